Source: an optimization exercise on an open RTL-to-GDS flow (aim: small area). Production flows keep margins and buffers that such runs may drop.
At most, simulation tests tie the RTL to the original design; equivalence was not proved.
Order is by start time. A run may have started before the one above it ended, and the first run may already hold edits.
Some runs may be left out. An edit can pass the tests and still lose a function that they never use.
The RTL of run 2 was laid out without a check of its function.
Power is estimated from default activity; no workload was simulated.

[flow/design.v]
module tick_gen #(
    parameter integer P  = 32767,
    parameter integer CW = 15
) (
    input  wire clk,
    input  wire rst,
    input  wire en,
    output wire ev
);
    reg [CW-1:0] cnt;
    assign ev = en && (cnt == 0);
    always @(posedge clk) begin
        if (rst)
            cnt <= P[CW-1:0];
        else if (!en || cnt == 0)
            cnt <= P[CW-1:0];
        else
            cnt <= cnt - 1'b1;
    end
endmodule
module pulse_gen #(
    parameter integer BL = 16384,
    parameter integer BH = 16384,
    parameter integer CW = 15
) (
    input  wire clk,
    input  wire rst,
    output wire blink
);
    reg [CW-1:0] ph;
    assign blink = (ph >= BL);
    always @(posedge clk) begin
        if (rst)
            ph <= {CW{1'b0}};
        else if (ph == BL + BH - 1)
            ph <= {CW{1'b0}};
        else
            ph <= ph + 1'b1;
    end
endmodule
module edge_debouncer #(
    parameter integer W = 10
) (
    input  wire clk,
    input  wire rst,
    input  wire i,
    output wire out
);
    reg [W-1:0] c;
    assign out = (c == 0);
    always @(posedge clk) begin
        if (rst)
            c <= 1;
        else if (c == 1)
            c <= i ? 2 : 1;
        else if (c == 0)
            c <= 1;
        else
            c <= c + 1'b1;
    end
endmodule
module button_input #(
    parameter integer W = 10
) (
    input  wire clk,
    input  wire rst,
    input  wire raw,
    output wire pressed
);
    reg s1, s2, prev;
    wire edge_det = s2 && !prev;
    always @(posedge clk) begin
        if (rst) begin
            s1   <= 1'b0;
            s2   <= 1'b0;
            prev <= 1'b0;
        end else begin
            s1   <= raw;
            s2   <= s1;
            prev <= s2;
        end
    end
    edge_debouncer #(.W(W)) deb (
        .clk(clk),
        .rst(rst),
        .i  (edge_det),
        .out(pressed)
    );
endmodule
module bcd_converter (
    input  wire [6:0] v,
    output wire [3:0] tens,
    output wire [3:0] ones
);
    assign tens = v / 7'd10;
    assign ones = v % 7'd10;
endmodule
module seven_seg (
    input  wire [3:0] d,
    output reg  [6:0] p
);
    always @(*) begin
        case (d)
            4'h0: p = 7'b0111111;
            4'h1: p = 7'b0000110;
            4'h2: p = 7'b1011011;
            4'h3: p = 7'b1001111;
            4'h4: p = 7'b1100110;
            4'h5: p = 7'b1101101;
            4'h6: p = 7'b1111101;
            4'h7: p = 7'b0000111;
            4'h8: p = 7'b1111111;
            4'h9: p = 7'b1101111;
            4'hA: p = 7'b1110111;
            4'hB: p = 7'b1111100;
            4'hC: p = 7'b1011000;
            4'hD: p = 7'b1011110;
            4'hE: p = 7'b1111001;
            default: p = 7'b1110001;
        endcase
    end
endmodule
module display_mux #(
    parameter integer P_S = 31
) (
    input  wire        clk,
    input  wire        rst,
    input  wire [31:0] digits,      
    input  wire [7:0]  editing,
    input  wire [7:0]  dp_in,
    input  wire        blink,
    output wire [2:0]  sel_idx,
    output wire [7:0]  sel_onehot,
    output wire [6:0]  seg,
    output wire        dp
);
    reg  [2:0] idx;
    wire       scan_ev;
    reg  [3:0] digit;
    wire [6:0] pattern;
    wire       blank = editing[idx] && !blink;
    tick_gen #(.P(P_S), .CW(5)) tg_scan (
        .clk(clk),
        .rst(rst),
        .en (1'b1),
        .ev (scan_ev)
    );
    seven_seg enc (
        .d(digit),
        .p(pattern)
    );
    always @(*) begin
        case (idx)
            3'd0: digit = digits[3:0];
            3'd1: digit = digits[7:4];
            3'd2: digit = digits[11:8];
            3'd3: digit = digits[15:12];
            3'd4: digit = digits[19:16];
            3'd5: digit = digits[23:20];
            3'd6: digit = digits[27:24];
            default: digit = digits[31:28];
        endcase
    end
    always @(posedge clk) begin
        if (rst)
            idx <= 3'd0;
        else if (scan_ev)
            idx <= idx + 1'b1;
    end
    assign sel_idx    = idx;
    assign sel_onehot = 8'b1 << idx;
    assign seg        = blank ? 7'b0000000 : pattern;
    assign dp         = dp_in[idx] && !blank;
endmodule
module time_core (
    input  wire       clk,
    input  wire       rst,
    input  wire [4:0] seed_h,
    input  wire [5:0] seed_m,
    input  wire [5:0] seed_s,
    input  wire       tick,
    input  wire       inc_h,
    input  wire       dec_h,
    input  wire       inc_m,
    input  wire       dec_m,
    output reg  [4:0] hours,
    output reg  [5:0] minutes,
    output reg  [5:0] seconds
);
    reg [4:0] h_next;
    reg [5:0] m_next;
    reg [5:0] s_next;
    reg signed [2:0] hd;      
    reg signed [2:0] cm;      
    reg signed [6:0] h_sum;   
    always @(*) begin
        h_next = hours;
        m_next = minutes;
        s_next = seconds;
        hd     = 3'sd0;
        cm     = 3'sd0;
        h_sum  = 7'sd0;
        if (tick) begin
            if (seconds == 6'd59) begin
                s_next = 6'd0;
                if (minutes == 6'd59) begin
                    m_next = 6'd0;
                    h_next = (hours == 5'd23) ? 5'd0 : hours + 5'd1;
                end else begin
                    m_next = minutes + 6'd1;
                end
            end else begin
                s_next = seconds + 6'd1;
            end
        end else begin
            if (inc_h)
                hd = 3'sd1;
            else if (dec_h)
                hd = -3'sd1;
            if (inc_m) begin
                if (minutes == 6'd59) begin
                    m_next = 6'd0;
                    cm     = 3'sd1;
                end else begin
                    m_next = minutes + 6'd1;
                end
            end else if (dec_m) begin
                if (minutes == 6'd0) begin
                    m_next = 6'd59;
                    cm     = -3'sd1;
                end else begin
                    m_next = minutes - 6'd1;
                end
            end
            h_sum = $signed({2'b00, hours}) + hd + cm;
            if (h_sum < 0)
                h_next = h_sum[4:0] + 5'd24;
            else if (h_sum >= 24)
                h_next = h_sum[4:0] - 5'd24;
            else
                h_next = h_sum[4:0];
        end
    end
    always @(posedge clk) begin
        if (rst) begin
            hours   <= seed_h;
            minutes <= seed_m;
            seconds <= seed_s;
        end else begin
            hours   <= h_next;
            minutes <= m_next;
            seconds <= s_next;
        end
    end
endmodule
module timecore_clock (
    input  wire       clk,
    input  wire       rst,           
    input  wire [4:0] seed_hours,    
    input  wire [5:0] seed_minutes,
    input  wire [5:0] seed_seconds,
    input  wire       tick_en,
    input  wire       raw_ih,        
    input  wire       raw_dh,
    input  wire       raw_im,
    input  wire       raw_dm,
    input  wire [7:0] editing,
    input  wire [7:0] dp_in,
    output wire [2:0] sel_idx,
    output wire [7:0] sel_onehot,
    output wire [6:0] seg,
    output wire       dp,
    output wire [4:0] hours,
    output wire [5:0] minutes,
    output wire [5:0] seconds
);
    localparam integer P_T = 32767;
    localparam integer BL  = 16384;
    localparam integer BH  = 16384;
    localparam integer P_S = 31;
    localparam integer W   = 10;
    wire tick;
    wire blink;
    wire p_ih, p_dh, p_im, p_dm;
    tick_gen #(.P(P_T), .CW(15)) tg_sec (
        .clk(clk),
        .rst(rst),
        .en (tick_en),
        .ev (tick)
    );
    pulse_gen #(.BL(BL), .BH(BH), .CW(15)) pg (
        .clk  (clk),
        .rst  (rst),
        .blink(blink)
    );
    button_input #(.W(W)) btn_ih (.clk(clk), .rst(rst), .raw(raw_ih), .pressed(p_ih));
    button_input #(.W(W)) btn_dh (.clk(clk), .rst(rst), .raw(raw_dh), .pressed(p_dh));
    button_input #(.W(W)) btn_im (.clk(clk), .rst(rst), .raw(raw_im), .pressed(p_im));
    button_input #(.W(W)) btn_dm (.clk(clk), .rst(rst), .raw(raw_dm), .pressed(p_dm));
    time_core tc (
        .clk    (clk),
        .rst    (rst),
        .seed_h (seed_hours),
        .seed_m (seed_minutes),
        .seed_s (seed_seconds),
        .tick   (tick),
        .inc_h  (p_ih),
        .dec_h  (p_dh),
        .inc_m  (p_im),
        .dec_m  (p_dm),
        .hours  (hours),
        .minutes(minutes),
        .seconds(seconds)
    );
    wire [3:0] h10, h1, m10, m1, s10, s1;
    bcd_converter bcd_h (.v({2'b00, hours}),  .tens(h10), .ones(h1));
    bcd_converter bcd_m (.v({1'b0, minutes}), .tens(m10), .ones(m1));
    bcd_converter bcd_s (.v({1'b0, seconds}), .tens(s10), .ones(s1));
    wire [31:0] digits = {4'd0, 4'd0, h10, h1, m10, m1, s10, s1};
    display_mux #(.P_S(P_S)) mux (
        .clk       (clk),
        .rst       (rst),
        .digits    (digits),
        .editing   (editing),
        .dp_in     (dp_in),
        .blink     (blink),
        .sel_idx   (sel_idx),
        .sel_onehot(sel_onehot),
        .seg       (seg),
        .dp        (dp)
    );
endmodule
[flow/run.sh]
#!/bin/bash
# synth_recipe.tcl (not shown) runs the flow's synth.tcl, then flattens the netlist and writes it again
# the make line also repeats each setting of config.mk as NAME=value (left out here)
make -C /OpenROAD-flow-scripts/flow DESIGN_CONFIG=/design/flow/config.mk WORK_HOME=/design/flow/orfs CLKGATE_MAP_FILE= SYNTH_SCRIPT=/design/flow/synth_recipe.tcl finish
[flow/config.mk]
export PLATFORM = sky130hd
export DESIGN_NAME = timecore_clock
export DESIGN_NICKNAME = timecore_clock
export VERILOG_FILES = /design/flow/design.v
export SDC_FILE = /design/flow/constraint.sdc
export NUM_CORES = 4
export LEC_CHECK = 0
export CAP_MARGIN = 20
export CORE_MARGIN = 2
export CORE_UTILIZATION = 40
export PLACE_DENSITY = 0.6
export SLEW_MARGIN = 20
[flow/constraint.sdc]
create_clock -name core_clock -period 10.0 [get_ports {clk}]
set_input_delay 2.0000 -clock core_clock [delete_from_list [all_inputs] [get_ports {clk}]]
set_output_delay 2.0000 -clock core_clock [all_outputs]
set_load 0.01 [all_outputs]
==> results.tsv, run 1 <==
stage	metric	value	unit
place	placer congestion estimate	0.878	
sta	Worst Setup Slack, final	2570	ps
sta	Tmin final	7430	ps
setup_path	Data required, critical path	8000	ps
synth	Synth cell types	77	
final_layout	Final nets	969	
sta	final setup fails	0	
floorplanning	die height	135	um
global_routing	largest net degree at the start of global routing	72	
min_path	Worst Hold Path Cells	1	
setup_path	CP startpoint	mux.idx[0]	
clock_tree	root buf cell	clkbuf_16	
floorplanning	Starting Density	0.412	
global_routing	gr usage total	0.174	
global_routing	vias in the first global route	5322	
power_and_ir_drop	Pwr Density	203	nW/um^2
synth	Synth area leader	dfxtp_1	
global_routing	remaining global-route overflow	0	
floorplanning	CORE AREA	16700	um^2
drt	Post-DRT Antenna Nets	0	
min_path	Min-Delay Path Class	reg2reg	
clock_tree	CTS Hold Bufs	0	
sta	Worst Tran Pin Value	832	ps
clock_tree	TritonCTS Buffers	9	
flow_run	Max-cap violations	0	
final_layout	Fillers	1636	
global_routing	global-route met3 utilization	0.0374	
clock_tree	clock buffer depth	2	
setup_path	CP Max Fanout	11	
final_layout	most frequent cells in the layout	nand2_1, nor2_1, dfxtp_1, clkdlybuf4s50_1, inv_1	
power_and_ir_drop	P_leak	3.14	nW
synth	sequential fraction of the synthesis area	0.336	
power_and_ir_drop	Power, Total	1.65	mW
clock_tree	number of H-tree levels	3	
final_layout	Post-Layout Cell Count	1102	
clock_tree	post-CTS sizing	0	
outcome	status	complete, no violations	
setup_path	R2R Setup Slk	5350	ps
sta	RSZ-0062 raised after global routing	no	
synth	synthesized instance count	816	
clock_tree	Clock transition at path regs	70	ps
sta	Setup TNS	0	ps
clock_tree	clk latency of the worst-skew pair	350	ps
min_path	Worst Min Path Start	mux.tg_scan.cnt[0]	
setup_path	worst path arrival time	5430	ps
global_routing	initial antenna violation count	0	
setup_path	start of the worst register-to-register path	tc.minutes[3]	
floorplanning	# rows	47	
synth	Syn Area/Cell	8.43	um^2
clock_tree	clk sink count	107	
synth	synthesized cell area	6880	um^2
sta	Rel. slew slack	0.444	
drt	WL per Instance	14.0	um
place	Detailed Place HPWL	11500	um
setup_path	CP startpoint kind	flop	
synth	Syn Nets	908	
sta	crit share post-route	0.743	
floorplanning	die area	18300	um^2
sta	maximum achievable frequency	135	MHz
sta	Hold Vio Cnt, Final	0	
final_layout	diode count	0	
setup_path	worst r2r path cells	17	
setup_path	Crit Path Category	reg2out	
synth	Primary FF master, synth	dfxtp_1	
place	placed cells	1086	
drt	vias after detailed routing	5699	
synth	yosys warns	8	
drt	1st-pass router iterations	4	
min_path	Worst Hold Path EP	mux.tg_scan.cnt[0]	
setup_path	FF-to-FF End	tc.hours[3]	
global_routing	wire length of the first global-routing pass	25700	um
global_routing	met2 usage in global routing	0.277	
sta	Clock Skews	8.24	ps
floorplanning	Top Ports	76	
synth	post-synth top area share	0.262	
synth	synth top area cells	dfxtp_1, ha_1, edfxtp_1, nand2_1, nor2_1	
synth	async set-reset flop share out of synthesis	0	
clock_tree	CTS tree	built	
floorplanning	Horiz. Die Dim	135	um
synth	post-synthesis register bit count	107	
place	Port Buffers	75	
synth	Post-synth EDFFs	17	
drt	final WL	15400	um
clock_tree	Post-CTS Setup Inserts	0	
sta	Max Slew Vio Count	0	
place	dpl ws	2980	ps
setup_path	crit path capture type	output pin	
global_routing	busiest grt layer	met2	
final_layout	layout overhead on the synthesized area	17.7	%
final_layout	most common cell after layout, fill and taps aside	nand2_1	
global_routing	met1 GRT Util	0.237	
final_layout	layout cell share with drive strength beyond 1	0.0510	
final_layout	Core Util, Final	0.485	
drt	DRC errors left	0	
drt	Starting DRT DRC Count	354	
drt	via/cell ratio	5.17	
power_and_ir_drop	VDD IR max	0.122	mV
-- worst max-delay path, stage by stage, from the launching register on --
cell,delay (ps)
dfxtp_1,590
inv_1,120
ha_1,370
mux2i_1,190
mux2_2,340
inv_2,90
ha_1,180
nand2_1,60
o22ai_1,300
a2bb2oi_1,210
o221ai_1,180
a211oi_2,430
nor2_1,130
a211o_1,310
nand2_1,140
inv_1,110
ha_1,210
mux2_1,290
o32ai_1,240
clkdlybuf4s50_1,580
-- Yosys cell counts, types with 3 or more instances --
library cell,instances
mux2_2,5
nor2b_1,17
nand2_1,97
ha_1,45
nor4_1,4
or3_1,3
inv_1,49
buf_2,4
o221ai_1,3
xnor2_1,35
a21oi_1,35
nor2_1,93
dfxtp_1,90
nand4b_1,4
mux4_2,4
xor2_1,37
or4_1,10
buf_1,3
edfxtp_1,17
o31ai_1,6
a21o_1,10
o211ai_1,3
a211oi_1,6
a31oi_1,4
nand3b_1,3
fa_1,7
and3_1,6
nand2b_1,11
nor3_1,20
mux2i_1,14
nor3b_1,3
o21ai_0,32
nand3_1,43
nand4_1,9
o22ai_1,3
and2_1,10
clkbuf_1,16
-- metrics by stage --
| stage | area [um^2] | hold WS, ps |
|---|---|---|
| 2_1_floorplan | 6880 | 371 |
| 3_5_place_dp | 7790 | 393 |
| 3_3_place_gp | 7790 | 384 |
| 5_1_grt | 8100 | 431 |
| 6_report | 8100 | 405 |
| 4_1_cts | 8100 | 411 |
-- registers in the layout, indices dropped and copies added, names as in the netlist, 5 cells and up --
name / flops
btn_dh.deb.c: 10
btn_ih.deb.c: 10
btn_dm.deb.c: 10
tg_sec.cnt: 15
mux.tg_scan.cnt: 5
btn_im.deb.c: 10
pg.ph: 15
tc.minutes: 6
tc.seconds: 6
tc.hours: 5
-- report_power, final --
group | internal (mW) | leakage, nW | switching (mW)
registers | 0.497 | 0.905 | 0.0989
clock network | 0.204 | 0.151 | 0.163
logic | 0.315 | 2.08 | 0.367
-- cell type report --
class,instances,area [um^2],share of cell area
multi-input cells,630,4250,0.524
flip-flops and latches,107,2310,0.285
repair buffers,76,753,0.0930
well taps,220,275,0.0340
clock buffers,10,239,0.0295
inverters,53,203,0.0250
clock inverters,6,71.3,0.00880
-- worst max-delay path by stage --
stage,cells past startpoint,endpoint
2_1_floorplan,20,seg[3]
3_3_place_gp,19,seg[3]
3_5_place_dp,19,seg[3]
4_1_cts,19,seg[3]
5_1_grt,19,seg[3]
6_report,19,seg[3]
-- per-layer routing --
layer | vias up | wire (um)
met5 | - | 0
met4 | 0 | 279
met3 | 19 | 635
met2 | 103 | 6950
met1 | 2627 | 7520
li1 | 2950 | -
-- kinds of logic (layout without fill, tap and decap cells) --
family	count (synthesis)	after routing	synth area share
compound gates	138	138	0.136
xor+xnor	72	72	0.0916
fa+ha+maj	52	52	0.102
buf+inv	79	145	0.0467
flops	107	107	0.336
mux	28	28	0.0529
simple gates	340	340	0.234
==> run 2: changes to the inputs <==
==> flow/design.v (replaced) <==
module timecore_clock (
    input  wire       clk,
    input  wire       rst,           
    input  wire [4:0] seed_hours,    
    input  wire [5:0] seed_minutes,
    input  wire [5:0] seed_seconds,
    input  wire       tick_en,
    input  wire       raw_ih,        
    input  wire       raw_dh,
    input  wire       raw_im,
    input  wire       raw_dm,
    input  wire [7:0] editing,
    input  wire [7:0] dp_in,
    output wire [2:0] sel_idx,
    output wire [7:0] sel_onehot,
    output wire [6:0] seg,
    output wire       dp,
    output wire [4:0] hours,
    output wire [5:0] minutes,
    output wire [5:0] seconds
);
    reg  [14:0] tq;
    wire        t_z14 = ~|tq[13:0];
    wire        tick  = tick_en & t_z14 & tq[14];
    wire        t_fb  = tq[14] ^ tq[13] ^ t_z14;
    always @(posedge clk) begin
        if (rst || !tick_en)
            tq <= 15'd0;
        else
            tq <= {tq[13:0], t_fb};
    end
    reg  [14:0] ph;
    wire        blink = ph[14];
    wire [2:0]  idx   = ph[7:5];
    always @(posedge clk) begin
        if (rst)
            ph <= 15'd0;
        else
            ph <= ph + 1'b1;
    end
    reg  [3:0] s1, s2, prev;
    reg  [9:0] db0, db1, db2, db3;
    wire [3:0] raw = {raw_dm, raw_im, raw_dh, raw_ih};
    wire [3:0] edge_det = s2 & ~prev;
    always @(posedge clk) begin
        if (rst) begin
            s1 <= 4'd0;
            s2 <= 4'd0;
        end else begin
            s1 <= raw;
            s2 <= s1;
        end
        prev <= s2;
    end
    function [10:0] deb_step;    
        input [9:0] d;
        input       e;
        reg         z9;
        begin
            z9 = ~|d[8:0];
            deb_step = {z9 & d[9], d[8:0], d[9] ^ d[6] ^ (z9 & (d[9] | e))};
        end
    endfunction
    wire [10:0] n0 = deb_step(db0, edge_det[0]);
    wire [10:0] n1 = deb_step(db1, edge_det[1]);
    wire [10:0] n2 = deb_step(db2, edge_det[2]);
    wire [10:0] n3 = deb_step(db3, edge_det[3]);
    wire p_ih = n0[10];
    wire p_dh = n1[10];
    wire p_im = n2[10];
    wire p_dm = n3[10];
    always @(posedge clk) begin
        if (rst) begin
            db0 <= 10'd0;
            db1 <= 10'd0;
            db2 <= 10'd0;
            db3 <= 10'd0;
        end else begin
            db0 <= n0[9:0];
            db1 <= n1[9:0];
            db2 <= n2[9:0];
            db3 <= n3[9:0];
        end
    end
    reg [4:0] h;
    reg [5:0] m;
    reg [5:0] s;
    wire s59 = (s == 6'd59);
    wire m59 = (m == 6'd59);
    wire m0  = (m == 6'd0);
    wire h23 = (h == 5'd23);
    wire h0  = (h == 5'd0);
    wire m_up = tick ? s59 : p_im;
    wire m_dn = !tick & !p_im & p_dm;
    wire [5:0] m_inc = m59 ? 6'd0  : m + 6'd1;
    wire [5:0] m_dec = m0  ? 6'd59 : m - 6'd1;
    wire [5:0] m_next = m_up ? m_inc : m_dn ? m_dec : m;
    wire cu = m_up & m59;
    wire cd = m_dn & m0;
    wire hu = !tick & p_ih;
    wire hdn = !tick & !p_ih & p_dh;
    reg  [4:0] h_next;
    always @(*) begin
        case ({hu, hdn, cu, cd})
            4'b0010, 4'b1000: h_next = h23 ? 5'd0 : h + 5'd1;
            4'b0001, 4'b0100: h_next = h0 ? 5'd23 : h - 5'd1;
            4'b1010:          h_next = (h == 5'd22) ? 5'd0 : h23 ? 5'd1 : h + 5'd2;
            4'b0101:          h_next = (h == 5'd1) ? 5'd23 : h0 ? 5'd22 : h - 5'd2;
            default:          h_next = h;
        endcase
    end
    wire [5:0] s_next = tick ? (s59 ? 6'd0 : s + 6'd1) : s;
    always @(posedge clk) begin
        if (rst) begin
            h <= seed_hours;
            m <= seed_minutes;
            s <= seed_seconds;
        end else begin
            h <= h_next;
            m <= m_next;
            s <= s_next;
        end
    end
    assign hours   = h;
    assign minutes = m;
    assign seconds = s;
    reg [5:0] v;
    always @(*) begin
        case (idx[2:1])
            2'd0: v = s;
            2'd1: v = m;
            2'd2: v = {1'b0, h};
            default: v = 6'd0;
        endcase
    end
    wire [3:0] digit = idx[0] ? (v / 6'd10) : (v % 6'd10);
    reg  [6:0] pattern;
    always @(*) begin
        case (digit)
            4'd0: pattern = 7'h3F;
            4'd1: pattern = 7'h06;
            4'd2: pattern = 7'h5B;
            4'd3: pattern = 7'h4F;
            4'd4: pattern = 7'h66;
            4'd5: pattern = 7'h6D;
            4'd6: pattern = 7'h7D;
            4'd7: pattern = 7'h07;
            4'd8: pattern = 7'h7F;
            default: pattern = 7'h6F;
        endcase
    end
    wire blank = editing[idx] & ~blink;
    assign sel_idx    = idx;
    assign sel_onehot = 8'b1 << idx;
    assign seg        = blank ? 7'd0 : pattern;
    assign dp         = dp_in[idx] & ~blank;
endmodule
==> flow/flow/run.sh (new file) <==
#!/bin/bash
# Standard ORFS layout, with small (buf_1) port buffers and no CTS dummy loads.
set -euo pipefail
export BUFFER_PORTS_ARGS="-buffer_cell sky130_fd_sc_hd__buf_1"
export CTS_ARGS="-sink_clustering_enable -repair_clock_nets -dont_use_dummy_load"
bash standard.sh > make_finish.log 2>&1
==> flow/standard.sh (new file) <==
#!/bin/bash
# synth_recipe.tcl (not shown) runs the flow's synth.tcl, then flattens the netlist and writes it again
# the make line also repeats each setting of config.mk as NAME=value (left out here)
make -C /OpenROAD-flow-scripts/flow DESIGN_CONFIG=/design/flow/config.mk WORK_HOME=/design/flow/orfs CLKGATE_MAP_FILE= SYNTH_SCRIPT=/design/flow/synth_recipe.tcl "${@:-finish}"
--- a/flow/config.mk
+++ b/flow/config.mk
@@ -5,6 +5,7 @@
 export SDC_FILE = /design/flow/constraint.sdc
 export NUM_CORES = 4
 export LEC_CHECK = 0
+export ABC_AREA = 1
 export CAP_MARGIN = 20
 export CORE_MARGIN = 2
 export CORE_UTILIZATION = 40
removed: flow/run.sh
==> results.tsv, run 2 <==
stage	metric	value	unit	change
outcome	status	complete, no violations		unchanged
setup_path	worst path arrival time	3570	ps	was 5430 ps
sta	Rel. slew slack	0.547		was 0.444
floorplanning	Top Ports	76		unchanged
synth	leading cell types by count after synthesis	inv_1, nor2_1, nand2_1		was nand2_1, nor2_1, dfxtp_1
clock_tree	clk sink count	99		was 107
setup_path	worst r2r path cells	16		was 17
drt	DRC errors left	0		unchanged
min_path	Worst Min Path Start	s2[3]		was mux.tg_scan.cnt[0]
drt	Post-DRT Antenna Nets	0		unchanged
drt	final WL	11400	um	was 15400 um
place	Detailed Place HPWL	8610	um	was 11500 um
flow_run	Max-cap violations	0		unchanged
synth	Syn Area/Cell	7.20	um^2	was 8.43 um^2
final_layout	diode count	0		unchanged
clock_tree	clk latency of the worst-skew pair	340	ps	was 350 ps
synth	post-synth top area share	0.315		was 0.262
floorplanning	die area	13900	um^2	was 18300 um^2
drt	via/cell ratio	4.76		was 5.17
final_layout	most common cell after layout, fill and taps aside	inv_1		was nand2_1
power_and_ir_drop	Combinational Power Share	0.172		was 0.414
power_and_ir_drop	P_leak	2.57	nW	was 3.14 nW
global_routing	gr usage total	0.169		was 0.174
sta	Setup TNS	0	ps	unchanged
sta	RSZ-0062 raised after global routing	no		unchanged
final_layout	most frequent cells in the layout	inv_1, nor2_1, nand2_1, dfxtp_1, buf_1		was nand2_1, nor2_1, dfxtp_1, clkdlybuf4s50_1, inv_1
power_and_ir_drop	Int Power	0.630	mW	was 1.02 mW
power_and_ir_drop	sequential power share	0.496		was 0.362
synth	synthesized instance count	723		was 816
final_layout	biggest regs	ph (15), tq (15)		was pg.ph (15), tg_sec.cnt (15)
setup_path	Worst path max stage delay	630	ps	was 590 ps
min_path	Worst Hold Path Cells	0		was 1
setup_path	CP Max Fanout	11		unchanged
min_path	Min-Delay Path Class	reg2reg		unchanged
drt	WL per Instance	11.8	um	was 14.0 um
synth	most numerous cell in the Yosys netlist	inv_1		was nand2_1
place	Port Buffers	75		unchanged
setup_path	worst-path cell chain	inv_2 -> nand3_1 -> nand3_2 -> inv_2 -> ha_1 -> nand2_1 -> nand2_1 -> inv_2 -> nand2_2 -> nand2_1 -> nand2_1 -> nand2_2 -> inv_2 -> nand2_2 -> nand2_2 -> a21boi_1 -> inv_1 -> ha_1 -> nand3b_1 -> nand2_1 -> nor2_1 -> nor2_1 -> buf_1		was inv_1 -> ha_1 -> mux2i_1 -> mux2_2 -> inv_2 -> ha_1 -> nand2_1 -> o22ai_1 -> a2bb2oi_1 -> o221ai_1 -> a211oi_2 -> nor2_1 -> a211o_1 -> nand2_1 -> inv_1 -> ha_1 -> mux2_1 -> o32ai_1 -> clkdlybuf4s50_1
drt	1st-pass router iterations	4		unchanged
clock_tree	TritonCTS Buffers	9		unchanged
synth	yosys warns	1		was 8
synth	post-synthesis register bit count	99		was 107
power_and_ir_drop	Switching Fraction	0.273		was 0.382
sta	Tmin final	5570	ps	was 7430 ps
synth	async set-reset flop share out of synthesis	0		unchanged
clock_tree	number of H-tree levels	3		unchanged
clock_tree	CTS tree	built		unchanged
global_routing	wire length of the first global-routing pass	19400	um	was 25700 um
min_path	Worst Hold Path EP	prev[3]		was mux.tg_scan.cnt[0]
global_routing	initial antenna violation count	0		unchanged
setup_path	Crit Path Category	reg2out		unchanged
setup_path	cell mode on critical path	nand2_1		was ha_1
place	placed cell areas	5650	um^2	was 7790 um^2
final_layout	Finished Cell Area	5870	um^2	was 8100 um^2
power_and_ir_drop	VDD IR max	0.119	mV	was 0.122 mV
floorplanning	Horiz. Die Dim	118	um	was 135 um
floorplanning	die height	118	um	was 135 um
synth	Syn Nets	782		was 908
setup_path	CP startpoint kind	flop		unchanged
drt	vias after detailed routing	4596		was 5699
synth	Primary FF master, synth	dfxtp_1		unchanged
power_and_ir_drop	Pwr Density	148	nW/um^2	was 203 nW/um^2
setup_path	start of the worst register-to-register path	m[0]		was tc.minutes[3]
sta	maximum achievable frequency	180	MHz	was 135 MHz
final_layout	layout overhead on the synthesized area	12.8	%	was 17.7%
sta	final setup fails	0		unchanged
synth	sequential fraction of the synthesis area	0.413		was 0.336
global_routing	largest net degree at the start of global routing	69		was 72
global_routing	remaining global-route overflow	0		unchanged
synth	Post-synth EDFFs	17		unchanged
place	placer congestion estimate	0.873		was 0.878
sta	Max Slew Vio Count	0		unchanged
floorplanning	# rows	41		was 47
clock_tree	Post-CTS Setup Inserts	0		unchanged
floorplanning	Starting Density	0.411		was 0.412
final_layout	layout cell share with drive strength beyond 1	0.0617		was 0.0510
final_layout	Final nets	855		was 969
clock_tree	root buf cell	clkbuf_16		unchanged
synth	Synth area leader	dfxtp_1		unchanged
clock_tree	post-CTS sizing	0		unchanged
clock_tree	Clock transition at path regs	60	ps	was 70 ps
sta	Clock Skews	16.9	ps	was 8.24 ps
sta	Hold Vio Cnt, Final	0		unchanged
drt	Starting DRT DRC Count	231		was 354
power_and_ir_drop	Switch Pwr	0.237	mW	was 0.629 mW
setup_path	crit path capture type	output pin		unchanged
clock_tree	CTS Hold Bufs	0		unchanged
floorplanning	CORE AREA	12700	um^2	was 16700 um^2
sta	Worst Tran Pin Value	680	ps	was 832 ps
setup_path	R2R Setup Slk	6920	ps	was 5350 ps
synth	synth top area cells	dfxtp_1, edfxtp_1, inv_1, nor2_1, nand2_1		was dfxtp_1, ha_1, edfxtp_1, nand2_1, nor2_1
sta	WHS	346	ps	was 405 ps
setup_path	Data required, critical path	8000	ps	about the same
clock_tree	clock buffer depth	2		unchanged
synth	synthesized cell area	5210	um^2	was 6880 um^2
global_routing	vias in the first global route	4389		was 5322
synth	Synth cell types	49		was 77
power_and_ir_drop	Clock Power Share	0.332		was 0.223
setup_path	slowest CP cell	dfxtp_1		unchanged
setup_path	FF-to-FF End	h[0]		was tc.hours[3]
sta	crit share post-route	0.557		was 0.743
[run 2: worst max-delay path: cells and delay by family (launching register included)]
kind | cells | cell delay (ps)
buffers and inverters | 6 | 670
AOI/OAI and AO/OA | 1 | 340
and+or+nand+nor | 14 | 1140
adders and majority gates | 2 | 450
DFF | 1 | 630
[run 2: area by class of cell]
| class | instances | area (um^2) |
|---|---|---|
| tap | 172 | 215 |
| timing repair buffer | 79 | 313 |
| multi-input combinational | 468 | 2440 |
| inverter | 139 | 524 |
| clock buffer | 9 | 225 |
| fill | 1289 | 6800 |
| sequential | 99 | 2150 |
[run 2: worst max path at each step]
stage                        end  slack [ps]  cells after the start        from
after floorplan           seg[4]        5270                      6  editing[4]
after global placement    seg[6]        4960                     23       ph[6]
after detailed placement  seg[6]        4800                     23       ph[6]
after CTS                 seg[6]        4420                     23       ph[6]
after global routing      seg[6]        4010                     23       ph[6]
final                     seg[6]        4430                     23       ph[6]
[run 2: per-layer routing]
layer  part of all wire  wire (um)  track usage  vias up
li1                   -          -            -     2422
met5                  0          0            0        -
met1               0.46       5240        0.206     2039
met3              0.048        548       0.0373       21
met4              0.024        277       0.0670        0
met2               0.47       5360        0.287      114
[run 2: stage by stage]
step / worst slack [ps] / power [mW] / utilization / instances
finish: 4430 / 0.867 / 0.464 / 966
global route: 4010 / 0.914 / 0.464 / 966
CTS: 4420 / 0.879 / 0.464 / 966
detailed placement: 4800 / 0.588 / 0.446 / 957
global placement: 4960 / 0.585 / 0.446 / 957
floorplan: 5270 / 0.546 / - / 723
[run 2: logic make-up (layout without fill, tap and decap cells)]
family	Yosys count	after routing	synth area share
AOI/OAI and AO/OA	104	104	0.114
xor gates and xnor gates	10	10	0.0168
adders and majority gates	19	19	0.0457
buffers and inverters	156	227	0.117
DFF	99	99	0.413
muxes	1	1	0.00192
and+or+nand+nor	334	334	0.291
[run 2: power by group through the flow]
stage | Sequential, mW | Clock [mW] | Combinational [mW]
2_1_floorplan | 0.438 | 0 | 0.109
3_3_place_gp | 0.438 | 0 | 0.146
3_5_place_dp | 0.439 | 0 | 0.149
4_1_cts | 0.430 | 0.299 | 0.150
5_1_grt | 0.431 | 0.311 | 0.171
6_report | 0.430 | 0.288 | 0.150
==> run 3: changes to the inputs <==
==> flow/design.v (replaced) <==
module timecore_clock (
    input  wire       clk,
    input  wire       rst,           
    input  wire [4:0] seed_hours,    
    input  wire [5:0] seed_minutes,
    input  wire [5:0] seed_seconds,
    input  wire       tick_en,
    input  wire       raw_ih,        
    input  wire       raw_dh,
    input  wire       raw_im,
    input  wire       raw_dm,
    input  wire [7:0] editing,
    input  wire [7:0] dp_in,
    output wire [2:0] sel_idx,
    output wire [7:0] sel_onehot,
    output wire [6:0] seg,
    output wire       dp,
    output wire [4:0] hours,
    output wire [5:0] minutes,
    output wire [5:0] seconds
);
    localparam [14:0] T_INV = 15'b010101010101010;
    reg  [14:0] tq_r;
    wire [14:0] tq    = tq_r ^ T_INV;
    wire        t_z14 = ~|tq[13:0];
    wire        tick  = tick_en & t_z14 & tq[14];
    wire        t_fb  = tq[14] ^ tq[13] ^ t_z14;
    wire        t_run = tick_en & ~rst;
    always @(posedge clk)
        tq_r <= ({tq[13:0], t_fb} & {15{t_run}}) ^ T_INV;
    localparam [4:0] L_INV = 5'b01010;
    reg  [4:0] lo_r;
    wire [4:0] lo    = lo_r ^ L_INV;
    wire       l_z4  = ~|lo[3:0];
    wire       scan  = l_z4 & lo[4];
    wire       l_fb  = lo[4] ^ lo[2] ^ l_z4;
    reg  [9:0] hi;
    wire [9:0] hc;
    assign hc[0] = scan;
    genvar k;
    generate
        for (k = 1; k < 10; k = k + 1) begin : g_hc
            assign hc[k] = hc[k-1] & hi[k-1];
        end
    endgenerate
    always @(posedge clk) begin
        lo_r <= ({lo[3:0], l_fb} & {5{~rst}}) ^ L_INV;
        hi   <= (hi ^ hc) & {10{~rst}};
    end
    wire       blink = hi[9];
    wire [2:0] idx   = hi[2:0];
    localparam [9:0] D_INV = 10'b1010101010;
    wire [3:0] raw = {raw_dm, raw_im, raw_dh, raw_ih};
    reg  [3:0] s1_n, s2, prev;
    wire [3:0] edge_det = s2 & ~prev;
    always @(posedge clk) begin
        s1_n <= ~(raw & {4{~rst}});
        s2   <= ~s1_n & {4{~rst}};
        prev <= s2;
    end
    reg  [9:0] db_r [0:3];
    wire [3:0] pressed;
    genvar b;
    generate
        for (b = 0; b < 4; b = b + 1) begin : g_btn
            wire [9:0] d  = db_r[b] ^ D_INV;
            wire       z9 = ~|d[8:0];
            wire       fb = d[9] ^ d[6] ^ (z9 & (d[9] | edge_det[b]));
            assign pressed[b] = z9 & d[9];
            always @(posedge clk)
                db_r[b] <= ({d[8:0], fb} & {10{~rst}}) ^ D_INV;
        end
    endgenerate
    wire p_ih = pressed[0];
    wire p_dh = pressed[1];
    wire p_im = pressed[2];
    wire p_dm = pressed[3];
    reg [4:0] h;
    reg [5:0] m;
    reg [5:0] s;
    wire       s59 = s[5] & s[4] & s[3] & s[1] & s[0];
    wire       sw  = tick & s59;
    wire [5:0] st;
    assign st[0] = tick;
    assign st[1] = st[0] & s[0];
    assign st[2] = st[1] & s[1];
    assign st[3] = st[2] & s[2];
    assign st[4] = st[3] & s[3];
    assign st[5] = st[4] & s[4];
    wire [5:0] s_n = (s ^ st) & ~{6{sw}};
    wire       m59 = m[5] & m[4] & m[3] & m[1] & m[0];
    wire       m0  = ~|m;
    wire       mu  = tick ? sw : p_im;
    wire       md  = ~tick & ~p_im & p_dm;
    wire [5:0] mt;
    assign mt[0] = mu | md;
    assign mt[1] = mu & m[0]         | md & ~m[0];
    assign mt[2] = mu & (&m[1:0])    | md & ~(|m[1:0]);
    assign mt[3] = mu & (&m[2:0])    | md & ~(|m[2:0]);
    assign mt[4] = mu & (&m[3:0])    | md & ~(|m[3:0]);
    assign mt[5] = mu & (&m[4:0])    | md & ~(|m[4:0]);
    wire       cu  = mu & m59;
    wire       cd  = md & m0;
    wire [5:0] m_n = cu ? 6'd0 : cd ? 6'd59 : (m ^ mt);
    function [4:0] ud24;
        input [4:0] x;
        input       u;
        input       d;
        reg   [4:0] t;
        begin
            t[0] = u | d;
            t[1] = u & x[0]      | d & ~x[0];
            t[2] = u & (&x[1:0]) | d & ~(|x[1:0]);
            t[3] = u & (&x[2:0]) | d & ~(|x[2:0]);
            t[4] = u & (&x[3:0]) | d & ~(|x[3:0]);
            ud24 = (u & x[4] & x[2] & x[1] & x[0]) ? 5'd0  :
                   (d & ~|x)                        ? 5'd23 : x ^ t;
        end
    endfunction
    wire       hu  = ~tick & p_ih;
    wire       hd  = ~tick & ~p_ih & p_dh;
    wire [4:0] h1  = ud24(h, hu, hd);
    wire [4:0] h_n = ud24(h1, cu, cd);
    always @(posedge clk) begin
        if (rst) begin
            h <= seed_hours;
            m <= seed_minutes;
            s <= seed_seconds;
        end else begin
            h <= h_n;
            m <= m_n;
            s <= s_n;
        end
    end
    assign hours   = h;
    assign minutes = m;
    assign seconds = s;
    wire [7:0] onehot = 8'b1 << idx;
    wire       blank  = |(onehot & editing) & ~blink;
    reg [5:0] v;
    always @(*) begin
        case (idx[2:1])
            2'd0:    v = s;
            2'd1:    v = m;
            2'd2:    v = {1'b0, h};
            default: v = 6'd0;
        endcase
    end
    wire [3:0] digit = idx[0] ? (v / 6'd10) : (v % 6'd10);
    reg  [6:0] pattern;
    always @(*) begin
        case (digit)
            4'd0:    pattern = 7'h3F;
            4'd1:    pattern = 7'h06;
            4'd2:    pattern = 7'h5B;
            4'd3:    pattern = 7'h4F;
            4'd4:    pattern = 7'h66;
            4'd5:    pattern = 7'h6D;
            4'd6:    pattern = 7'h7D;
            4'd7:    pattern = 7'h07;
            4'd8:    pattern = 7'h7F;
            default: pattern = 7'h6F;
        endcase
    end
    assign sel_idx    = idx;
    assign sel_onehot = onehot;
    assign seg        = blank ? 7'd0 : pattern;
    assign dp         = |(onehot & dp_in) & ~blank;
endmodule
==> flow/flow/run.sh (replaced) <==
#!/bin/bash
# Standard ORFS layout with: an area-oriented ABC script in synthesis,
# small (buf_1) port buffers, and no CTS dummy loads.
set -euo pipefail
W=$PWD
export FLOW_STD_SYNTH=$W/synth_recipe.tcl
export MY_ABC_SCRIPT=$W/flow/area.abc
export BUFFER_PORTS_ARGS="-buffer_cell sky130_fd_sc_hd__buf_1"
export CTS_ARGS="-sink_clustering_enable -repair_clock_nets -dont_use_dummy_load"
sed "s#SYNTH_SCRIPT=[^ ]*#SYNTH_SCRIPT=$W/flow/synth.tcl#" standard.sh > standard_own.sh
bash standard_own.sh > make_finish.log 2>&1
==> flow/flow/area.abc (new file) <==
strash
&get -n
&deepsyn -T 60
&put
strash
&get -n
&dch -f
&nf -R 1000
&put
==> flow/flow/synth.tcl (new file) <==
# The standard synthesis, with ABC's mapping script replaced by
# flow/area.abc (an area-oriented script) and without the half/full adder
# extraction before it, so ABC maps all the logic. Registers, names,
# flattening and renaming are those of the standard synthesis.
unset -nocomplain ::env(ADDER_MAP_FILE)
proc abc {args} {
  set i [lsearch -exact $args -script]
  if {$i >= 0} {
    lset args [expr {$i + 1}] $::env(MY_ABC_SCRIPT)
  }
  yosys abc {*}$args
}
source $::env(FLOW_STD_SYNTH)
==> results.tsv, run 3 <==
stage	metric	value	unit	change
outcome	status	complete, no violations		unchanged
drt	final WL	8870	um	was 11400 um
floorplanning	die height	103	um	was 118 um
synth	Syn Nets	485		was 782
sta	Setup TNS	0	ps	unchanged
global_routing	vias in the first global route	2986		was 4389
synth	post-synthesis register bit count	99		unchanged
synth	most numerous cell in the Yosys netlist	dfxtp_1		was inv_1
drt	1st-pass router iterations	4		unchanged
drt	DRC errors left	0		unchanged
drt	vias after detailed routing	3352		was 4596
synth	leading cell types by count after synthesis	dfxtp_1, nor2_1, nand2_1		was inv_1, nor2_1, nand2_1
final_layout	layout overhead on the synthesized area	14.2	%	was 12.8%
clock_tree	post-CTS sizing	0		unchanged
final_layout	Top reg by flops	db_r		
sta	crit share post-route	0.687		was 0.557
setup_path	crit path capture type	output pin		unchanged
setup_path	Crit Path Category	reg2out		unchanged
final_layout	Post-Layout Cell Count	660		was 966
sta	RSZ-0062 raised after global routing	no		unchanged
synth	yosys warns	2		was 1
synth	Post-synth EDFFs	0		was 17
synth	Synth cell types	43		was 49
final_layout	diode count	0		unchanged
final_layout	most frequent cells in the layout	dfxtp_1, buf_1, nor2_1, nand2_1, nand2b_1		was inv_1, nor2_1, nand2_1, dfxtp_1, buf_1
setup_path	worst path arrival time	4870	ps	was 3570 ps
setup_path	R2R Setup Slk	6400	ps	was 6920 ps
synth	synth top area cells	dfxtp_1, nor2_1, nand2b_1, nand2_1, a21oi_1		was dfxtp_1, edfxtp_1, inv_1, nor2_1, nand2_1
sta	final setup fails	0		unchanged
min_path	Worst Hold Path Cells	0		unchanged
global_routing	largest net degree at the start of global routing	91		was 69
drt	WL per Instance	13.4	um	was 11.8 um
drt	Post-DRT Antenna Nets	0		unchanged
final_layout	Fillers	987		was 1289
floorplanning	# rows	36		was 41
synth	synthesized cell area	3930	um^2	was 5210 um^2
setup_path	worst r2r path cells	13		was 16
clock_tree	clk latency of the worst-skew pair	360	ps	was 340 ps
global_routing	remaining global-route overflow	0		unchanged
place	dpl ws	3570	ps	was 4800 ps
synth	Synth area leader	dfxtp_1		unchanged
global_routing	initial antenna violation count	0		unchanged
synth	synthesized instance count	445		was 723
setup_path	CP startpoint kind	flop		unchanged
power_and_ir_drop	Pwr Density	160	nW/um^2	was 148 nW/um^2
sta	Tmin final	6870	ps	was 5570 ps
clock_tree	CTS Hold Bufs	0		unchanged
floorplanning	Top Ports	76		unchanged
clock_tree	root buf cell	clkbuf_8		was clkbuf_16
sta	Clock Skews	27.9	ps	was 16.9 ps
synth	sequential fraction of the synthesis area	0.505		was 0.413
global_routing	gr usage total	0.170		was 0.169
place	Port Buffers	75		unchanged
floorplanning	Starting Density	0.407		was 0.411
setup_path	CP Max Fanout	11		unchanged
final_layout	most common cell after layout, fill and taps aside	dfxtp_1		was inv_1
min_path	Worst Hold Path EP	prev[2]		was prev[3]
clock_tree	number of H-tree levels	3		unchanged
synth	async set-reset flop share out of synthesis	0		unchanged
sta	maximum achievable frequency	146	MHz	was 180 MHz
clock_tree	Post-CTS Setup Inserts	0		unchanged
clock_tree	Clock transition at path regs	90	ps	was 60 ps
min_path	Worst Min Path Start	s2[2]		was s2[3]
place	placer congestion estimate	0.795		was 0.873
clock_tree	clk sink count	99		unchanged
final_layout	layout cell share with drive strength beyond 1	0.0209		was 0.0617
min_path	Min-Delay Path Class	reg2reg		unchanged
setup_path	Data required, critical path	8000	ps	about the same
place	Detailed Place HPWL	6440	um	was 8610 um
synth	Primary FF master, synth	dfxtp_1		unchanged
sta	Worst Setup Slack, final	3130	ps	was 4430 ps
global_routing	wire length of the first global-routing pass	14000	um	was 19400 um
final_layout	Final nets	569		was 855
sta	Hold Vio Cnt, Final	0		unchanged
drt	via/cell ratio	5.08		was 4.76
clock_tree	CTS tree	built		unchanged
flow_run	Max-cap violations	0		unchanged
clock_tree	TritonCTS Buffers	9		unchanged
floorplanning	CORE AREA	9640	um^2	was 12700 um^2
synth	Syn Area/Cell	8.82	um^2	was 7.20 um^2
place	placed cells	651		was 957
power_and_ir_drop	P_leak	1.74	nW	was 2.57 nW
sta	Max Slew Vio Count	0		unchanged
setup_path	FF-to-FF End	h[3]		was h[0]
sta	Worst Tran Pin Value	821	ps	was 680 ps
drt	Starting DRT DRC Count	137		was 231
clock_tree	clock buffer depth	2		unchanged
sta	Rel. slew slack	0.453		was 0.547
final_layout	max reg flops	40		
floorplanning	Horiz. Die Dim	103	um	was 118 um
floorplanning	die area	10600	um^2	was 13900 um^2
final_layout	biggest regs	db_r (40), tq_r (15), hi (10)		was ph (15), tq (15)
power_and_ir_drop	VDD IR max	0.0733	mV	was 0.119 mV
synth	post-synth top area share	0.505		was 0.315
setup_path	start of the worst register-to-register path	tq_r[8]		was m[0]
run 3: changes by cell type after synthesis, sizes merged, moves of 10 or more:
cell	change
inv	-137
nand2	-80
nor2	-64
nand3	-42
nand2b	+36
o21ai	-25
ha	-19
dfxtp	+17
edfxtp	-17
a22o	+11
and2	+10
run 3: cell type report:
class / count / area (um^2) / share of cell area
Sequential cell: 99 / 1980 / 0.442
Multi-Input combinational cell: 337 / 1900 / 0.423
Timing Repair Buffer: 76 / 290 / 0.0648
Tap cell: 133 / 166 / 0.0371
Clock buffer: 9 / 124 / 0.0276
Inverter: 6 / 22.5 / 0.00502
run 3: worst max-delay path, cell delays in order, from the launching register on:
cell      delay [ps]
dfxtp_1          510
nor2b_1          540
a22o_1           220
a21oi_1           60
and2_0           210
nor2_1           190
a21oi_1          110
a21boi_0         440
xnor2_1          200
nand2_1           90
and2_0           180
or2_0            270
nor2_1           100
nor2_1            50
a22o_1           250
o21ai_0          230
o31a_1           200
nor2b_1          160
o21ai_0           90
nand2b_1          90
clkinv_1          70
and2_0           140
buf_1            120
run 3: worst max-delay path by stage:
stage,from,to,slack [ps]
final,hi[1],seg[4],3130
after floorplan,hi[1],seg[4],4170
after CTS,hi[1],seg[4],3160
after global placement,hi[1],seg[4],3870
after global routing,hi[1],seg[4],2650
after detailed placement,hi[1],seg[4],3570
run 3: power by group:
| group | internal, mW | leakage [nW] | switching [mW] |
|---|---|---|---|
| Combinational | 0.0410 | 0.866 | 0.0545 |
| Clock | 0.0809 | 0.0647 | 0.118 |
| Sequential | 0.407 | 0.809 | 0.0158 |
run 3: through the flow:
| step | utilization | hold WS [ps] | cell area (um^2) | power [mW] |
|---|---|---|---|---|
| finish | 0.465 | 346 | 4480 | 0.718 |
| detailed placement | 0.452 | 336 | 4360 | 0.528 |
| global route | 0.465 | 361 | 4480 | 0.758 |
| floorplan | - | 323 | 3930 | 0.493 |
| CTS | 0.465 | 351 | 4480 | 0.728 |
| global placement | 0.452 | 336 | 4360 | 0.526 |
run 3: per-layer routing:
| metal | vias to the layer above | part of all wire | GRT usage |
|---|---|---|---|
| met5 | - | 0 | 0 |
| met4 | 0 | 0.020 | 0.0789 |
| met3 | 12 | 0.042 | 0.0332 |
| met2 | 72 | 0.43 | 0.251 |
| met1 | 1529 | 0.51 | 0.239 |
| li1 | 1739 | - | - |
run 3: cells by family (layout without fill, tap and decap cells):
kind of cell	after synthesis	in the layout	synth area share
AOI/OAI and AO/OA	89	89	0.144
xor gates and xnor gates	10	10	0.0223
buffers and inverters	9	91	0.0115
DFF	99	99	0.505
muxes	4	4	0.0108
and+or+nand+nor	234	234	0.306
==> run 4: changes to the inputs <==
--- a/flow/flow/run.sh
+++ b/flow/flow/run.sh
@@ -6,6 +6,6 @@
 export FLOW_STD_SYNTH=$W/synth_recipe.tcl
 export MY_ABC_SCRIPT=$W/flow/area.abc
 export BUFFER_PORTS_ARGS="-buffer_cell sky130_fd_sc_hd__buf_1"
-export CTS_ARGS="-sink_clustering_enable -repair_clock_nets -dont_use_dummy_load"
+export CTS_ARGS="-sink_clustering_enable -repair_clock_nets -dont_use_dummy_load -buf_list sky130_fd_sc_hd__clkbuf_8 -sink_clustering_size 25 -sink_clustering_max_diameter 100"
 sed "s#SYNTH_SCRIPT=[^ ]*#SYNTH_SCRIPT=$W/flow/synth.tcl#" standard.sh > standard_own.sh
 bash standard_own.sh > make_finish.log 2>&1
--- a/flow/config.mk
+++ b/flow/config.mk
@@ -8,6 +8,6 @@
 export ABC_AREA = 1
 export CAP_MARGIN = 20
 export CORE_MARGIN = 2
-export CORE_UTILIZATION = 40
-export PLACE_DENSITY = 0.6
+export CORE_UTILIZATION = 60
+export PLACE_DENSITY = 0.75
 export SLEW_MARGIN = 20
==> results.tsv, run 4 <==
stage	metric	value	unit	change
floorplanning	die area	7200	um^2	was 10600 um^2
setup_path	FF-to-FF End	h[4]		was h[3]
global_routing	wire length of the first global-routing pass	14100	um	was 14000 um
floorplanning	die height	84.9	um	was 103 um
sta	Max Slew Vio Count	0		unchanged
drt	1st-pass router iterations	6		was 4
global_routing	remaining global-route overflow	0		unchanged
clock_tree	TritonCTS Buffers	9		unchanged
clock_tree	clk latency of the worst-skew pair	360	ps	about the same
synth	yosys warns	2		unchanged
clock_tree	Post-CTS Setup Inserts	0		unchanged
setup_path	start of the worst register-to-register path	tq_r[8]		unchanged
drt	Starting DRT DRC Count	209		was 137
sta	Setup TNS	0	ps	unchanged
clock_tree	CTS Hold Bufs	0		unchanged
clock_tree	clock buffer depth	2		unchanged
synth	async set-reset flop share out of synthesis	0		unchanged
final_layout	most common cell after layout, fill and taps aside	dfxtp_1		unchanged
final_layout	most frequent cells in the layout	dfxtp_1, buf_1, nor2_1, nand2_1, nand2b_1		unchanged
sta	Worst Tran Pin Value	820	ps	was 821 ps
setup_path	Crit Path Category	reg2out		unchanged
drt	via/cell ratio	5.70		was 5.08
global_routing	largest net degree at the start of global routing	91		unchanged
setup_path	crit path to	seg[4]		unchanged
sta	maximum achievable frequency	146	MHz	about the same
final_layout	layout overhead on the synthesized area	12.4	%	was 14.2%
drt	DRC errors left	0		unchanged
flow_run	Max-cap violations	0		unchanged
clock_tree	number of H-tree levels	3		unchanged
setup_path	CP Max Fanout	11		unchanged
synth	leading cell types by count after synthesis	dfxtp_1, nor2_1, nand2_1		unchanged
clock_tree	Clock transition at path regs	80	ps	was 90 ps
clock_tree	post-CTS sizing	0		unchanged
synth	most numerous cell in the Yosys netlist	dfxtp_1		unchanged
global_routing	vias in the first global route	3173		was 2986
floorplanning	Starting Density	0.618		was 0.407
sta	Hold Vio Cnt, Final	0		unchanged
global_routing	gr usage total	0.242		was 0.170
setup_path	CP startpoint	hi[1]		unchanged
final_layout	Final nets	569		unchanged
place	Detailed Place HPWL	6120	um	was 6440 um
setup_path	CP startpoint kind	flop		unchanged
synth	Syn Area/Cell	8.82	um^2	unchanged
power_and_ir_drop	Switching Fraction	0.260		was 0.263
synth	Synth cell types	43		unchanged
drt	Post-DRT Antenna Nets	0		unchanged
sta	Worst Setup Slack, final	3140	ps	was 3130 ps
place	placer congestion estimate	0.887		was 0.795
outcome	status	complete, no violations		unchanged
floorplanning	# rows	29		was 36
setup_path	Worst path max stage delay	510	ps	was 540 ps
drt	WL per Instance	13.9	um	was 13.4 um
place	placed cell areas	4290	um^2	was 4360 um^2
synth	Primary FF master, synth	dfxtp_1		unchanged
final_layout	layout cell share with drive strength beyond 1	0.0209		unchanged
drt	vias after detailed routing	3443		was 3352
final_layout	max reg flops	40		unchanged
power_and_ir_drop	Int Power	0.529	mW	about the same
sta	Tmin final	6860	ps	was 6870 ps
synth	post-synthesis register bit count	99		unchanged
sta	final setup fails	0		unchanged
sta	crit share post-route	0.686		was 0.687
synth	Syn Nets	485		unchanged
floorplanning	Top Ports	76		unchanged
global_routing	initial antenna violation count	0		unchanged
place	Port Buffers	75		unchanged
synth	synthesized instance count	445		unchanged
floorplanning	CORE AREA	6350	um^2	was 9640 um^2
final_layout	Top reg by flops	db_r		unchanged
sta	Rel. slew slack	0.454		was 0.453
synth	Post-synth EDFFs	0		unchanged
synth	post-synth top area share	0.505		unchanged
setup_path	worst path arrival time	4860	ps	was 4870 ps
drt	final WL	8380	um	was 8870 um
power_and_ir_drop	VDD IR max	0.142	mV	was 0.0733 mV
power_and_ir_drop	Pwr Density	162	nW/um^2	was 160 nW/um^2
power_and_ir_drop	Combinational Power Share	0.135		was 0.133
power_and_ir_drop	P_leak	1.74	nW	unchanged
final_layout	diode count	0		unchanged
synth	sequential fraction of the synthesis area	0.505		unchanged
sta	Clock Skews	31.5	ps	was 27.9 ps
setup_path	R2R Setup Slk	6260	ps	was 6400 ps
clock_tree	clk sink count	99		unchanged
floorplanning	Horiz. Die Dim	84.9	um	was 103 um
power_and_ir_drop	Switch Pwr	0.186	mW	was 0.189 mW
setup_path	crit path capture type	output pin		unchanged
clock_tree	root buf cell	clkbuf_8		unchanged
final_layout	biggest regs	db_r (40), tq_r (15), hi (10)		unchanged
setup_path	worst r2r path cells	13		unchanged
synth	synth top area cells	dfxtp_1, nor2_1, nand2b_1, nand2_1, a21oi_1		unchanged
setup_path	worst-path cell chain	nor2b_1 -> a22o_1 -> a21oi_1 -> and2_0 -> nor2_1 -> a21oi_1 -> a21boi_0 -> xnor2_1 -> nand2_1 -> and2_0 -> or2_0 -> nor2_1 -> nor2_1 -> a22o_1 -> o21ai_0 -> o31a_1 -> nor2b_1 -> o21ai_0 -> nand2b_1 -> clkinv_1 -> and2_0 -> buf_1		unchanged
synth	synthesized cell area	3930	um^2	unchanged
place	dpl ws	3570	ps	about the same
min_path	Min-Delay Path Class	reg2reg		unchanged
setup_path	slowest CP cell	nor2b_1		unchanged
power_and_ir_drop	sequential power share	0.591		was 0.589
sta	RSZ-0062 raised after global routing	no		unchanged
power_and_ir_drop	Clock Power Share	0.273		was 0.277
setup_path	Data required, critical path	8000	ps	about the same
final_layout	Finished Cell Area	4410	um^2	was 4480 um^2
synth	Synth area leader	dfxtp_1		unchanged
clock_tree	CTS tree	built		unchanged
==> run 4: cell counts after synthesis <==
Identical to the previous run, type by type.
==> run 4: power groups by stage <==
stage / Combinational [mW] / Clock, mW / Sequential (mW)
after floorplan: 0.0622 / 0 / 0.430
after global placement: 0.0924 / 0 / 0.431
after detailed placement: 0.0964 / 0 / 0.432
after CTS: 0.0969 / 0.201 / 0.422
after global routing: 0.109 / 0.215 / 0.425
final: 0.0968 / 0.196 / 0.423
==> run 4: per-stage QoR <==
step	total power [mW]	utilization	instances	hold slack, ps
2_1_floorplan	0.493	-	445	323
3_3_place_gp	0.524	0.675	595	336
3_5_place_dp	0.528	0.675	595	337
4_1_cts	0.720	0.695	604	355
5_1_grt	0.749	0.695	604	360
6_report	0.715	0.695	604	354
==> run 4: worst min path at each step <==
| stage | from | to | depth (start not counted) |
|---|---|---|---|
| floorplan | s2[0] | prev[0] | 0 |
| global placement | s2[0] | prev[0] | 0 |
| detailed placement | s2[0] | prev[0] | 0 |
| CTS | s2[0] | prev[0] | 0 |
| global route | s2[0] | prev[0] | 0 |
| finish | s2[0] | prev[0] | 0 |
==> run 4: cell type report <==
cell class | instances | area, um^2
timing repair buffer | 76 | 290
multi-input combinational | 337 | 1900
fill | 557 | 1940
inverter | 6 | 22.5
tap | 77 | 96.3
sequential | 99 | 1980
clock buffer | 9 | 124
==> run 4: logic make-up after synthesis <==
group                     after synthesis  synth area share
and+or+nand+nor                       234             0.306
AOI/OAI and AO/OA                      89             0.144
xor gates and xnor gates               10            0.0223
buffers and inverters                   9            0.0115
muxes                                   4            0.0108
DFF                                    99             0.505
==> run 4: worst max-delay path: cells and delay by family (launching register included) <==
kind | cells | cell delay (ps)
simple gates | 11 | 2050
compound gates | 8 | 1570
flops | 1 | 480
xor+xnor | 1 | 200
buf+inv | 2 | 190
==> run 4: metal layers <==
layer / global-route usage / vias up / part of all wire
li1: - / 1737 / -
met1: 0.313 / 1578 / 0.46
met2: 0.394 / 116 / 0.47
met3: 0.0720 / 12 / 0.060
met4: 0.0707 / 0 / 0.011
met5: 0 / - / 0
==> run 5: changes to the inputs <==
--- a/flow/design.v
+++ b/flow/design.v
@@ -119,8 +119,10 @@
     endfunction
     wire       hu  = ~tick & p_ih;
     wire       hd  = ~tick & ~p_ih & p_dh;
-    wire [4:0] h1  = ud24(h, hu, hd);
-    wire [4:0] h_n = ud24(h1, cu, cd);
+    wire signed [6:0] hs = $signed({2'b00, h}) + $signed({{6{hd}}, hu | hd})
+                         + $signed({{6{cd}}, cu | cd});
+    wire [4:0] h_n = hs < 0   ? hs[4:0] + 5'd24 :
+                     hs >= 24 ? hs[4:0] - 5'd24 : hs[4:0];
     always @(posedge clk) begin
         if (rst) begin
             h <= seed_hours;
==> flow/flow/run.sh (replaced) <==
#!/bin/bash
# Standard ORFS layout with: an area-oriented, multi-seed ABC mapping in
# synthesis (flow/synth.tcl), small (buf_1) port buffers, and no CTS dummy
# loads.
set -euo pipefail
W=$PWD
export FLOW_STD_SYNTH=$W/synth_recipe.tcl
export MY_ABC_SCRIPT=$W/flow/area.abc
export MY_ABC_SEEDS="1 2 3 4"
export MY_ABC_DIR=$W/abc_runs
mkdir -p "$MY_ABC_DIR"
export BUFFER_PORTS_ARGS="-buffer_cell sky130_fd_sc_hd__buf_1"
export CTS_ARGS="-sink_clustering_enable -repair_clock_nets -dont_use_dummy_load"
sed "s#SYNTH_SCRIPT=[^ ]*#SYNTH_SCRIPT=$W/flow/synth.tcl#" standard.sh > standard_own.sh
bash standard_own.sh > make_finish.log 2>&1
==> flow/flow/area.abc (replaced) <==
strash
&get -n
&deepsyn -T 40 -S @SEED@
&put
strash
&get -n
&dch -f
&nf -R 1000
&put
==> flow/flow/synth.tcl (replaced) <==
# The standard synthesis, with two changes to the combinational mapping:
#  * no half/full adder extraction before ABC, so ABC maps all the logic;
#  * ABC runs an area-oriented script (flow/area.abc: deep synthesis, then
#    area-recovering mapping) once per random seed in MY_ABC_SEEDS, and the
#    smallest mapped netlist is kept.
# Registers, names, flattening and renaming are those of the standard
# synthesis.
unset -nocomplain ::env(ADDER_MAP_FILE)
proc abc {args} {
  set i [lsearch -exact $args -script]
  set tpl [open $::env(MY_ABC_SCRIPT) r]
  set script [read $tpl]
  close $tpl
  set best -1
  yosys design -save my_pre_abc
  foreach seed $::env(MY_ABC_SEEDS) {
    yosys design -load my_pre_abc
    set f $::env(MY_ABC_DIR)/area_$seed.abc
    set o [open $f w]
    puts -nonewline $o [string map [list @SEED@ $seed] $script]
    close $o
    set a $args
    if {$i >= 0} { lset a [expr {$i + 1}] $f }
    yosys abc {*}$a
    yosys tee -q -o $::env(MY_ABC_DIR)/stat_$seed.txt stat -liberty [lindex $::env(LIB_FILES) 0]
    set s [open $::env(MY_ABC_DIR)/stat_$seed.txt r]
    set txt [read $s]
    close $s
    if {[regexp {Chip area for module '[^']*': ([0-9.]+)} $txt -> area]} {
      puts "MY_ABC seed $seed area $area"
      if {$best < 0 || $area < $best} {
        set best $area
        yosys design -save my_best_abc
      }
    }
  }
  puts "MY_ABC best area $best"
  yosys design -load my_best_abc
}
source $::env(FLOW_STD_SYNTH)
--- a/flow/config.mk
+++ b/flow/config.mk
@@ -8,6 +8,6 @@
 export ABC_AREA = 1
 export CAP_MARGIN = 20
 export CORE_MARGIN = 2
-export CORE_UTILIZATION = 60
-export PLACE_DENSITY = 0.75
+export CORE_UTILIZATION = 40
+export PLACE_DENSITY = 0.6
 export SLEW_MARGIN = 20
==> results.tsv, run 5 <==
stage	metric	value	unit	change
outcome	status	complete, no violations		unchanged
drt	DRC errors left	0		unchanged
final_layout	biggest regs	db_r (40), tq_r (15), hi (10)		unchanged
synth	synth top area cells	dfxtp_1, nand2_1, nor2_1, nor3_1, a21oi_1		was dfxtp_1, nor2_1, nand2b_1, nand2_1, a21oi_1
drt	vias after detailed routing	3376		was 3443
synth	Post-synth EDFFs	0		unchanged
final_layout	most common cell after layout, fill and taps aside	dfxtp_1		unchanged
final_layout	max reg flops	40		unchanged
clock_tree	clk sink count	99		unchanged
sta	Worst Tran Pin Value	772	ps	was 820 ps
min_path	Min-Delay Path Class	reg2reg		unchanged
final_layout	Top reg by flops	db_r		unchanged
global_routing	initial antenna violation count	0		unchanged
clock_tree	number of H-tree levels	3		unchanged
clock_tree	post-CTS sizing	0		unchanged
sta	Setup TNS	0	ps	unchanged
synth	Syn Area/Cell	8.57	um^2	was 8.82 um^2
clock_tree	clock buffer depth	2		unchanged
sta	RSZ-0062 raised after global routing	no		unchanged
global_routing	wire length of the first global-routing pass	14400	um	was 14100 um
clock_tree	clk latency of the worst-skew pair	360	ps	about the same
floorplanning	Top Ports	76		unchanged
place	Port Buffers	75		unchanged
floorplanning	die height	101	um	was 84.9 um
synth	most numerous cell in the Yosys netlist	dfxtp_1		unchanged
synth	sequential fraction of the synthesis area	0.526		was 0.505
sta	Clock Skews	31.8	ps	was 31.5 ps
final_layout	Post-Layout Cell Count	634		was 604
setup_path	worst path arrival time	3700	ps	was 4860 ps
global_routing	vias in the first global route	3164		was 3173
synth	Syn Nets	480		was 485
setup_path	crit path capture type	output pin		unchanged
min_path	Worst Hold Path Cells	0		unchanged
sta	Tmin final	5700	ps	was 6860 ps
synth	Synth cell types	42		was 43
setup_path	Data required, critical path	8000	ps	about the same
drt	1st-pass router iterations	4		was 6
final_layout	area of the multi-input gates	1710	um^2	was 1900 um^2
setup_path	worst r2r path cells	16		was 13
final_layout	most frequent cells in the layout	dfxtp_1, nand2_1, buf_1, nor2_1, nor3_1		was dfxtp_1, buf_1, nor2_1, nand2_1, nand2b_1
place	Detailed Place HPWL	6430	um	was 6120 um
clock_tree	CTS tree	built		unchanged
clock_tree	Post-CTS Setup Inserts	0		unchanged
clock_tree	CTS Hold Bufs	0		unchanged
synth	synthesized cell area	3770	um^2	was 3930 um^2
sta	Max Slew Vio Count	0		unchanged
synth	async set-reset flop share out of synthesis	0		unchanged
place	placed cells	625		was 595
sta	final setup fails	0		unchanged
flow_run	Max-cap violations	0		unchanged
global_routing	gr usage total	0.178		was 0.242
synth	synthesized instance count	440		was 445
setup_path	CP startpoint kind	flop		unchanged
sta	crit share post-route	0.570		was 0.686
final_layout	layout overhead on the synthesized area	14.3	%	was 12.4%
global_routing	remaining global-route overflow	0		unchanged
drt	final WL	8720	um	was 8380 um
synth	post-synth top area share	0.526		was 0.505
power_and_ir_drop	VDD IR max	0.0623	mV	was 0.142 mV
sta	Hold Vio Cnt, Final	0		unchanged
power_and_ir_drop	P_leak	1.66	nW	was 1.74 nW
floorplanning	Starting Density	0.410		was 0.618
floorplanning	# rows	35		was 29
drt	Starting DRT DRC Count	163		was 209
place	placer congestion estimate	0.841		was 0.887
final_layout	layout cell share with drive strength beyond 1	0.0229		was 0.0209
floorplanning	die area	10200	um^2	was 7200 um^2
setup_path	CP Max Fanout	14		was 11
global_routing	largest net degree at the start of global routing	55		was 91
drt	WL per Instance	13.8	um	was 13.9 um
final_layout	Fillers	932		was 557
sta	maximum achievable frequency	175	MHz	was 146 MHz
clock_tree	root buf cell	clkbuf_8		unchanged
final_layout	diode count	0		unchanged
final_layout	Register Area	1980	um^2	unchanged
setup_path	Crit Path Category	reg2out		unchanged
floorplanning	CORE AREA	9200	um^2	was 6350 um^2
power_and_ir_drop	Pwr Density	161	nW/um^2	was 162 nW/um^2
synth	leading cell types by count after synthesis	dfxtp_1, nand2_1, nor2_1		was dfxtp_1, nor2_1, nand2_1
synth	yosys warns	2		unchanged
clock_tree	Clock transition at path regs	80	ps	about the same
synth	post-synthesis register bit count	99		unchanged
sta	Rel. slew slack	0.479		was 0.454
drt	via/cell ratio	5.32		was 5.70
clock_tree	TritonCTS Buffers	9		unchanged
floorplanning	Horiz. Die Dim	101	um	was 84.9 um
drt	Post-DRT Antenna Nets	0		unchanged
synth	Primary FF master, synth	dfxtp_1		unchanged
synth	Synth area leader	dfxtp_1		unchanged
final_layout	Final nets	565		was 569
[run 5: cell count changes in the layout (fill, tap and decap cells not counted), sizes merged, moves of 4 or more]
| cell | before | now |
|---|---|---|
| a22o | 11 | 5 |
| and2 | 10 | 4 |
| nand2b | 36 | 5 |
| nand2 | 44 | 74 |
| nor3 | 23 | 29 |
| nor2b | 8 | 4 |
| and4 | 4 | 0 |
| clkinv | 6 | 16 |
[run 5: worst max-delay path, stage by stage, from the launching register on]
cell and delay [ps]:
dfxtp_1 590, nor2b_1 390, a22oi_1 160, nand2_1 140, nand2_1 130, or2_0 290
o41ai_1 750, xnor2_1 200, nor2_1 190, nor2_1 80, o21a_1 140, o21bai_1 150
buf_1 150
[run 5: cell type report]
type / instances / area share
inverters: 16 / 0.0139
multi-input cells: 322 / 0.396
flip-flops and latches: 99 / 0.460
repair buffers: 77 / 0.0691
clock buffers: 9 / 0.0288
well taps: 111 / 0.0322
[run 5: metal layers]
layer  vias up  global-route usage  part of all wire
li1       1707                   -                 -
met1      1553               0.229              0.48
met2       103               0.292              0.45
met3        13              0.0305             0.057
met4         0              0.0790             0.017
met5         -                   0                 0
[run 5: cell families after synthesis]
group           synth area share
simple gates               0.260
xor+xnor                  0.0232
buf+inv                   0.0219
mux                       0.0116
flops                      0.526
compound gates             0.157
[run 5: power by group]
group          switching (mW)  total [mW]  internal, mW
Sequential             0.0128       0.418         0.406
Combinational          0.0496      0.0812        0.0317
Clock                   0.115       0.196        0.0809
Total                   0.177       0.695         0.518
[run 5: path summary, 6_finish.rpt]
kind	start	endpoint	slack [ps]
setup / recovery	hi[1]	seg[0]	4300
hold / removal	s2[1]	prev[1]	350
setup reg to reg	tq_r[0]	h[4]	6210
hold reg to reg	s2[1]	prev[1]	350
[run 5: stage by stage]
stage	worst slack, ps	utilization	instance area [um^2]	power (mW)	hold WS (ps)
6_report	4300	0.468	4310	0.695	346
5_1_grt	3810	0.468	4310	0.730	363
4_1_cts	4310	0.468	4310	0.704	353
3_5_place_dp	4550	0.455	4180	0.508	333
3_3_place_gp	4680	0.455	4180	0.507	331
2_1_floorplan	4880	-	3770	0.476	323
==> run 6: changes to the inputs <==
--- a/flow/design.v
+++ b/flow/design.v
@@ -119,10 +119,8 @@
     endfunction
     wire       hu  = ~tick & p_ih;
     wire       hd  = ~tick & ~p_ih & p_dh;
-    wire signed [6:0] hs = $signed({2'b00, h}) + $signed({{6{hd}}, hu | hd})
-                         + $signed({{6{cd}}, cu | cd});
-    wire [4:0] h_n = hs < 0   ? hs[4:0] + 5'd24 :
-                     hs >= 24 ? hs[4:0] - 5'd24 : hs[4:0];
+    wire [4:0] h1  = ud24(h, hu, hd);
+    wire [4:0] h_n = ud24(h1, cu, cd);
     always @(posedge clk) begin
         if (rst) begin
             h <= seed_hours;
==> flow/flow/run.sh (replaced) <==
#!/bin/bash
# Standard ORFS layout with: an area-oriented ABC script in synthesis,
# small (buf_1) port buffers, and no CTS dummy loads.
set -euo pipefail
W=$PWD
export FLOW_STD_SYNTH=$W/synth_recipe.tcl
export MY_ABC_SCRIPT=$W/flow/area.abc
export BUFFER_PORTS_ARGS="-buffer_cell sky130_fd_sc_hd__buf_1"
export CTS_ARGS="-sink_clustering_enable -repair_clock_nets -dont_use_dummy_load -buf_list \"sky130_fd_sc_hd__clkbuf_4 sky130_fd_sc_hd__clkbuf_8\" -sink_clustering_size 10 -sink_clustering_max_diameter 40"
sed "s#SYNTH_SCRIPT=[^ ]*#SYNTH_SCRIPT=$W/flow/synth.tcl#" standard.sh > standard_own.sh
bash standard_own.sh > make_finish.log 2>&1
==> flow/flow/area.abc (replaced) <==
strash
&get -n
&deepsyn -T 60
&put
strash
&get -n
&dch -f
&nf -R 1000
&put
==> flow/flow/synth.tcl (replaced) <==
# The standard synthesis, with ABC's mapping script replaced by
# flow/area.abc (an area-oriented script) and without the half/full adder
# extraction before it, so ABC maps all the logic. Registers, names,
# flattening and renaming are those of the standard synthesis.
unset -nocomplain ::env(ADDER_MAP_FILE)
proc abc {args} {
  set i [lsearch -exact $args -script]
  if {$i >= 0} {
    lset args [expr {$i + 1}] $::env(MY_ABC_SCRIPT)
  }
  yosys abc {*}$args
}
source $::env(FLOW_STD_SYNTH)
--- a/flow/config.mk
+++ b/flow/config.mk
@@ -8,6 +8,6 @@
 export ABC_AREA = 1
 export CAP_MARGIN = 20
 export CORE_MARGIN = 2
-export CORE_UTILIZATION = 40
-export PLACE_DENSITY = 0.6
+export CORE_UTILIZATION = 60
+export PLACE_DENSITY = 0.75
 export SLEW_MARGIN = 20
==> results.tsv, run 6 <==
stage	metric	value	unit	change
power_and_ir_drop	P_leak	1.74	nW	was 1.66 nW
global_routing	vias in the first global route	3173		was 3164
clock_tree	clk latency of the worst-skew pair	360	ps	about the same
outcome	status	complete, no violations		unchanged
final_layout	most common cell after layout, fill and taps aside	dfxtp_1		unchanged
final_layout	Top reg by flops	db_r		unchanged
clock_tree	CTS Hold Bufs	0		unchanged
setup_path	worst-path cell chain	nor2b_1 -> a22o_1 -> a21oi_1 -> and2_0 -> nor2_1 -> a21oi_1 -> a21boi_0 -> xnor2_1 -> nand2_1 -> and2_0 -> or2_0 -> nor2_1 -> nor2_1 -> a22o_1 -> o21ai_0 -> o31a_1 -> nor2b_1 -> o21ai_0 -> nand2b_1 -> clkinv_1 -> and2_0 -> buf_1		was nor2b_1 -> a22oi_1 -> nand2_1 -> nand2_1 -> or2_0 -> o41ai_1 -> xnor2_1 -> nor2_1 -> nor2_1 -> o21a_1 -> o21bai_1 -> buf_1
sta	WHS	354	ps	was 346 ps
sta	crit share post-route	0.686		was 0.570
sta	Hold Vio Cnt, Final	0		unchanged
global_routing	largest net degree at the start of global routing	91		was 55
sta	Rel. slew slack	0.454		was 0.479
sta	Setup TNS	0	ps	unchanged
setup_path	CP startpoint kind	flop		unchanged
drt	Starting DRT DRC Count	209		was 163
synth	leading cell types by count after synthesis	dfxtp_1, nor2_1, nand2_1		was dfxtp_1, nand2_1, nor2_1
drt	via/cell ratio	5.70		was 5.32
final_layout	max reg flops	40		unchanged
sta	Tmin final	6860	ps	was 5700 ps
setup_path	worst path arrival time	4860	ps	was 3700 ps
synth	most numerous cell in the Yosys netlist	dfxtp_1		unchanged
synth	sequential fraction of the synthesis area	0.505		was 0.526
floorplanning	Starting Density	0.618		was 0.410
final_layout	Final nets	569		was 565
setup_path	buffer and inverter count on the worst path	2		was 1
synth	post-synthesis register bit count	99		unchanged
synth	yosys warns	2		unchanged
clock_tree	number of H-tree levels	3		unchanged
synth	async set-reset flop share out of synthesis	0		unchanged
synth	synth top area cells	dfxtp_1, nor2_1, nand2b_1, nand2_1, a21oi_1		was dfxtp_1, nand2_1, nor2_1, nor3_1, a21oi_1
floorplanning	die area	7200	um^2	was 10200 um^2
drt	WL per Instance	13.9	um	was 13.8 um
power_and_ir_drop	Int Power	0.529	mW	was 0.518 mW
sta	Max Slew Vio Count	0		unchanged
power_and_ir_drop	sequential power share	0.591		was 0.602
synth	post-synth top area share	0.505		was 0.526
sta	final setup fails	0		unchanged
sta	RSZ-0062 raised after global routing	no		unchanged
clock_tree	root buf cell	clkbuf_8		unchanged
synth	Syn Nets	485		was 480
final_layout	biggest regs	db_r (40), tq_r (15), hi (10)		unchanged
place	dpl ws	3570	ps	was 4550 ps
setup_path	CP Max Fanout	11		was 14
floorplanning	Horiz. Die Dim	84.9	um	was 101 um
sta	Clock Skews	31.5	ps	was 31.8 ps
synth	Synth cell types	43		was 42
synth	Synth area leader	dfxtp_1		unchanged
min_path	Min-Delay Path Class	reg2reg		unchanged
final_layout	Fillers	557		was 932
global_routing	initial antenna violation count	0		unchanged
place	Detailed Place HPWL	6120	um	was 6430 um
sta	Worst Setup Slack, final	3140	ps	was 4300 ps
final_layout	most frequent cells in the layout	dfxtp_1, buf_1, nor2_1, nand2_1, nand2b_1		was dfxtp_1, nand2_1, buf_1, nor2_1, nor3_1
setup_path	Data required, critical path	8000	ps	about the same
clock_tree	Post-CTS Setup Inserts	0		unchanged
clock_tree	post-CTS sizing	0		unchanged
drt	vias after detailed routing	3443		was 3376
final_layout	layout overhead on the synthesized area	12.4	%	was 14.3%
clock_tree	CTS tree	built		unchanged
sta	Worst Tran Pin Value	820	ps	was 772 ps
setup_path	crit path capture type	output pin		unchanged
final_layout	layout cell share with drive strength beyond 1	0.0209		was 0.0229
power_and_ir_drop	Combinational Power Share	0.135		was 0.117
clock_tree	TritonCTS Buffers	9		unchanged
final_layout	Finished Cell Area	4410	um^2	was 4310 um^2
setup_path	Worst path max stage delay	510	ps	was 750 ps
flow_run	Max-cap violations	0		unchanged
power_and_ir_drop	Pwr Density	162	nW/um^2	was 161 nW/um^2
floorplanning	CORE AREA	6350	um^2	was 9200 um^2
sta	maximum achievable frequency	146	MHz	was 175 MHz
setup_path	family with the most delay on the worst path	simple AND/OR/NAND/NOR gates		unchanged
power_and_ir_drop	VDD IR max	0.142	mV	was 0.0623 mV
drt	final WL	8380	um	was 8720 um
global_routing	wire length of the first global-routing pass	14100	um	was 14400 um
setup_path	slowest CP cell	nor2b_1		was o41ai_1
clock_tree	clock buffer depth	2		unchanged
final_layout	diode count	0		unchanged
synth	Primary FF master, synth	dfxtp_1		unchanged
clock_tree	clk sink count	99		unchanged
power_and_ir_drop	Switch Pwr	0.186	mW	was 0.177 mW
global_routing	gr usage total	0.242		was 0.178
global_routing	remaining global-route overflow	0		unchanged
place	placed cell areas	4290	um^2	was 4180 um^2
synth	synthesized instance count	445		was 440
synth	synthesized cell area	3930	um^2	was 3770 um^2
place	Port Buffers	75		unchanged
synth	Syn Area/Cell	8.82	um^2	was 8.57 um^2
synth	Post-synth EDFFs	0		unchanged
floorplanning	die height	84.9	um	was 101 um
drt	1st-pass router iterations	6		was 4
power_and_ir_drop	Clock Power Share	0.273		was 0.282
setup_path	Crit Path Category	reg2out		unchanged
floorplanning	Top Ports	76		unchanged
drt	Post-DRT Antenna Nets	0		unchanged
place	placer congestion estimate	0.887		was 0.841
floorplanning	# rows	29		was 35
power_and_ir_drop	Switching Fraction	0.260		was 0.255
clock_tree	Clock transition at path regs	80	ps	about the same
drt	DRC errors left	0		unchanged
## run 6: routing by layer
metal / track usage / up-vias / share of wire
li1: - / 1737 / -
met1: 0.313 / 1578 / 0.46
met2: 0.394 / 116 / 0.47
met3: 0.0720 / 12 / 0.060
met4: 0.0707 / 0 / 0.011
met5: 0 / - / 0
## run 6: kinds of logic (layout without fill, tap and decap cells)
| kind of cell | Yosys count | in the layout | share of synthesized area |
|---|---|---|---|
| xor+xnor | 10 | 10 | 0.0223 |
| compound gates | 89 | 89 | 0.144 |
| mux | 4 | 4 | 0.0108 |
| buf+inv | 9 | 91 | 0.0115 |
| flops | 99 | 99 | 0.505 |
| simple gates | 234 | 234 | 0.306 |
## run 6: final timing paths
kind / from / end / slack, ps / depth (start not counted)
setup / recovery: hi[1] / seg[4] / 3140 / 22
hold / removal: s2[0] / prev[0] / 350 / 0
setup reg to reg: tq_r[8] / h[4] / 6260 / 13
hold reg to reg: s2[0] / prev[0] / 350 / 0
## run 6: through the flow
step,total power [mW],std cells,utilization
4_1_cts,0.720,604,0.695
3_5_place_dp,0.528,595,0.675
6_report,0.715,604,0.695
2_1_floorplan,0.493,445,-
3_3_place_gp,0.524,595,0.675
5_1_grt,0.749,604,0.695
## run 6: final cells by class
cell class	instances	area, um^2	share of cell area
flip-flops and latches	99	1980	0.449
repair buffers	76	290	0.0658
well taps	77	96.3	0.0218
clock buffers	9	124	0.0281
inverters	6	22.5	0.00510
multi-input cells	337	1900	0.430
## run 6: power groups by stage
stage                     logic (mW)  clock network [mW]  registers [mW]
after global placement        0.0924                   0           0.431
after global routing           0.109               0.215           0.425
after floorplan               0.0622                   0           0.430
after detailed placement      0.0964                   0           0.432
after CTS                     0.0969               0.201           0.422
final                         0.0968               0.196           0.423
==> run 7: changes to the inputs <==
--- a/flow/design.v
+++ b/flow/design.v
@@ -119,8 +119,10 @@
     endfunction
     wire       hu  = ~tick & p_ih;
     wire       hd  = ~tick & ~p_ih & p_dh;
-    wire [4:0] h1  = ud24(h, hu, hd);
-    wire [4:0] h_n = ud24(h1, cu, cd);
+    wire signed [6:0] hs = $signed({2'b00, h}) + $signed({{6{hd}}, hu | hd})
+                         + $signed({{6{cd}}, cu | cd});
+    wire [4:0] h_n = hs < 0   ? hs[4:0] + 5'd24 :
+                     hs >= 24 ? hs[4:0] - 5'd24 : hs[4:0];
     always @(posedge clk) begin
         if (rst) begin
             h <= seed_hours;
==> flow/flow/run.sh (replaced) <==
#!/bin/bash
# Standard ORFS layout with: an area-oriented, multi-seed ABC mapping in
# synthesis (flow/synth.tcl), small (buf_1) port buffers, and no CTS dummy
# loads.
set -euo pipefail
W=$PWD
export FLOW_STD_SYNTH=$W/synth_recipe.tcl
export MY_ABC_SCRIPT=$W/flow/area.abc
export MY_ABC_SEEDS="1 2 3 4"
export MY_ABC_DIR=$W/abc_runs
mkdir -p "$MY_ABC_DIR"
export BUFFER_PORTS_ARGS="-buffer_cell sky130_fd_sc_hd__buf_1"
export CTS_ARGS="-sink_clustering_enable -repair_clock_nets -dont_use_dummy_load"
sed "s#SYNTH_SCRIPT=[^ ]*#SYNTH_SCRIPT=$W/flow/synth.tcl#" standard.sh > standard_own.sh
bash standard_own.sh > make_finish.log 2>&1
==> flow/flow/area.abc (replaced) <==
strash
&get -n
&deepsyn -T 40 -S @SEED@
&put
strash
amap -m
==> flow/flow/synth.tcl (replaced) <==
# The standard synthesis, with two changes to the combinational mapping:
#  * no half/full adder extraction before ABC, so ABC maps all the logic;
#  * ABC runs an area-oriented script (flow/area.abc: deep synthesis, then
#    area-only standard-cell mapping with amap) once per random seed in MY_ABC_SEEDS, and the
#    smallest mapped netlist is kept.
# Registers, names, flattening and renaming are those of the standard
# synthesis.
unset -nocomplain ::env(ADDER_MAP_FILE)
proc abc {args} {
  set i [lsearch -exact $args -script]
  set tpl [open $::env(MY_ABC_SCRIPT) r]
  set script [read $tpl]
  close $tpl
  set best -1
  yosys design -save my_pre_abc
  foreach seed $::env(MY_ABC_SEEDS) {
    yosys design -load my_pre_abc
    set f $::env(MY_ABC_DIR)/area_$seed.abc
    set o [open $f w]
    puts -nonewline $o [string map [list @SEED@ $seed] $script]
    close $o
    set a $args
    if {$i >= 0} { lset a [expr {$i + 1}] $f }
    yosys abc {*}$a
    yosys tee -q -o $::env(MY_ABC_DIR)/stat_$seed.txt stat -liberty [lindex $::env(LIB_FILES) 0]
    set s [open $::env(MY_ABC_DIR)/stat_$seed.txt r]
    set txt [read $s]
    close $s
    if {[regexp {Chip area for module '[^']*': ([0-9.]+)} $txt -> area]} {
      puts "MY_ABC seed $seed area $area"
      if {$best < 0 || $area < $best} {
        set best $area
        yosys design -save my_best_abc
      }
    }
  }
  puts "MY_ABC best area $best"
  yosys design -load my_best_abc
}
source $::env(FLOW_STD_SYNTH)
--- a/flow/config.mk
+++ b/flow/config.mk
@@ -8,6 +8,6 @@
 export ABC_AREA = 1
 export CAP_MARGIN = 20
 export CORE_MARGIN = 2
-export CORE_UTILIZATION = 60
-export PLACE_DENSITY = 0.75
+export CORE_UTILIZATION = 40
+export PLACE_DENSITY = 0.6
 export SLEW_MARGIN = 20
==> results.tsv, run 7 <==
stage	metric	value	unit	change
floorplanning	die height	100	um	was 84.9 um
drt	1st-pass router iterations	4		was 6
final_layout	biggest regs	db_r (40), tq_r (15), hi (10)		unchanged
clock_tree	Post-CTS Setup Inserts	0		unchanged
sta	final setup fails	0		unchanged
setup_path	Crit Path Category	reg2out		unchanged
sta	Clock Skews	30.1	ps	was 31.5 ps
synth	Synth cell types	41		was 43
synth	Post-synth EDFFs	0		unchanged
clock_tree	root buf cell	clkbuf_8		unchanged
synth	Syn Nets	484		was 485
final_layout	most common cell after layout, fill and taps aside	dfxtp_1		unchanged
final_layout	Finished Cell Area	4230	um^2	was 4410 um^2
drt	via/cell ratio	5.16		was 5.70
final_layout	Final nets	569		unchanged
clock_tree	clk latency of the worst-skew pair	370	ps	was 360 ps
synth	sequential fraction of the synthesis area	0.537		was 0.505
synth	Synth area leader	dfxtp_1		unchanged
global_routing	initial antenna violation count	1		was 0
place	Port Buffers	75		unchanged
synth	Syn Area/Cell	8.31	um^2	was 8.82 um^2
synth	post-synthesis register bit count	99		unchanged
setup_path	cell mode on critical path	nor2_1		
final_layout	layout cell share with drive strength beyond 1	0.0228		was 0.0209
synth	synthesized cell area	3690	um^2	was 3930 um^2
synth	Primary FF master, synth	dfxtp_1		unchanged
setup_path	Data required, critical path	8000	ps	about the same
setup_path	crit path capture type	output pin		unchanged
place	Detailed Place HPWL	6460	um	was 6120 um
clock_tree	TritonCTS Buffers	9		unchanged
sta	Rel. slew slack	0.639		was 0.454
sta	crit share post-route	0.622		was 0.686
final_layout	Fillers	917		was 557
floorplanning	CORE AREA	9110	um^2	was 6350 um^2
final_layout	layout overhead on the synthesized area	14.6	%	was 12.4%
sta	Max Slew Vio Count	0		unchanged
drt	vias after detailed routing	3289		was 3443
clock_tree	clock buffer depth	2		unchanged
clock_tree	post-CTS sizing	0		unchanged
floorplanning	Horiz. Die Dim	100	um	was 84.9 um
drt	DRC errors left	0		unchanged
synth	synthesized instance count	444		was 445
drt	Starting DRT DRC Count	196		was 209
min_path	Min-Delay Path Class	reg2reg		unchanged
drt	WL per Instance	13.5	um	was 13.9 um
setup_path	Worst path max stage delay	400	ps	was 510 ps
floorplanning	Top Ports	76		unchanged
sta	Tmin final	6220	ps	was 6860 ps
sta	Worst Tran Pin Value	541	ps	was 820 ps
final_layout	Register Area	1980	um^2	unchanged
setup_path	CP Max Fanout	6		was 11
synth	yosys warns	2		unchanged
setup_path	CP startpoint kind	flop		unchanged
global_routing	gr usage total	0.182		was 0.242
floorplanning	# rows	35		was 29
final_layout	Core Util, Final	0.464		was 0.695
flow_run	Max-cap violations	0		unchanged
setup_path	worst-path cell chain	clkinv_1 -> nor2_1 -> clkinv_1 -> o22ai_1 -> o32ai_1 -> a21oi_1 -> clkinv_1 -> o21ai_0 -> a21oi_1 -> nor2_1 -> nor2_1 -> a211oi_1 -> or2_0 -> or2_0 -> o211ai_1 -> o21ai_0 -> nor2_1 -> nor2_1 -> buf_1		was nor2b_1 -> a22o_1 -> a21oi_1 -> and2_0 -> nor2_1 -> a21oi_1 -> a21boi_0 -> xnor2_1 -> nand2_1 -> and2_0 -> or2_0 -> nor2_1 -> nor2_1 -> a22o_1 -> o21ai_0 -> o31a_1 -> nor2b_1 -> o21ai_0 -> nand2b_1 -> clkinv_1 -> and2_0 -> buf_1
final_layout	diode count	0		unchanged
place	placed cell areas	4110	um^2	was 4290 um^2
setup_path	slowest CP cell	dfxtp_1		was nor2b_1
floorplanning	Starting Density	0.405		was 0.618
setup_path	worst path arrival time	4220	ps	was 4860 ps
synth	most numerous cell in the Yosys netlist	dfxtp_1		unchanged
clock_tree	Clock transition at path regs	70	ps	was 80 ps
power_and_ir_drop	VDD IR max	0.0792	mV	was 0.142 mV
clock_tree	CTS tree	built		unchanged
final_layout	area of the multi-input gates	1500	um^2	was 1900 um^2
power_and_ir_drop	P_leak	1.58	nW	was 1.74 nW
global_routing	wire length of the first global-routing pass	14400	um	was 14100 um
global_routing	remaining global-route overflow	0		unchanged
synth	post-synth top area share	0.537		was 0.505
final_layout	Top reg by flops	db_r		unchanged
sta	Setup TNS	0	ps	unchanged
power_and_ir_drop	Pwr Density	166	nW/um^2	was 162 nW/um^2
place	placer congestion estimate	0.840		was 0.887
synth	synth top area cells	dfxtp_1, nor2_1, nand2_1, clkinv_1, o21ai_0		was dfxtp_1, nor2_1, nand2b_1, nand2_1, a21oi_1
final_layout	most frequent cells in the layout	dfxtp_1, nor2_1, buf_1, nand2_1, clkinv_1		was dfxtp_1, buf_1, nor2_1, nand2_1, nand2b_1
floorplanning	die area	10000	um^2	was 7200 um^2
outcome	status	complete, no violations		unchanged
synth	leading cell types by count after synthesis	dfxtp_1, nor2_1, nand2_1		unchanged
sta	RSZ-0062 raised after global routing	no		unchanged
sta	maximum achievable frequency	161	MHz	was 146 MHz
final_layout	max reg flops	40		unchanged
clock_tree	CTS Hold Bufs	0		unchanged
clock_tree	number of H-tree levels	3		unchanged
clock_tree	clk sink count	99		unchanged
sta	Hold Vio Cnt, Final	0		unchanged
synth	async set-reset flop share out of synthesis	0		unchanged
global_routing	vias in the first global route	3202		was 3173
drt	final WL	8620	um	was 8380 um
drt	Post-DRT Antenna Nets	0		unchanged
global_routing	largest net degree at the start of global routing	49		was 91
==> run 7: cell types whose count changed in the layout (fill, tap and decap cells not counted), sizes merged, moves of 10 or more <==
| cell | before | now |
|---|---|---|
| nand2 | 44 | 61 |
| a21oi | 28 | 11 |
| a22o | 11 | 1 |
| clkinv | 6 | 49 |
| nand2b | 36 | 1 |
| nor2 | 61 | 88 |
==> run 7: kinds of logic (layout without fill, tap and decap cells) <==
| logic type | after synthesis | after routing | synth area share |
|---|---|---|---|
| XOR/XNOR | 1 | 1 | 0.00237 |
| buffers and inverters | 52 | 135 | 0.0559 |
| AO/OA/AOI/OAI | 82 | 82 | 0.151 |
| AND/OR/NAND/NOR | 210 | 210 | 0.254 |
| flip-flops | 99 | 99 | 0.537 |
==> run 7: report_power, final <==
group          internal [mW]  switching (mW)
logic                 0.0320          0.0537
clock network         0.0808           0.115
registers              0.407          0.0131
total                  0.519           0.182
==> run 7: per-stage QoR <==
step / setup slack [ps] / cells / power, mW / hold slack (ps)
6_report: 3780 / 638 / 0.701 / 347
5_1_grt: 3200 / 638 / 0.739 / 361
4_1_cts: 3770 / 638 / 0.711 / 349
3_5_place_dp: 4170 / 629 / 0.515 / 330
3_3_place_gp: 4450 / 629 / 0.513 / 328
2_1_floorplan: 4750 / 444 / 0.480 / 322
==> run 7: area by class of cell <==
type | instances | area share
well taps | 111 | 0.0328
flip-flops and latches | 99 | 0.469
multi-input cells | 293 | 0.355
repair buffers | 77 | 0.0704
clock buffers | 9 | 0.0293
inverters | 49 | 0.0435
==> run 7: path summary, 6_finish.rpt <==
kind,start,endpoint,slack [ps],cells past startpoint
setup / recovery,hi[1],seg[1],3780,19
setup reg to reg,tq_r[8],h[4],5540,16
hold / removal,s2[0],prev[0],350,0
hold reg to reg,s2[0],prev[0],350,0
==> run 7: metal layers <==
metal	vias to the layer above	wire length [um]	GRT usage
met5	-	11	0
met4	2	168	0.0832
met3	15	564	0.0439
met2	82	4050	0.302
met1	1512	3830	0.225
li1	1678	-	-
==> run 7: critical path, delay by kind of cell (launching register included) <==
family | cells | cell delay [ps]
DFF | 1 | 400
and+or+nand+nor | 7 | 1300
buffers and inverters | 4 | 720
AOI/OAI and AO/OA | 8 | 1470
==> run 8: changes to the inputs <==
--- a/flow/design.v
+++ b/flow/design.v
@@ -34,21 +34,15 @@
     wire       l_z4  = ~|lo[3:0];
     wire       scan  = l_z4 & lo[4];
     wire       l_fb  = lo[4] ^ lo[2] ^ l_z4;
-    reg  [9:0] hi;
-    wire [9:0] hc;
-    assign hc[0] = scan;
-    genvar k;
-    generate
-        for (k = 1; k < 10; k = k + 1) begin : g_hc
-            assign hc[k] = hc[k-1] & hi[k-1];
-        end
-    endgenerate
+    reg  [2:0] idx;
+    reg  [6:0] bph;
+    wire       idx_c = scan & (&idx);
     always @(posedge clk) begin
         lo_r <= ({lo[3:0], l_fb} & {5{~rst}}) ^ L_INV;
-        hi   <= (hi ^ hc) & {10{~rst}};
+        idx  <= (idx + {2'd0, scan}) & {3{~rst}};
+        bph  <= (bph + {6'd0, idx_c}) & {7{~rst}};
     end
-    wire       blink = hi[9];
-    wire [2:0] idx   = hi[2:0];
+    wire       blink = bph[6];
     localparam [9:0] D_INV = 10'b1010101010;
     wire [3:0] raw = {raw_dm, raw_im, raw_dh, raw_ih};
     reg  [3:0] s1_n, s2, prev;
--- a/flow/flow/run.sh
+++ b/flow/flow/run.sh
@@ -6,7 +6,7 @@
 W=$PWD
 export FLOW_STD_SYNTH=$W/synth_recipe.tcl
 export MY_ABC_SCRIPT=$W/flow/area.abc
-export MY_ABC_SEEDS="1 2 3 4"
+export MY_ABC_SEEDS="1 2 3 4 5 6"
 export MY_ABC_DIR=$W/abc_runs
 mkdir -p "$MY_ABC_DIR"
 export BUFFER_PORTS_ARGS="-buffer_cell sky130_fd_sc_hd__buf_1"
==> results.tsv, run 8 <==
stage	metric	value	unit	change
outcome	status	complete, no violations		unchanged
sta	WHS	331	ps	was 347 ps
clock_tree	clk sink count	99		unchanged
final_layout	diode count	0		unchanged
place	placer congestion estimate	0.835		was 0.840
power_and_ir_drop	VDD IR max	0.0743	mV	was 0.0792 mV
drt	DRC errors left	0		unchanged
floorplanning	CORE AREA	8810	um^2	was 9110 um^2
floorplanning	Horiz. Die Dim	99.9	um	was 100 um
power_and_ir_drop	P_leak	1.58	nW	about the same
setup_path	worst path arrival time	4390	ps	was 4220 ps
drt	final WL	8530	um	was 8620 um
clock_tree	Post-CTS Setup Inserts	0		unchanged
final_layout	most common cell after layout, fill and taps aside	dfxtp_1		unchanged
power_and_ir_drop	Pwr Density	167	nW/um^2	was 166 nW/um^2
setup_path	CP startpoint kind	flop		unchanged
setup_path	Data required, critical path	8000	ps	about the same
setup_path	cell mode on critical path	nor2_1		unchanged
global_routing	initial antenna violation count	0		was 1
final_layout	max reg flops	40		unchanged
sta	crit share post-route	0.639		was 0.622
global_routing	wire length of the first global-routing pass	14300	um	was 14400 um
setup_path	crit path capture type	output pin		unchanged
drt	Post-DRT Antenna Nets	0		unchanged
synth	most numerous cell in the Yosys netlist	dfxtp_1		unchanged
setup_path	CP Max Fanout	7		was 6
floorplanning	die height	99.9	um	was 100 um
sta	Max Slew Vio Count	0		unchanged
clock_tree	Clock transition at path regs	80	ps	was 70 ps
global_routing	global-route met3 utilization	0.0327		was 0.0439
sta	maximum achievable frequency	156	MHz	was 161 MHz
synth	synth top area cells	dfxtp_1, nor2_1, nand2_1, clkinv_1, o21ai_0		unchanged
final_layout	Top reg by flops	db_r		unchanged
setup_path	slowest CP cell	a222oi_1		was dfxtp_1
global_routing	gr usage total	0.177		was 0.182
drt	vias after detailed routing	3323		was 3289
final_layout	area of the multi-input gates	1520	um^2	was 1500 um^2
global_routing	vias in the first global route	3197		was 3202
setup_path	worst-path cell chain	nor2_1 -> a222oi_1 -> clkinv_1 -> nand2_1 -> a21oi_1 -> o311ai_0 -> nor2_1 -> a222oi_1 -> nor2_1 -> nand2_1 -> nand3_1 -> o22ai_1 -> a21o_1 -> o21ai_0 -> nor2_1 -> nor2_1 -> o32ai_1 -> o21ai_0 -> buf_1		was clkinv_1 -> nor2_1 -> clkinv_1 -> o22ai_1 -> o32ai_1 -> a21oi_1 -> clkinv_1 -> o21ai_0 -> a21oi_1 -> nor2_1 -> nor2_1 -> a211oi_1 -> or2_0 -> or2_0 -> o211ai_1 -> o21ai_0 -> nor2_1 -> nor2_1 -> buf_1
synth	Synth cell types	41		unchanged
clock_tree	CTS Hold Bufs	0		unchanged
synth	sequential fraction of the synthesis area	0.539		was 0.537
drt	Starting DRT DRC Count	189		was 196
final_layout	Fillers	891		was 917
min_path	Min-Delay Path Class	reg2reg		unchanged
global_routing	busiest grt layer	met2		unchanged
clock_tree	post-CTS sizing	0		unchanged
global_routing	remaining global-route overflow	0		unchanged
synth	leading cell types by count after synthesis	dfxtp_1, nor2_1, nand2_1		unchanged
drt	1st-pass router iterations	5		was 4
final_layout	layout overhead on the synthesized area	15.1	%	was 14.6%
sta	Worst Tran Pin Value	744	ps	was 541 ps
synth	Syn Nets	481		was 484
place	Port Buffers	75		unchanged
clock_tree	TritonCTS Buffers	9		unchanged
clock_tree	CTS tree	built		unchanged
synth	Syn Area/Cell	8.34	um^2	was 8.31 um^2
floorplanning	die area	9980	um^2	was 10000 um^2
flow_run	Max-cap violations	0		unchanged
setup_path	Crit Path Category	reg2out		unchanged
floorplanning	Top Ports	76		unchanged
place	placed cells	626		was 629
synth	async set-reset flop share out of synthesis	0		unchanged
sta	RSZ-0062 raised after global routing	no		unchanged
drt	WL per Instance	13.4	um	was 13.5 um
final_layout	layout cell share with drive strength beyond 1	0.0228		unchanged
sta	Hold Vio Cnt, Final	0		unchanged
final_layout	Final nets	569		unchanged
clock_tree	clk latency of the worst-skew pair	350	ps	was 370 ps
synth	synthesized cell area	3680	um^2	was 3690 um^2
clock_tree	number of H-tree levels	3		unchanged
global_routing	largest net degree at the start of global routing	51		was 49
floorplanning	# rows	34		was 35
final_layout	Register Area	1980	um^2	unchanged
synth	post-synth top area share	0.539		was 0.537
synth	Primary FF master, synth	dfxtp_1		unchanged
synth	synthesized instance count	441		was 444
final_layout	Post-Layout Cell Count	635		was 638
global_routing	met1 GRT Util	0.217		was 0.225
place	Detailed Place HPWL	6290	um	was 6460 um
clock_tree	root buf cell	clkbuf_8		unchanged
setup_path	Worst path max stage delay	540	ps	was 400 ps
synth	yosys warns	2		unchanged
global_routing	met2 usage in global routing	0.308		was 0.302
final_layout	most frequent cells in the layout	dfxtp_1, nor2_1, buf_1, nand2_1, clkinv_1		unchanged
final_layout	biggest regs	db_r (40), tq_r (15), bph (7)		was db_r (40), tq_r (15), hi (10)
synth	Synth area leader	dfxtp_1		unchanged
sta	Rel. slew slack	0.504		was 0.639
synth	Post-synth EDFFs	0		unchanged
drt	via/cell ratio	5.23		was 5.16
sta	Setup TNS	0	ps	unchanged
sta	Tmin final	6390	ps	was 6220 ps
sta	final setup fails	0		unchanged
synth	post-synthesis register bit count	99		unchanged
floorplanning	Starting Density	0.418		was 0.405
sta	Clock Skews	24.7	ps	was 30.1 ps
clock_tree	clock buffer depth	2		unchanged
[run 8: cell types whose count changed in the layout (fill, tap and decap cells not counted), moves of 3 or more]
cell     previous run  this run
nand3_1             6        12
or2_0               7         1
a22oi_1             0         5
a31oi_1             0         4
nor2_1             88        84
nor3_1             17        14
o22ai_1             7         4
[run 8: worst max-delay path: cells and delay by family (launching register included)]
family	cells	cell delay, ps
flops	1	450
simple gates	8	900
compound gates	9	2390
buf+inv	2	350
[run 8: worst paths after layout]
kind	start	to	slack, ps	depth (start not counted)
setup / recovery	idx[2]	seg[0]	3610	19
hold / removal	s2[1]	prev[1]	330	0
setup reg to reg	tq_r[10]	h[4]	5500	16
hold reg to reg	s2[1]	prev[1]	330	0
[run 8: metrics by stage]
step / cell area, um^2 / setup slack, ps / total power [mW] / util
after global placement: 4110 / 4320 / 0.518 / 0.467
after detailed placement: 4110 / 4100 / 0.520 / 0.467
final: 4240 / 3610 / 0.709 / 0.481
after CTS: 4240 / 3720 / 0.715 / 0.481
after floorplan: 3680 / 4540 / 0.484 / -
after global routing: 4240 / 3120 / 0.742 / 0.481
[run 8: report_power, final]
part | internal [mW] | leakage [nW] | switching [mW]
clock | 0.0810 | 0.0647 | 0.116
combinational | 0.0335 | 0.707 | 0.0559
sequential | 0.407 | 0.809 | 0.0144
[run 8: cell families (layout without fill, tap and decap cells)]
family | after synthesis | count (layout) | synth area share
AO/OA/AOI/OAI | 91 | 91 | 0.165
XOR/XNOR | 2 | 2 | 0.00476
buffers and inverters | 48 | 134 | 0.0490
flip-flops | 99 | 99 | 0.539
AND/OR/NAND/NOR | 201 | 201 | 0.242
[run 8: routing by layer]
layer	up-vias	part of all wire
met3	13	0.058
met2	98	0.46
met4	0	0.016
li1	1695	-
met5	-	0
met1	1517	0.46
[run 8: cell type report]
cell class,instances,area share
flip-flops and latches,99,0.468
multi-input cells,294,0.358
repair buffers,77,0.0703
inverters,48,0.0425
well taps,108,0.0319
clock buffers,9,0.0292
==> run 9: changes to the inputs <==
--- a/flow/design.v
+++ b/flow/design.v
@@ -142,7 +142,10 @@
             default: v = 6'd0;
         endcase
     end
-    wire [3:0] digit = idx[0] ? (v / 6'd10) : (v % 6'd10);
+    wire [4:0] vq = v[5:1];
+    wire [2:0] vt = vq / 5'd5;
+    wire [2:0] vr = vq % 5'd5;
+    wire [3:0] digit = idx[0] ? {1'b0, vt} : {vr, v[0]};
     reg  [6:0] pattern;
     always @(*) begin
         case (digit)
==> results.tsv, run 9 <==
stage	metric	value	unit	change
power_and_ir_drop	Switch Pwr	0.172	mW	was 0.187 mW
synth	sequential fraction of the synthesis area	0.542		was 0.539
floorplanning	Horiz. Die Dim	99.6	um	was 99.9 um
global_routing	vias in the first global route	3112		was 3197
setup_path	worst path arrival time	4010	ps	was 4390 ps
floorplanning	CORE AREA	8810	um^2	unchanged
clock_tree	CTS tree	built		unchanged
final_layout	max reg flops	40		unchanged
synth	synthesized cell area	3660	um^2	was 3680 um^2
synth	post-synth top area share	0.542		was 0.539
floorplanning	die height	99.6	um	was 99.9 um
synth	synth top area cells	dfxtp_1, nor2_1, nand2_1, clkinv_1, o21ai_0		unchanged
sta	Clock Skews	47.0	ps	was 24.7 ps
final_layout	Top reg by flops	db_r		unchanged
clock_tree	number of H-tree levels	3		unchanged
drt	DRC errors left	0		unchanged
global_routing	largest net degree at the start of global routing	48		was 51
setup_path	start of the worst register-to-register path	tq_r[8]		was tq_r[10]
clock_tree	clock buffer depth	2		unchanged
synth	Syn Nets	479		was 481
floorplanning	die area	9920	um^2	was 9980 um^2
power_and_ir_drop	P_leak	1.57	nW	was 1.58 nW
clock_tree	post-CTS sizing	0		unchanged
final_layout	most frequent cells in the layout	dfxtp_1, nor2_1, buf_1, nand2_1, clkinv_1		unchanged
power_and_ir_drop	Clock Power Share	0.282		was 0.279
drt	Starting DRT DRC Count	142		was 189
clock_tree	clk latency of the worst-skew pair	360	ps	was 350 ps
sta	crit share post-route	0.601		was 0.639
sta	Hold Vio Cnt, Final	0		unchanged
final_layout	diode count	0		unchanged
final_layout	Final nets	567		was 569
global_routing	remaining global-route overflow	0		unchanged
clock_tree	Clock transition at path regs	80	ps	about the same
sta	Worst Tran Pin Value	788	ps	was 744 ps
drt	final WL	8190	um	was 8530 um
global_routing	initial antenna violation count	0		unchanged
outcome	status	complete, no violations		unchanged
sta	Setup TNS	0	ps	unchanged
setup_path	crit path capture type	output pin		unchanged
power_and_ir_drop	VDD IR max	0.0807	mV	was 0.0743 mV
setup_path	Worst path max stage delay	510	ps	was 540 ps
synth	Primary FF master, synth	dfxtp_1		unchanged
setup_path	buffer and inverter count on the worst path	5		was 2
sta	Max Slew Vio Count	0		unchanged
drt	Post-DRT Antenna Nets	0		unchanged
place	placer congestion estimate	0.873		was 0.835
min_path	Worst Min Path Start	s2[3]		was s2[1]
final_layout	Post-Layout Cell Count	633		was 635
global_routing	gr usage total	0.170		was 0.177
synth	Post-synth EDFFs	0		unchanged
power_and_ir_drop	sequential power share	0.607		was 0.595
setup_path	CP startpoint	idx[1]		was idx[2]
setup_path	worst-path cell chain	clkinv_1 -> nand2_1 -> clkinv_1 -> a222oi_1 -> clkinv_1 -> nor2_1 -> nor2_1 -> o21ai_0 -> o21a_1 -> o21ai_0 -> a21boi_0 -> o22ai_1 -> a21oi_1 -> a21oi_1 -> nor2_1 -> nor2_1 -> clkinv_1 -> o21ai_0 -> buf_1		was nor2_1 -> a222oi_1 -> clkinv_1 -> nand2_1 -> a21oi_1 -> o311ai_0 -> nor2_1 -> a222oi_1 -> nor2_1 -> nand2_1 -> nand3_1 -> o22ai_1 -> a21o_1 -> o21ai_0 -> nor2_1 -> nor2_1 -> o32ai_1 -> o21ai_0 -> buf_1
place	Port Buffers	75		unchanged
min_path	Min-Delay Path Class	reg2reg		unchanged
drt	via/cell ratio	5.19		was 5.23
synth	Synth cell types	41		unchanged
setup_path	CP Max Fanout	5		was 7
drt	1st-pass router iterations	5		unchanged
synth	async set-reset flop share out of synthesis	0		unchanged
floorplanning	# rows	34		unchanged
synth	most numerous cell in the Yosys netlist	dfxtp_1		unchanged
sta	final setup fails	0		unchanged
clock_tree	CTS Hold Bufs	0		unchanged
setup_path	Crit Path Category	reg2out		unchanged
setup_path	family with the most delay on the worst path	compound AO/OA/AOI/OAI gates		unchanged
final_layout	most common cell after layout, fill and taps aside	dfxtp_1		unchanged
clock_tree	Post-CTS Setup Inserts	0		unchanged
sta	Tmin final	6010	ps	was 6390 ps
setup_path	CP startpoint kind	flop		unchanged
power_and_ir_drop	Combinational Power Share	0.111		was 0.126
synth	Synth area leader	dfxtp_1		unchanged
sta	RSZ-0062 raised after global routing	no		unchanged
drt	vias after detailed routing	3288		was 3323
power_and_ir_drop	Switching Fraction	0.250		was 0.263
synth	Syn Area/Cell	8.33	um^2	was 8.34 um^2
synth	yosys warns	2		unchanged
clock_tree	root buf cell	clkbuf_8		unchanged
place	Detailed Place HPWL	6130	um	was 6290 um
floorplanning	Starting Density	0.415		was 0.418
sta	Rel. slew slack	0.475		was 0.504
synth	synthesized instance count	439		was 441
power_and_ir_drop	Pwr Density	163	nW/um^2	was 167 nW/um^2
synth	leading cell types by count after synthesis	dfxtp_1, nor2_1, nand2_1		unchanged
power_and_ir_drop	Int Power	0.515	mW	was 0.522 mW
global_routing	wire length of the first global-routing pass	13700	um	was 14300 um
sta	maximum achievable frequency	166	MHz	was 156 MHz
flow_run	Max-cap violations	0		unchanged
place	placed cells	624		was 626
setup_path	slowest CP cell	a222oi_1		unchanged
floorplanning	Top Ports	76		unchanged
clock_tree	TritonCTS Buffers	9		unchanged
drt	WL per Instance	12.9	um	was 13.4 um
final_layout	layout overhead on the synthesized area	15.2	%	was 15.1%
clock_tree	clk sink count	99		unchanged
final_layout	biggest regs	db_r (40), tq_r (15), bph (7)		unchanged
synth	post-synthesis register bit count	99		unchanged
final_layout	layout cell share with drive strength beyond 1	0.0229		was 0.0228
setup_path	Data required, critical path	8000	ps	about the same
## run 9: kinds of logic (layout without fill, tap and decap cells)
family	after synthesis	in the layout	share of synthesized area
AOI/OAI and AO/OA	91	91	0.167
buffers and inverters	47	133	0.0483
DFF	99	99	0.542
and+or+nand+nor	202	202	0.242
## run 9: worst paths after layout
check	end	slack, ps	cells after the start
hold / removal	prev[3]	350	0
setup reg to reg	h[3]	4990	22
setup / recovery	seg[0]	3990	19
hold reg to reg	prev[3]	350	0
## run 9: layout make-up
type                       count  area [um^2]
timing repair buffer          77          298
multi-input combinational    293         1500
sequential                    99         1980
clock buffer                   9          124
fill                         893         4590
inverter                      47          176
tap                          108          135
## run 9: power groups by stage
stage | registers (mW) | logic (mW) | clock network (mW)
2_1_floorplan | 0.425 | 0.0451 | 0
3_3_place_gp | 0.426 | 0.0745 | 0
3_5_place_dp | 0.426 | 0.0759 | 0
4_1_cts | 0.417 | 0.0763 | 0.203
5_1_grt | 0.419 | 0.0861 | 0.216
6_report | 0.417 | 0.0759 | 0.194
## run 9: per-stage QoR
| step | hold slack, ps | power (mW) | instance area, um^2 | setup WS, ps | util |
|---|---|---|---|---|---|
| floorplan | 323 | 0.470 | 3660 | 4780 | - |
| global placement | 332 | 0.501 | 4090 | 4470 | 0.464 |
| detailed placement | 336 | 0.502 | 4090 | 4220 | 0.464 |
| CTS | 354 | 0.696 | 4210 | 3990 | 0.478 |
| global route | 365 | 0.721 | 4210 | 3470 | 0.478 |
| finish | 352 | 0.687 | 4210 | 3990 | 0.478 |
## run 9: layer usage
layer  GRT usage  part of all wire  routed length (um)  vias to the layer above
met5           0                 0                   0                        -
met2       0.287              0.46                3750                       75
li1            -                 -                   -                     1682
met3      0.0323             0.036                 295                        8
met4      0.0622             0.010                  82                        0
met1       0.217              0.50                4070                     1523

==> static timing again, ports no longer ideal <==
The results above use ideal ports. As a check the final layouts listed here were re-extracted and re-timed, cells and wires unchanged.
Step 1, drivers: a clkbuf_16 drives clk and a buf_2 each remaining input, both assumed.
Step 2 moves the port delays by t, midway between the first and last clock arrival at a register: inputs arrive t later, outputs are due t later. That takes back most of the time a late clock gives input paths.
Three values: no drivers, after step 1, after step 2; two values: the first two.
run	shift t [ns]	setup slack, ns	latest minus earliest clock arrival (ns)	worst register clock-pin slew, ns
run 1	0.391	2.567 / 2.525 / 2.916	0.008 / 0.008	0.07 / 0.07
run 2	0.369	4.430 / 4.393 / 4.763	0.016 / 0.017	0.07 / 0.07
run 3	0.386	3.134 / 3.098 / 3.484	0.028 / 0.027	0.09 / 0.09
run 4	0.379	3.143 / 3.112 / 3.490	0.032 / 0.031	0.10 / 0.10
run 5	0.375	4.299 / 4.267 / 4.519	0.032 / 0.032	0.09 / 0.09
run 6	0.379	3.143 / 3.112 / 3.490	0.032 / 0.031	0.10 / 0.10
run 7	0.381	3.780 / 3.750 / 4.131	0.030 / 0.030	0.10 / 0.10
run 8	0.369	3.607 / 3.577 / 3.947	0.025 / 0.025	0.09 / 0.09
run 9	0.367	3.992 / 3.961 / 4.155	0.047 / 0.047	0.11 / 0.11
After both steps every run listed still meets setup and hold.
